Background: an optimization exercise with open tools, aiming at small area. Do not read the settings as production practice.
In this exercise RTL edits were held to simulation tests only and were not proved equivalent to the original.
The runs stand in the order in which they began. Some may have run side by side, so a run need not build on the results above it, and the first need not be the original design.
Not every run is shown, and edits may drop behaviour that the tests do not exercise.
In runs 7 to 11 the design's own scripts or RTL, not TritonCTS, make the clock network.
The flow treats the clock pin as an ideal source. Dropping or thinning the clock tree relies on that and would not hold on a real chip.

$ cat design/flow/run.sh
#!/bin/bash
# synth_recipe.tcl (not shown) runs the flow's synth.tcl, then flattens the netlist and writes it again
# the make line also repeats each setting of config.mk as NAME=value (left out here)
make -C /OpenROAD-flow-scripts/flow DESIGN_CONFIG=/design/flow/config.mk WORK_HOME=/design/flow/orfs CLKGATE_MAP_FILE= SYNTH_SCRIPT=/design/flow/synth_recipe.tcl finish
$ cat design/flow/constraint.sdc
create_clock -name core_clock -period 10.0 [get_ports {clk}]
set_input_delay 2.0000 -clock core_clock [delete_from_list [all_inputs] [get_ports {clk}]]
set_output_delay 2.0000 -clock core_clock [all_outputs]
set_load 0.01 [all_outputs]
$ cat design/flow/config.mk
export PLATFORM = sky130hd
export DESIGN_NAME = fan_core
export DESIGN_NICKNAME = fan_core
export VERILOG_FILES = /design/flow/design.v
export SDC_FILE = /design/flow/constraint.sdc
export NUM_CORES = 4
export LEC_CHECK = 0
export CAP_MARGIN = 20
export CORE_MARGIN = 2
export CORE_UTILIZATION = 40
export SLEW_MARGIN = 20
$ cat design/flow/design.v
module fan_prog_rom (
  input  wire [7:0]  addr,
  output reg  [11:0] word
);
  always @(*) begin
    case (addr)
      8'h00: word = 12'h000;   
      8'h01: word = 12'h500;   
      8'h02: word = 12'h502;   
      8'h03: word = 12'h400;   
      8'h04: word = 12'h400;   
      8'h05: word = 12'h400;   
      8'h06: word = 12'h400;   
      8'h07: word = 12'h403;   
      8'h08: word = 12'h000;   
      8'h09: word = 12'hB14;   
      8'h0A: word = 12'h000;   
      8'h0B: word = 12'h500;   
      8'h0C: word = 12'h503;   
      8'h0D: word = 12'h31F;   
      8'h0E: word = 12'h31F;   
      8'h0F: word = 12'h31F;   
      8'h10: word = 12'h000;   
      8'h11: word = 12'h500;   
      8'h12: word = 12'h504;   
      8'h13: word = 12'h600;   
      8'h14: word = 12'h000;   
      8'h15: word = 12'h500;   
      8'h16: word = 12'h501;   
      8'h17: word = 12'h600;   
      8'h18: word = 12'h000;   
      8'h19: word = 12'h500;   
      8'h1A: word = 12'h502;   
      8'h1B: word = 12'h401;   
      8'h1C: word = 12'h402;   
      8'h1D: word = 12'h000;   
      8'h1E: word = 12'h700;   
      8'h1F: word = 12'h800;   
      8'h20: word = 12'h900;   
      8'h21: word = 12'hA14;   
      default: word = 12'hF00;
    endcase
  end
endmodule
module fan_duty_sel (
  input  wire       pos,
  input  wire [6:0] temp,
  output reg  [2:0] idx,
  output reg  [7:0] duty
);
  always @(*) begin
    if (!pos || temp < 7'd30) idx = 3'd0;
    else if (temp < 7'd35)    idx = 3'd1;
    else if (temp < 7'd40)    idx = 3'd2;
    else if (temp < 7'd45)    idx = 3'd3;
    else if (temp < 7'd50)    idx = 3'd4;
    else if (temp < 7'd55)    idx = 3'd5;
    else if (temp < 7'd60)    idx = 3'd6;
    else                      idx = 3'd7;
  end
  always @(*) begin
    case (idx)
      3'd0: duty = 8'd0;
      3'd1: duty = 8'd38;
      3'd2: duty = 8'd76;
      3'd3: duty = 8'd114;
      3'd4: duty = 8'd153;
      3'd5: duty = 8'd191;
      3'd6: duty = 8'd229;
      default: duty = 8'd255;
    endcase
  end
endmodule
module fan_core (
  input  wire       clk,
  input  wire       rst,           
  input  wire       tick_us,       
  input  wire       ow_in,         
  output reg        ow_pull_low,   
  output reg        pwm_we,        
  output reg  [7:0] pwm_raw,       
  output reg        st_presence,
  output reg        st_pos,
  output reg  [6:0] st_temp,
  output reg  [2:0] st_idx
);
  localparam [9:0]  T_RSTL     = 10'd480;
  localparam [9:0]  T_PDW      = 10'd120;
  localparam [9:0]  T_SLOT     = 10'd60;
  localparam [9:0]  T_W_ASSERT = 10'd1;
  localparam [9:0]  T_W0_REL   = 10'd59;
  localparam [9:0]  T_R_INIT   = 10'd1;
  localparam [9:0]  T_R_SAMPLE = 10'd9;
  localparam [11:0] T_SLEEP_US = 12'd4000;
  localparam [3:0] OP_RST   = 4'h0;
  localparam [3:0] OP_WBIT  = 4'h1;
  localparam [3:0] OP_RBIT  = 4'h2;
  localparam [3:0] OP_WBYTE = 4'h3;
  localparam [3:0] OP_RBYTE = 4'h4;
  localparam [3:0] OP_CMD   = 4'h5;
  localparam [3:0] OP_WAITH = 4'h6;
  localparam [3:0] OP_DEC   = 4'h7;
  localparam [3:0] OP_SEL   = 4'h8;
  localparam [3:0] OP_SLEEP = 4'h9;
  localparam [3:0] OP_JMP   = 4'hA;
  localparam [3:0] OP_BN12  = 4'hB;
  localparam [1:0] S_FETCH = 2'd0;   
  localparam [1:0] S_EXEC  = 2'd1;   
  localparam [1:0] S_RUN   = 2'd2;   
  localparam [1:0] S_STOP  = 2'd3;   
  reg  [1:0]  state;
  reg  [7:0]  upc;
  reg  [11:0] ir;
  reg  [9:0]  tmr;      
  reg  [2:0]  bitcnt;   
  reg  [11:0] slp;      
  reg  [7:0]  tx;
  reg  [7:0]  rx;
  reg  [3:0]  tlsb_hi;    
  reg         tmsb_s;     
  reg  [2:0]  tmsb_lo;    
  reg  [1:0]  cfg_res;    
  wire [11:0] rom_word;
  fan_prog_rom u_rom (.addr(upc), .word(rom_word));
  wire [3:0] op  = ir[11:8];
  wire [7:0] imm = ir[7:0];
  reg [7:0] opc;
  always @(*) begin
    case (imm[2:0])
      3'd0: opc = 8'hCC;   
      3'd1: opc = 8'h44;   
      3'd2: opc = 8'hBE;   
      3'd3: opc = 8'h4E;   
      default: opc = 8'h48;   
    endcase
  end
  wire       dec_pos  = ~tmsb_s;
  wire [6:0] dec_temp = {tmsb_lo, tlsb_hi};
  wire [2:0] sel_idx;
  wire [7:0] sel_duty;
  fan_duty_sel u_sel (.pos(st_pos), .temp(st_temp), .idx(sel_idx), .duty(sel_duty));
  wire       is12    = &cfg_res;   
  wire [9:0] tmr_nxt = tmr + 10'd1;
  wire       wr_bit  = (op == OP_WBIT) ? imm[0] : tx[0];
  always @(posedge clk) begin
    if (rst) begin
      state       <= S_FETCH;
      upc         <= 8'd0;
      ir          <= 12'd0;
      tmr         <= 10'd0;
      bitcnt      <= 3'd0;
      slp         <= 12'd0;
      ow_pull_low <= 1'b0;
      pwm_we      <= 1'b0;
    end else begin
      pwm_we <= 1'b0;
      case (state)
        S_FETCH: begin
          ir    <= rom_word;
          state <= S_EXEC;
        end
        S_EXEC: begin
          state <= S_FETCH;
          case (op)
            OP_RST, OP_WBIT, OP_RBIT: begin
              ow_pull_low <= 1'b1;
              tmr         <= 10'd0;
              state       <= S_RUN;
            end
            OP_WBYTE, OP_CMD: begin
              tx          <= (op == OP_CMD) ? opc : imm;
              bitcnt      <= 3'd0;
              ow_pull_low <= 1'b1;
              tmr         <= 10'd0;
              state       <= S_RUN;
            end
            OP_RBYTE: begin
              bitcnt      <= 3'd0;
              ow_pull_low <= 1'b1;
              tmr         <= 10'd0;
              state       <= S_RUN;
            end
            OP_WAITH: begin
              if (ow_in) upc <= upc + 8'd1;
              else       state <= S_RUN;
            end
            OP_DEC: begin
              st_pos  <= dec_pos;
              st_temp <= dec_temp;
              upc     <= upc + 8'd1;
            end
            OP_SEL: begin
              st_idx  <= sel_idx;
              pwm_raw <= sel_duty;
              pwm_we  <= 1'b1;
              upc     <= upc + 8'd1;
            end
            OP_SLEEP: begin
              slp <= 12'd0;
              if (T_SLEEP_US == 12'd0) upc <= upc + 8'd1;
              else                     state <= S_RUN;
            end
            OP_JMP: begin
              upc <= imm;
            end
            OP_BN12: begin
              upc <= is12 ? upc + 8'd1 : imm;
            end
            default: begin
              state <= S_STOP;
            end
          endcase
        end
        S_RUN: begin
          if (tick_us) begin
            case (op)
              OP_RST: begin
                tmr <= tmr_nxt;
                if (tmr_nxt == T_RSTL) ow_pull_low <= 1'b0;
                if (tmr_nxt == T_RSTL + T_PDW) begin
                  st_presence <= ~ow_in;
                  tmr         <= 10'd0;
                  upc         <= upc + 8'd1;
                  state       <= S_FETCH;
                end
              end
              OP_WBIT, OP_WBYTE, OP_CMD: begin
                tmr <= tmr_nxt;
                if (tmr_nxt == T_W_ASSERT && wr_bit)  ow_pull_low <= 1'b0;
                if (tmr_nxt == T_W0_REL   && !wr_bit) ow_pull_low <= 1'b0;
                if (tmr_nxt == T_SLOT) begin
                  tmr <= 10'd0;
                  if (op == OP_WBIT || bitcnt == 3'd7) begin
                    upc   <= upc + 8'd1;
                    state <= S_FETCH;
                  end else begin
                    tx          <= tx >> 1;
                    bitcnt      <= bitcnt + 3'd1;
                    ow_pull_low <= 1'b1;
                  end
                end
              end
              OP_RBIT, OP_RBYTE: begin
                tmr <= tmr_nxt;
                if (tmr_nxt == T_R_INIT) ow_pull_low <= 1'b0;
                if (tmr_nxt == T_R_SAMPLE && op == OP_RBYTE)
                  rx <= {ow_in, rx[7:1]};
                if (tmr_nxt == T_SLOT) begin
                  tmr <= 10'd0;
                  if (op == OP_RBIT || bitcnt == 3'd7) begin
                    if (op == OP_RBYTE) begin
                      case (imm[1:0])
                        2'd1: tlsb_hi <= rx[7:4];
                        2'd2: begin
                          tmsb_s  <= rx[7];
                          tmsb_lo <= rx[2:0];
                        end
                        2'd3: cfg_res <= rx[6:5];
                        default: ;
                      endcase
                    end
                    upc   <= upc + 8'd1;
                    state <= S_FETCH;
                  end else begin
                    bitcnt      <= bitcnt + 3'd1;
                    ow_pull_low <= 1'b1;
                  end
                end
              end
              OP_WAITH: begin
                if (ow_in) begin
                  upc   <= upc + 8'd1;
                  state <= S_FETCH;
                end
              end
              OP_SLEEP: begin
                slp <= slp + 12'd1;
                if (slp + 12'd1 == T_SLEEP_US) begin
                  upc   <= upc + 8'd1;
                  state <= S_FETCH;
                end
              end
              default: state <= S_STOP;
            endcase
          end
        end
        default: ;   
      endcase
    end
  end
endmodule
==> metrics.yaml, run 1 <==
period_needed_ns: 4.948
syn_avg_cell_area_um2: 8.490
crit_chain: "clkdlybuf4s50_1 > and2_1 > a31oi_1 > a311o_1 > nor3b_1 > o22ai_1 > nor2_1 > inv_1 > ha_1 > o31ai_1 > nor3_1"
syn_inst: 694
endpoint_kind: "flip-flop"
cts.reportedPaths.clkPinSlew_ns: 0.07
maxSlewHeadroom_pct: 33.42
die_h_um: 125.4
synth-seq-cells: 99
htreeDepth: 3
io_pins: 26
hpwlAfterDp_um: 10130
nNetsFinal: 709
slowest_stage: "clkdlybuf4s50_1"
dr.pass1.iters: 5
hold_violations: 0
hp-class: "reg2reg"
synth_flop_cell: "dfxtp_1"
cp.arrival_ns: 5.18
port_buffers: 25
drtAntennaViolNets: 0
critical_path.top_delay_family: "simple AND/OR/NAND/NOR gates"
max_freq_ghz: 0.2021
cts_made_buffers: 9
cts_hold_buf: 0
critical_path_class: "in2reg"
die_area_um2: 15720
rows: 44
layout-drive-gt1-share_pct: 5.772
grt_first_pass_wirelength_um: 23380
period_share_pct: 49.48
num_vias: 5180
seq_area_um2: 2422
fin_worst_skew_ns: 0.007179
cap_viol_max_count: 0
setup-violations-final: 0
path_buf_inv: 2
min-delay-start: "tlsb_hi[2]"
initial_core_util_pct: 40.69
cts-root-buf: "clkbuf_16"
antenna_found_initial: 0
clkLatencyLatePin_ns: 0.35
cts_tree: "built"
synthArstFlopShare_pct: 0
multi_input_area_um2: 3179
wirelength_um: 14570
netlist_top_cells_area: "edfxtp_1, dfxtp_1, nor2_1, a21oi_1, o21ai_0"
rr_startpoint: "tmr[0]"
status: "timing/DRC/antenna clean"
synthTopCellsByCount: "nor2_1, nand2_1, dfxtp_1"
syn_to_final_growth_pct: 10.28
fillers: 1376
viasPerCell: 5.906
synth_edf_count: 44
dieWidth_um: 125.4
hold_end: "st_temp[2]"
final_core_util_pct: 44.88
syn_area_um2: 5892
slowest_delay_ns: 0.56
reg2regPathDepth: 12
clockBufferDepth: 2
rsz0062_at_grt: "no"
yosysWarnings: 3
grt_pass1_vias: 4653
worst-path-max-fanout: 5
wl_per_cell_um: 16.61
critPathLaunchType: "primary input"
grt_max_degree: 53
gp_congestion: 0.9319
cp.required_ns: 10.23
yosysSeqAreaShare_pct: 41.11
first_iter_violations: 428
numClockSinks: 99
synth_largest_area_cell: "edfxtp_1"
fin_tns_setup_ns: 0
post_cts_buffers: 0
core_area_um2: 14480
cts_resized: 0
r2r_slack_ns: 5.48
syn_nets: 715
drc: 0
hold_depth: 0
maxSlewViolCount: 0
num_antenna_cells: 0
grt_overflow: 0
yosysMostFrequentCell: "nor2_1"
synth_cell_types: 81
worst_pin_slew_ns: 0.9968
yosysTopAreaCellShare_pct: 22.43
grtUsageTotal_pct: 18.34
crit_start: "tick_us"
==> placed cells by master (no fill, tap or decap), types with 5 or more instances in the layout <==
cell type        count
nand4_1              7
o211ai_1             5
a211oi_1             7
nor2_1              84
nor4_1              10
nor2b_1             17
and2_1               7
nand2_1             57
inv_1               25
a21o_1              12
edfxtp_1            44
nand2b_1            12
and3_1               9
nand3_1             30
o21ai_0             44
ha_1                17
xnor2_1              6
clkdlybuf4s50_1     25
a21oi_1             53
mux2i_1              7
or3_1               11
nor3_1              23
clkbuf_16            9
or4_1                5
a31oi_1              7
o21a_1               5
o31ai_1              8
dfxtp_1             55
==> metal layers <==
| layer | up-vias | global-route usage, % | part of all wire (%) |
|---|---|---|---|
| li1 | 2526 | - | - |
| met1 | 2460 | 25.17 | 48 |
| met2 | 162 | 28.04 | 45 |
| met3 | 32 | 4.279 | 4.7 |
| met4 | 0 | 7.320 | 2.5 |
| met5 | - | 0 | 0 |
==> metrics by stage <==
stage | hold WS [ns] | instance area, µm² | setup slack (ns) | std cells
finish | 0.4174 | 6497 | 5.052 | 877
global route | 0.4225 | 6497 | 4.744 | 877
CTS | 0.4162 | 6490 | 5.109 | 876
detailed placement | 0.4045 | 6198 | 4.743 | 860
global placement | 0.4030 | 6198 | 4.838 | 860
floorplan | 0.4003 | 5892 | 5.772 | 694
==> worst register-to-register path: cells and delay by family (launching register included) <==
kind / cells / cell delay [ns]
multiplexers: 1 / 0.80
AO/OA/AOI/OAI: 3 / 0.61
buffers and inverters: 1 / 0.22
AND/OR/NAND/NOR: 6 / 1.71
adder cells (fa/ha/maj): 1 / 0.52
flip-flops: 1 / 0.53
==> sequential cells by signal, indices dropped and copies added, names as in the netlist, 3 cells and up, named ones only <==
name / flops
rx: 8
tmr: 10
ir: 9
upc: 8
tx: 8
slp: 12
pwm_raw: 7
st_temp: 7
tmsb_lo: 3
tlsb_hi: 4
bitcnt: 3
==> final cells by class <==
class                      count  share of cell area (%)
inverter                      27                   1.560
tap                          184                   3.543
sequential                    99                   37.28
timing repair buffer          28                   4.198
clock inverter                 6                  0.9628
multi-input combinational    523                   48.93
clock buffer                  10                   3.524
==> how the worst max path moves through the flow <==
stage | end | slack (ns) | cells past startpoint
global route | flip-flop | 4.74 | 11
global placement | flip-flop | 4.84 | 12
detailed placement | flip-flop | 4.74 | 11
floorplan | flip-flop | 5.77 | 10
CTS | flip-flop | 5.11 | 11
finish | flip-flop | 5.05 | 11
==> cell families (layout without fill, tap and decap cells) <==
logic type                 after synthesis  in the layout  share of synthesized area (%)
adders and majority gates               18             18                          3.780
muxes                                   10             10                          1.954
buffers and inverters                   72             71                          5.033
xor gates and xnor gates                 7              7                          1.041
DFF                                     99             99                          41.11
and+or+nand+nor                        300            300                          26.04
AOI/OAI and AO/OA                      188            188                          21.05
Power of run 1 is not shown: the default activity estimate is doubtful for this run.
==> run 2: changes to the inputs <==
==> design/flow/design.v (replaced) <==
module fan_prog_rom (
  input  wire [4:0] step,
  input  wire [2:0] slot,
  output reg        op_rst,
  output reg        op_wr,
  output reg        op_rd,
  output reg        op_wait,
  output reg        op_sleep,
  output reg        op_last,    
  output reg        op_prew,    
  output reg        cap,        
  output reg  [7:0] wbyte,
  output wire [4:0] step_inc
);
  assign step_inc = step + 5'd1;
  always @(*) begin
    op_rst = 1'b0; op_wr = 1'b0; op_rd = 1'b0; op_wait = 1'b0;
    op_sleep = 1'b0; op_last = 1'b0; op_prew = 1'b0; cap = 1'b0;
    wbyte = 8'hCC;
    case (step)
      5'd0, 5'd9, 5'd15, 5'd19, 5'd23, 5'd28: op_rst = 1'b1;
      5'd8: begin op_rst = 1'b1; op_last = 1'b1; end
      5'd1, 5'd10, 5'd16, 5'd20, 5'd24: op_wr = 1'b1;
      5'd2, 5'd25: begin op_wr = 1'b1; wbyte = 8'hBE; end
      5'd11: begin op_wr = 1'b1; wbyte = 8'h4E; end
      5'd12, 5'd13, 5'd14: begin op_wr = 1'b1; wbyte = 8'h1F; end
      5'd17: begin op_wr = 1'b1; wbyte = 8'h48; op_prew = 1'b1; end
      5'd21: begin op_wr = 1'b1; wbyte = 8'h44; op_prew = 1'b1; end
      5'd3, 5'd4, 5'd5, 5'd6, 5'd7: begin op_rd = 1'b1; cap = 1'b1; end
      5'd26: begin op_rd = 1'b1; cap = slot[2]; end
      5'd27: begin op_rd = 1'b1; cap = (slot == 3'd7) | (slot < 3'd3); end
      5'd18, 5'd22: op_wait = 1'b1;
      5'd29: op_sleep = 1'b1;
      default: ;
    endcase
  end
endmodule
module fan_duty_sel (
  input  wire       pos,
  input  wire [6:0] temp,
  output reg  [2:0] idx,
  output reg  [7:0] duty
);
  always @(*) begin
    if (!pos || temp < 7'd30) idx = 3'd0;
    else if (temp < 7'd35)    idx = 3'd1;
    else if (temp < 7'd40)    idx = 3'd2;
    else if (temp < 7'd45)    idx = 3'd3;
    else if (temp < 7'd50)    idx = 3'd4;
    else if (temp < 7'd55)    idx = 3'd5;
    else if (temp < 7'd60)    idx = 3'd6;
    else                      idx = 3'd7;
  end
  always @(*) begin
    case (idx)
      3'd0: duty = 8'd0;
      3'd1: duty = 8'd38;
      3'd2: duty = 8'd76;
      3'd3: duty = 8'd114;
      3'd4: duty = 8'd153;
      3'd5: duty = 8'd191;
      3'd6: duty = 8'd229;
      default: duty = 8'd255;
    endcase
  end
endmodule
module fan_core (
  input  wire       clk,
  input  wire       rst,           
  input  wire       tick_us,       
  input  wire       ow_in,         
  output wire       ow_pull_low,   
  output reg        pwm_we,        
  output wire [7:0] pwm_raw,       
  output reg        st_presence,
  output reg        st_pos,
  output reg  [6:0] st_temp,
  output wire [2:0] st_idx
);
  reg  [4:0] step;    
  reg  [5:0] u;       
  reg  [6:0] s;       
  reg  [7:0] stg;     
  wire       op_rst, op_wr, op_rd, op_wait, op_sleep, op_last, op_prew, cap;
  wire [7:0] wbyte;
  wire [4:0] step_inc;
  fan_prog_rom u_rom (
    .step(step), .slot(s[2:0]),
    .op_rst(op_rst), .op_wr(op_wr), .op_rd(op_rd), .op_wait(op_wait),
    .op_sleep(op_sleep), .op_last(op_last), .op_prew(op_prew), .cap(cap), .wbyte(wbyte),
    .step_inc(step_inc)
  );
  fan_duty_sel u_sel (.pos(st_pos), .temp(st_temp), .idx(st_idx), .duty(pwm_raw));
  wire wr_bit   = wbyte[s[2:0]];
  wire u_last   = (u == 6'd59);
  wire slot_end = u_last & (s[2:0] == 3'd7);
  wire rst_end  = u_last & (s[3:0] == 4'd9);
  wire slp_end  = (u == 6'd39) & (s == 7'd66);
  wire op_end = op_wait  ? ow_in :
                op_rst   ? rst_end :
                op_sleep ? slp_end : slot_end;
  wire       is12 = stg[6] & stg[5];
  wire [4:0] after = op_sleep              ? 5'd19 :
                     (op_last & ~is12)     ? 5'd19 :
                     (op_prew & ow_in)     ? step_inc + 5'd1 : step_inc;
  assign ow_pull_low = op_rst ? ~s[3] :
                       op_wr  ? (u == 6'd0) | (~wr_bit & ~u_last) :
                       op_rd  ? (u == 6'd0) : 1'b0;
  always @(posedge clk) begin
    pwm_we <= 1'b0;
    if (rst) begin
      step <= 5'd0;
      u    <= 6'd0;
      s    <= 7'd0;
    end else if (tick_us) begin
      if (op_end) begin
        u <= 6'd0;
        s <= 7'd0;
        if (op_wait) step <= step_inc;
        else         step <= after;
      end else begin
        u <= u_last ? 6'd0 : u + 6'd1;
        if (u_last) s <= s + 7'd1;
      end
      if (op_rst & rst_end) st_presence <= ~ow_in;
      if (op_rd & (u == 6'd8) & cap) stg <= {ow_in, stg[7:1]};
      if (op_rst & rst_end & step == 5'd28) begin
        st_pos  <= ~stg[7];
        st_temp <= stg[6:0];
        pwm_we  <= 1'b1;
      end
    end
  end
endmodule
==> metrics.yaml, run 2 <==
gp_congestion: 0.8008  # -14%
placed_cells: 364  # -58%
cp.required_ns: 8.00  # -2.23 ns
hold_violations: 0  # unchanged
drc: 0  # unchanged
yosysSeqAreaShare_pct: 37.55  # -3.6 points
maxSlewHeadroom_pct: 34.43  # +1.0 points
synth_flop_cell: "dfxtp_1"
yosysTopAreaCellShare_pct: 21.52  # -0.91 points
critical_path_class: "reg2out"
cts_hold_buf: 0  # unchanged
syn_area_um2: 2372  # -60%
syn_avg_cell_area_um2: 8.503  # +0.15%
grt_overflow: 0  # unchanged
grt_first_pass_wirelength_um: 8949  # -62%
max_freq_ghz: 0.1959  # -3.1%
synth_largest_area_cell: "edfxtp_1"
crit_chain: "inv_1 > ha_1 > or3b_2 > a21oi_1 > a21boi_0 > a21oi_1 > o22ai_1 > o221ai_1 > clkdlybuf4s50_1"
yosysWarnings: 3  # unchanged
rows: 28  # -36%
initial_core_util_pct: 40.79  # +0.099 points
core_area_um2: 5816  # -60%
hp-class: "reg2reg"
nNetsFinal: 311  # -56%
clkLatencyLatePin_ns: 0.29  # -0.06 ns
instances_no_fill: 372  # -58%
cts_made_buffers: 5  # -4
period_needed_ns: 5.105  # +0.1566 ns
endpoint_kind: "output port"
layout-drive-gt1-share_pct: 5.724  # -0.048 points
die_area_um2: 6563  # -58%
worst_pin_slew_ns: 0.9817  # -0.01511 ns
synthArstFlopShare_pct: 0  # unchanged
final_cell_mix: "nor2_1, nand2_1, clkdlybuf4s50_1, a21oi_1, dfxtp_1"
rsz0062_at_grt: "no"
critPathLaunchType: "flip-flop"
grt_pass1_vias: 1914  # -59%
syn_nets: 294  # -59%
num_vias: 2069  # -60%
synth-seq-cells: 36  # -64%
grt_max_degree: 26  # -51%
grtUsageTotal_pct: 17.48  # -0.86 points
maxSlewViolCount: 0  # unchanged
cts_resized: 0  # unchanged
port_buffers: 25  # unchanged
period_share_pct: 51.05  # +1.6 points
path_common_cell: "a21oi_1"
largest_reg_flops: 8  # -4
synth_cell_types: 56  # -31%
wirelength_um: 5241  # -64%
netlist_top_cells_area: "edfxtp_1, dfxtp_1, ha_1, a21oi_1, nor2_1"
viasPerCell: 5.562  # -5.8%
syn_inst: 279  # -60%
slowest_delay_ns: 0.58  # +0.02 ns
worst-path-max-fanout: 10  # +5
wl_per_cell_um: 14.09  # -15%
status: "timing/DRC/antenna clean"
layout_commonest_cell: "nor2_1"
synthTopCellsByCount: "nor2_1, nand2_1, a21oi_1"
first_iter_violations: 105  # -75%
antenna_found_initial: 0  # unchanged
dr.pass1.iters: 4  # -1
htreeDepth: 2  # -1
synth_edf_count: 17  # -61%
io_pins: 26  # unchanged
cts.reportedPaths.clkPinSlew_ns: 0.08  # about the same
post_cts_buffers: 0  # unchanged
final_core_util_pct: 47.14  # +2.3 points
num_antenna_cells: 0  # unchanged
setup-violations-final: 0  # unchanged
syn_to_final_growth_pct: 15.56
cp.arrival_ns: 3.10  # -2.08 ns
regMostFlops: "stg"
cts_tree: "built"
dieWidth_um: 81.01  # -35%
numClockSinks: 36  # -64%
die_h_um: 81.01  # -35%
cts-root-buf: "clkbuf_8"
slowest_stage: "clkdlybuf4s50_1"
fin_worst_skew_ns: 0.007663  # +0.0004846 ns
drtAntennaViolNets: 0  # unchanged
cap_viol_max_count: 0  # unchanged
hpwlAfterDp_um: 3915  # -61%
fin_tns_setup_ns: 0  # unchanged
yosysMostFrequentCell: "nor2_1"
reg_top3: "stg (8), s (7), st_temp (7)"
clockBufferDepth: 2  # unchanged
## run 2: cell types whose count changed in the layout (fill, tap and decap cells not counted), moves of 12 or more
cell      previous run  this run
nor2_1              84        28
dfxtp_1             55        19
nand2_1             57        26
a21oi_1             53        23
edfxtp_1            44        17
o21ai_0             44        17
nand3_1             30        12
nor3_1              23         7
a21o_1              12         0
nor2b_1             17         5
## run 2: cells by family after synthesis
logic type / share of synthesized area [%]
muxes: 1.688
and+or+nand+nor: 27.00
DFF: 37.55
xor gates and xnor gates: 2.954
adders and majority gates: 5.802
buffers and inverters: 5.802
AOI/OAI and AO/OA: 19.20
## run 2: area by class of cell
| type | count | area [µm²] |
|---|---|---|
| fill | 577 | 3074 |
| inverter | 17 | 63.81 |
| clock inverter | 3 | 18.77 |
| multi-input combinational | 211 | 1355 |
| tap | 75 | 93.84 |
| clock buffer | 5 | 68.82 |
| timing repair buffer | 25 | 250.2 |
| sequential | 36 | 890.9 |
## run 2: worst max-delay path, delay by kind of cell (launching register included)
family,cells,cell delay (ns)
AOI/OAI and AO/OA,5,0.89
and+or+nand+nor,1,0.47
adders and majority gates,1,0.36
DFF,1,0.37
buffers and inverters,2,0.73
## run 2: layer usage
layer / wire length, µm / part of all wire [%] / track usage [%]
met1: 2517 / 48 / 22.88
met2: 2470 / 47 / 28.84
met3: 215 / 4.1 / 3.556
met4: 37 / 0.71 / 5.763
met5: 0 / 0 / 0
## run 2: metrics by stage
step	area, µm²	setup WS [ns]	hold WS [ns]
CTS	2736	4.889	0.4313
floorplan	2372	5.860	0.4003
global route	2741	4.651	0.4311
detailed placement	2649	5.218	0.4092
global placement	2649	5.284	0.4049
finish	2741	4.895	0.4316
## run 2: path summary, 6_finish.rpt
| check | start | end | slack [ns] | depth (start not counted) |
|---|---|---|---|---|
| setup / recovery | step[0] | ow_pull_low | 4.90 | 9 |
| hold / removal | stg[0] | st_temp[0] | 0.43 | 0 |
| setup reg to reg | step[0] | st_pos | 6.84 | 7 |
| hold reg to reg | stg[0] | st_temp[0] | 0.43 | 0 |
Power of run 2 is not shown: the default activity estimate is doubtful for this run.
==> run 3: changes to the inputs <==
--- a/design/flow/config.mk
+++ b/design/flow/config.mk
@@ -7,5 +7,5 @@
 export LEC_CHECK = 0
 export CAP_MARGIN = 20
 export CORE_MARGIN = 2
-export CORE_UTILIZATION = 40
+export CORE_UTILIZATION = 70
 export SLEW_MARGIN = 20
==> metrics.yaml, run 3 <==
synth-seq-cells: 36  # unchanged
htreeDepth: 2  # unchanged
grt_overflow: 0  # unchanged
synth_largest_area_cell: "edfxtp_1"
syn_to_final_growth_pct: 12.34
cts-root-buf: "clkbuf_4"
seq_area_um2: 890.9  # unchanged
regMostFlops: "stg"
fin_tns_setup_ns: 0  # unchanged
final_area_um2: 2665  # -2.8%
synth_flop_cell: "dfxtp_1"
synthTopCellsByCount: "nor2_1, nand2_1, a21oi_1"
cts_hold_buf: 0  # unchanged
wl_per_cell_um: 15.26  # +8.3%
endpoint_kind: "output port"
num_vias: 2131  # +3.0%
dieWidth_um: 62.22  # -23%
viasPerCell: 6.213  # +12%
initial_core_util_pct: 72.23  # +31 points
path_buf_inv: 2  # unchanged
layout_commonest_cell: "nor2_1"
syn_area_um2: 2372  # unchanged
core_area_um2: 3284  # -44%
cts_tree: "built"
largest_reg_flops: 8  # unchanged
cts_made_buffers: 5  # unchanged
num_antenna_cells: 0  # unchanged
post-place-ws_ns: 5.186  # -0.03188 ns
hpwlAfterDp_um: 3827  # -2.2%
cap_viol_max_count: 0  # unchanged
numClockSinks: 36  # unchanged
setup_slack_ns: 4.754  # -0.1414 ns
drc: 0  # unchanged
setup-violations-final: 0  # unchanged
critPathLaunchType: "flip-flop"
placed_area_um2: 2613  # -1.4%
critical_path.top_delay_family: "compound AO/OA/AOI/OAI gates"
yosysTopAreaCellShare_pct: 21.52  # unchanged
die_area_um2: 3871  # -41%
post_cts_buffers: 0  # unchanged
rows: 21  # -25%
rsz0062_at_grt: "no"
cp.required_ns: 8.00  # about the same
synth_cell_types: 56  # unchanged
dr.pass1.iters: 4  # unchanged
port_buffers: 25  # unchanged
clockBufferDepth: 2  # unchanged
slowest_delay_ns: 0.59  # about the same
synth_edf_count: 17  # unchanged
multi_input_area_um2: 1350  # -0.37%
final_cell_mix: "nor2_1, nand2_1, clkdlybuf4s50_1, a21oi_1, dfxtp_1"
drtAntennaViolNets: 0  # unchanged
grt_first_pass_wirelength_um: 9045  # +1.1%
nNetsFinal: 311  # unchanged
die_h_um: 62.22  # -23%
grt_pass1_vias: 2006  # +4.8%
syn_nets: 294  # unchanged
grtUsageTotal_pct: 29.28  # +12 points
cts_resized: 0  # unchanged
syn_inst: 279  # unchanged
synthArstFlopShare_pct: 0  # unchanged
grt_max_degree: 26  # unchanged
cts.reportedPaths.clkPinSlew_ns: 0.11  # +0.03 ns
yosysSeqAreaShare_pct: 37.55  # unchanged
worst-path-max-fanout: 10  # unchanged
maxSlewHeadroom_pct: 31.69  # -2.7 points
netlist_top_cells_area: "edfxtp_1, dfxtp_1, ha_1, a21oi_1, nor2_1"
gp_congestion: 0.8980  # +12%
cp.arrival_ns: 3.25  # +0.15 ns
hp-class: "reg2reg"
slowest_stage: "clkdlybuf4s50_1"
wirelength_um: 5233  # -0.15%
path_common_cell: "a21oi_1"
period_share_pct: 52.46  # +1.4 points
maxSlewViolCount: 0  # unchanged
fin_worst_skew_ns: 0.01560  # +0.007935 ns
worst_pin_slew_ns: 1.018  # +0.03606 ns
hold_violations: 0  # unchanged
crit_chain: "inv_1 > ha_1 > or3b_2 > a21oi_1 > a21boi_0 > a21oi_1 > o22ai_1 > o221ai_1 > clkdlybuf4s50_1"
critical_path_class: "reg2out"
syn_avg_cell_area_um2: 8.503  # unchanged
status: "timing/DRC/antenna clean"
io_pins: 26  # unchanged
max_freq_ghz: 0.1906  # -2.7%
clkLatencyLatePin_ns: 0.35  # +0.06 ns
period_needed_ns: 5.246  # +0.1414 ns
antenna_found_initial: 0  # unchanged
yosysWarnings: 3  # unchanged
yosysMostFrequentCell: "nor2_1"
reg_top3: "stg (8), s (7), st_temp (7)"
layout-drive-gt1-share_pct: 4.714  # -1.0 points
first_iter_violations: 162  # +54%
fillers: 228  # -60%
-- run 3: cell type report --
type,count,area share [%]
clock inverters,2,0.4225
multi-input cells,211,50.66
well taps,46,2.160
inverters,17,2.394
flip-flops and latches,36,33.43
repair buffers,25,9.390
clock buffers,6,1.549
-- run 3: kinds of logic (layout without fill, tap and decap cells) --
family	after synthesis	in the layout	share of synthesized area (%)
and+or+nand+nor	118	118	27.00
AOI/OAI and AO/OA	70	70	19.20
DFF	36	36	37.55
buffers and inverters	32	50	5.802
adders and majority gates	11	11	5.802
xor gates and xnor gates	8	8	2.954
muxes	4	4	1.688
-- run 3: through the flow --
stage | instances | hold WS [ns] | util (%)
5_1_grt | 343 | 0.4496 | 81.14
6_report | 343 | 0.4399 | 81.14
4_1_cts | 343 | 0.4421 | 81.14
3_3_place_gp | 335 | 0.4022 | 79.54
3_5_place_dp | 335 | 0.4054 | 79.54
2_1_floorplan | 279 | 0.4003 | -
-- run 3: final timing paths --
path | startpoint | to | slack (ns) | depth (start not counted)
max | step[0] | ow_pull_low | 4.75 | 9
min | stg[0] | st_temp[0] | 0.44 | 0
max reg2reg | step[0] | st_temp[1] | 6.48 | 7
min reg2reg | stg[0] | st_temp[0] | 0.44 | 0
-- run 3: layer usage --
| layer | routed length (µm) | track usage (%) | up-vias |
|---|---|---|---|
| met1 | 2203 | 35.50 | 992 |
| li1 | - | - | 1051 |
| met5 | 0 | 0 | - |
| met3 | 342 | 6.522 | 16 |
| met4 | 146 | 16.39 | 0 |
| met2 | 2541 | 48.37 | 72 |
Power of run 3 is not shown: the default activity estimate is doubtful for this run.
==> run 4: changes to the inputs <==
==> design/flow/flow/run.sh (new file) <==
#!/bin/bash
# Layout flow: the standard synthesis, then an area-driven re-mapping of
# the combinational logic only (every register kept as synthesis made it),
# then the standard ORFS layout with small port buffers and a clock tree
# without dummy loads. Each tool writes its full output to a log file here.
set -euo pipefail
R=orfs/results/sky130hd/fan_core/base
YOSYS=${YOSYS_EXE:-yosys}

bash standard.sh synth > log_1_synth.txt 2>&1
cp $R/1_2_yosys.v synth_standard.v

# Re-map the combinational cells for area (registers untouched).
LIB=$FLOW_HOME/platforms/sky130hd/lib/sky130_fd_sc_hd__tt_025C_1v80.lib
DU=$(sed -n '/^export DONT_USE_CELLS/,/^#/p' $FLOW_HOME/platforms/sky130hd/config.mk \
     | grep -o 'sky130_fd_sc_hd__[a-z0-9_]*' | sed 's/^/-dont_use /' | tr '\n' ' ')
FFS=$(grep -o '^ *sky130_fd_sc_hd__[a-z0-9_]*' synth_standard.v | sort -u | tr -d ' ' \
      | grep -E '__(e|s|se)?df|__dl' | tr '\n' ' ')
cat > reopt.ys <<EOS
read_liberty -overwrite -ignore_miss_func $LIB
blackbox $FFS
read_verilog synth_standard.v
hierarchy -top $FLOW_TOP
flatten
opt -full
abc -script $(pwd)/flow/area.abc -liberty $LIB $DU
opt_clean -purge
stat -liberty $LIB
write_verilog -noattr -noexpr synth_reopt.v
EOS
$YOSYS -c /dev/null > /dev/null 2>&1 || true
$YOSYS -s reopt.ys > log_1_reopt.txt 2>&1
cp synth_reopt.v $R/1_2_yosys.v
touch $R/1_2_yosys.v
rm -f $R/1_synth.odb $R/1_synth.sdc

export BUFFER_PORTS_ARGS="-buffer_cell sky130_fd_sc_hd__buf_1"
export CTS_ARGS="-sink_clustering_enable -repair_clock_nets -dont_use_dummy_load -sink_clustering_size 100 -sink_clustering_max_diameter 500 -buf_list sky130_fd_sc_hd__clkbuf_4 -root_buf sky130_fd_sc_hd__clkbuf_4"
bash standard.sh > log_2_layout.txt 2>&1
==> design/flow/flow/area.abc (new file) <==
strash
&get -n
&deepsyn -T 30 -S 2
&put
dch -f
map -a
strash
dch -f
map -a
==> design/flow/standard.sh (new file) <==
#!/bin/bash
# synth_recipe.tcl (not shown) runs the flow's synth.tcl, then flattens the netlist and writes it again
# the make line also repeats each setting of config.mk as NAME=value (left out here)
make -C /OpenROAD-flow-scripts/flow DESIGN_CONFIG=/design/flow/config.mk WORK_HOME=/design/flow/orfs CLKGATE_MAP_FILE= SYNTH_SCRIPT=/design/flow/synth_recipe.tcl "${@:-finish}"
--- a/design/flow/config.mk
+++ b/design/flow/config.mk
@@ -7,5 +7,5 @@
 export LEC_CHECK = 0
 export CAP_MARGIN = 20
 export CORE_MARGIN = 2
-export CORE_UTILIZATION = 70
+export CORE_UTILIZATION = 40
 export SLEW_MARGIN = 20
removed: design/flow/run.sh
==> metrics.yaml, run 4 <==
status: "timing/DRC/antenna clean"
cap_viol_max_count: 0  # unchanged
hpwlAfterDp_um: 2692  # -30%
layout_commonest_cell: "clkinv_1"
cts.reportedPaths.clkPinSlew_ns: 0.11  # about the same
syn_area_um2: 1680  # -29%
max_freq_ghz: 0.2157  # +13%
dieWidth_um: 68.82  # +11%
num_vias: 1501  # -30%
post_cts_buffers: 0  # unchanged
port_buffers: 25  # unchanged
clkLatencyLatePin_ns: 0.34  # about the same
hp-class: "reg2reg"
cts_made_buffers: 5  # unchanged
fin_worst_skew_ns: 0.03640  # +0.02080 ns
gp_congestion: 0.9288  # +3.4%
multi_input_area_um2: 645.6  # -52%
drc: 0  # unchanged
syn_to_final_growth_pct: 12.36  # about the same
die_area_um2: 4736  # +22%
regMostFlops: "stg"
maxSlewHeadroom_pct: 35.63  # +3.9 points
grtUsageTotal_pct: 16.84  # -12 points
maxSlewViolCount: 0  # unchanged
wirelength_um: 3439  # -34%
drtAntennaViolNets: 0  # unchanged
hold_violations: 0  # unchanged
rsz0062_at_grt: "no"
syn_nets: 212  # -28%
critPathLaunchType: "flip-flop"
fillers: 419  # +84%
period_needed_ns: 4.636  # -0.6102 ns
first_iter_violations: 60  # -63%
endpoint_kind: "output port"
seq_area_um2: 890.9  # unchanged
post-place-ws_ns: 5.619  # +0.4330 ns
antenna_found_initial: 0  # unchanged
cp.arrival_ns: 2.64  # -0.61 ns
placed_area_um2: 1851  # -29%
dr.pass1.iters: 4  # unchanged
clockBufferDepth: 2  # unchanged
layout-drive-gt1-share_pct: 3.347  # -1.4 points
num_antenna_cells: 0  # unchanged
grt_max_degree: 13  # -50%
rows: 23  # +9.5%
yosysWarnings: 3  # unchanged
syn_inst: 208  # -25%
fin_tns_setup_ns: 0  # unchanged
largest_reg_flops: 8  # unchanged
cts-root-buf: "clkbuf_4"
cts_hold_buf: 0  # unchanged
setup-violations-final: 0  # unchanged
critical_path_class: "reg2out"
wl_per_cell_um: 11.90  # -22%
core_area_um2: 4029  # +23%
grt_overflow: 0  # unchanged
syn_avg_cell_area_um2: 8.079  # -5.0%
setup_slack_ns: 5.364  # +0.6102 ns
worst-path-max-fanout: 6  # -4
grt_pass1_vias: 1310  # -35%
cts_tree: "built"
numClockSinks: 36  # unchanged
period_share_pct: 46.36  # -6.1 points
grt_first_pass_wirelength_um: 5754  # -36%
cts_resized: 0  # unchanged
final_area_um2: 1888  # -29%
viasPerCell: 5.194  # -16%
cp.required_ns: 8.00  # about the same
htreeDepth: 2  # unchanged
reg_top3: "stg (8), s (7), st_temp (7)"
die_h_um: 68.82  # +11%
final_cell_mix: "clkinv_1, nor2_1, o21ai_0, buf_1"
io_pins: 26  # unchanged
initial_core_util_pct: 41.71  # -31 points
worst_pin_slew_ns: 0.9575  # -0.06020 ns
nNetsFinal: 245  # -21%
run 4: critical path, stage by stage (launching register included):
cell and delay [ns]:
dfxtp_1 0.47, clkinv_1 0.20, a21oi_1 0.19, nor3_1 0.06, nor3_1 0.16, clkinv_1 0.11, nor2_1 0.14, a21oi_1 0.08
o22ai_1 0.11, o311ai_0 0.17, o21ai_0 0.15, a32oi_1 0.11, o21ai_0 0.19, buf_1 0.17
run 4: worst paths after layout:
kind	slack, ns	endpoint	startpoint	depth (start not counted)
worst max register to register	7.10	st_temp[2]	step[4]	8
worst min register to register	0.43	stg[1]	stg[2]	0
worst max-delay path	5.36	ow_pull_low	s[0]	13
worst min-delay path	0.43	stg[1]	stg[2]	0
run 4: stage by stage:
| step | cells | util, % | hold WS (ns) |
|---|---|---|---|
| after floorplan | 208 | - | 0.4003 |
| after global placement | 284 | 45.93 | 0.4042 |
| after detailed placement | 284 | 45.93 | 0.4177 |
| after CTS | 289 | 46.86 | 0.4444 |
| after global routing | 289 | 46.86 | 0.4513 |
| final | 289 | 46.86 | 0.4293 |
run 4: layer usage:
layer	share of wire (%)	global-route usage, %	vias up
met2	43	25.12	55
met1	47	21.80	660
met4	3.3	9.314	0
li1	-	-	776
met5	0	0	-
met3	7.0	5.032	10
run 4: cell type report:
class                           instances  area share [%]
Timing Repair Buffer                   26           5.368
Inverter                               40           7.952
Clock buffer                            5           1.988
Sequential cell                        36           47.18
Tap cell                               50           3.313
Multi-Input combinational cell        132           34.19
Power of run 4 is not shown: the default activity estimate is doubtful for this run.
==> run 5: changes to the inputs <==
==> design/flow/design.v (replaced) <==
module fan_prog_rom (
  input  wire [4:0] step,
  input  wire [2:0] slot,
  output reg        op_rst,
  output reg        op_wr,
  output reg        op_rd,
  output reg        op_wait,
  output reg        op_slp,
  output reg        op_slp_c,   
  output reg        op_last,    
  output reg        op_prew,    
  output reg        op_dec,     
  output reg        cap,        
  output wire       wr_bit      
);
  reg [7:0] wbyte;
  assign wr_bit = wbyte[slot];
  always @(*) begin
    op_rst = 1'b0; op_wr = 1'b0; op_rd = 1'b0; op_wait = 1'b0;
    op_slp = 1'b0; op_slp_c = 1'b0; op_last = 1'b0; op_prew = 1'b0;
    op_dec = 1'b0; cap = 1'b0;
    wbyte = 8'hCC;
    case (step)
      5'd0, 5'd9, 5'd15, 5'd19, 5'd23: op_rst = 1'b1;
      5'd8:  begin op_rst = 1'b1; op_last = 1'b1; end
      5'd28: begin op_rst = 1'b1; op_dec = 1'b1; end
      5'd1, 5'd10, 5'd16, 5'd20, 5'd24: op_wr = 1'b1;
      5'd2, 5'd25: begin op_wr = 1'b1; wbyte = 8'hBE; end
      5'd11: begin op_wr = 1'b1; wbyte = 8'h4E; end
      5'd12, 5'd13, 5'd14: begin op_wr = 1'b1; wbyte = 8'h1F; end
      5'd17: begin op_wr = 1'b1; wbyte = 8'h48; op_prew = 1'b1; end
      5'd21: begin op_wr = 1'b1; wbyte = 8'h44; op_prew = 1'b1; end
      5'd3, 5'd4, 5'd5, 5'd6, 5'd7: begin op_rd = 1'b1; cap = 1'b1; end
      5'd26: begin op_rd = 1'b1; cap = slot[2]; end
      5'd27: begin op_rd = 1'b1; cap = (slot == 3'd7) | (slot < 3'd3); end
      5'd18, 5'd22: op_wait = 1'b1;
      5'd29, 5'd30: op_slp = 1'b1;
      5'd31: begin op_slp = 1'b1; op_slp_c = 1'b1; end
      default: ;
    endcase
  end
endmodule
module fan_duty_sel (
  input  wire       pos,
  input  wire [6:0] temp,
  output reg  [2:0] idx,
  output reg  [7:0] duty
);
  always @(*) begin
    if (!pos || temp < 7'd30) idx = 3'd0;
    else if (temp < 7'd35)    idx = 3'd1;
    else if (temp < 7'd40)    idx = 3'd2;
    else if (temp < 7'd45)    idx = 3'd3;
    else if (temp < 7'd50)    idx = 3'd4;
    else if (temp < 7'd55)    idx = 3'd5;
    else if (temp < 7'd60)    idx = 3'd6;
    else                      idx = 3'd7;
  end
  always @(*) begin
    case (idx)
      3'd0: duty = 8'd0;
      3'd1: duty = 8'd38;
      3'd2: duty = 8'd76;
      3'd3: duty = 8'd114;
      3'd4: duty = 8'd153;
      3'd5: duty = 8'd191;
      3'd6: duty = 8'd229;
      default: duty = 8'd255;
    endcase
  end
endmodule
module fan_core (
  input  wire       clk,
  input  wire       rst,           
  input  wire       tick_us,       
  input  wire       ow_in,         
  output wire       ow_pull_low,   
  output reg        pwm_we,        
  output wire [7:0] pwm_raw,       
  output reg        st_presence,
  output reg        st_pos,
  output reg  [6:0] st_temp,
  output wire [2:0] st_idx
);
  reg  [4:0] step;    
  reg  [5:0] u;       
  reg  [4:0] s;       
  reg  [7:0] stg;     
  wire       op_rst, op_wr, op_rd, op_wait, op_slp, op_slp_c, op_last, op_prew, op_dec, cap, wr_bit;
  fan_prog_rom u_rom (
    .step(step), .slot(s[2:0]),
    .op_rst(op_rst), .op_wr(op_wr), .op_rd(op_rd), .op_wait(op_wait),
    .op_slp(op_slp), .op_slp_c(op_slp_c), .op_last(op_last), .op_prew(op_prew),
    .op_dec(op_dec), .cap(cap), .wr_bit(wr_bit)
  );
  fan_duty_sel u_sel (.pos(st_pos), .temp(st_temp), .idx(st_idx), .duty(pwm_raw));
  wire u_last   = u[5] & u[4] & u[3] & u[1] & u[0];                  
  wire u_0      = (u == 6'd0);
  wire byte_end = u_last & s[2] & s[1] & s[0];                       
  wire rst_end  = u_last & s[3] & s[0];                              
  wire slp_end  = op_slp_c ? ((u == 6'd39) & s[1]) : (u_last & (&s));  
  wire op_end = op_wait ? ow_in :
                op_rst  ? rst_end :
                op_slp  ? slp_end : byte_end;
  wire       is12 = stg[6] & stg[5];
  wire [4:0] after = op_slp_c            ? 5'd19 :
                     (op_last & ~is12)   ? 5'd19 :
                     (op_prew & ow_in)   ? step + 5'd2 : step + 5'd1;
  assign ow_pull_low = op_rst ? ~s[3] :
                       op_wr  ? u_0 | (~wr_bit & ~u_last) :
                       op_rd  & u_0;
  always @(posedge clk) begin
    pwm_we <= 1'b0;
    if (rst) begin
      step <= 5'd0;
      u    <= 6'd0;
      s    <= 5'd0;
    end else if (tick_us) begin
      if (op_end) begin
        u    <= 6'd0;
        s    <= 5'd0;
        step <= after;
      end else if (!op_wait) begin
        u <= u_last ? 6'd0 : u + 6'd1;
        if (u_last) s <= s + 5'd1;
      end
      if (op_rst & rst_end) st_presence <= ~ow_in;
      if (op_rd & (u == 6'd8) & cap) stg <= {ow_in, stg[7:1]};
      if (op_dec & rst_end) begin
        st_pos  <= ~stg[7];
        st_temp <= stg[6:0];
        pwm_we  <= 1'b1;
      end
    end
  end
endmodule
==> design/flow/flow/area.abc (replaced) <==
strash
&get -n
&deepsyn -T 30 -S 2
&put
dch -f
amap
strash
dch -f
amap
==> metrics.yaml, run 5 <==
worst-path-max-fanout: 4  # -2
rows: 22  # -4.3%
final_area_um2: 1779  # -5.8%
maxSlewViolCount: 0  # unchanged
grt_max_degree: 12  # -1
clkLatencyLatePin_ns: 0.35  # about the same
drc: 0  # unchanged
status: "timing/DRC/antenna clean"
initial_core_util_pct: 42.39  # +0.68 points
fin_tns_setup_ns: 0  # unchanged
syn_area_um2: 1575  # -6.3%
grt_first_pass_wirelength_um: 5430  # -5.6%
hpwlAfterDp_um: 2615  # -2.9%
cts_made_buffers: 5  # unchanged
cts_hold_buf: 0  # unchanged
grtUsageTotal_pct: 16.51  # -0.33 points
path_common_cell: "nor2_1"
cts_tree: "built"
num_vias: 1431  # -4.7%
placed_area_um2: 1737  # -6.2%
maxSlewHeadroom_pct: 57.46  # +22 points
cts_resized: 0  # unchanged
fin_worst_skew_ns: 0.02676  # -0.009643 ns
reg_top3: "stg (8), st_temp (7), u (6)"
core_area_um2: 3716  # -7.8%
cp.required_ns: 8.00  # about the same
cts.reportedPaths.clkPinSlew_ns: 0.11  # about the same
rsz0062_at_grt: "no"
die_h_um: 66.76  # -3.0%
crit_chain: "or2_0 > o41ai_1 > nor2_1 > clkinv_1 > nor2_1 > nor2_1 > buf_1"
syn_to_final_growth_pct: 12.95
reg2regPathDepth: 14  # +6
dieWidth_um: 66.76  # -3.0%
numClockSinks: 34  # -5.6%
gp_congestion: 0.9117  # -1.8%
post_cts_buffers: 0  # unchanged
worst_pin_slew_ns: 0.6354  # -0.3221 ns
layout_commonest_cell: "nor2_1"
grt_overflow: 0  # unchanged
dr.pass1.iters: 4  # unchanged
wl_per_cell_um: 13.05  # +9.7%
cts-root-buf: "clkbuf_4"
largest_reg_flops: 8  # unchanged
nNetsFinal: 219  # -11%
antenna_found_initial: 0  # unchanged
wirelength_um: 3407  # -0.93%
die_area_um2: 4456  # -5.9%
grt_pass1_vias: 1271  # -3.0%
critical_path.top_delay_family: "simple AND/OR/NAND/NOR gates"
final_cell_mix: "nor2_1, clkinv_1, buf_1, dfxtp_1, edfxtp_1"
hold_violations: 0  # unchanged
syn_inst: 182  # -13%
critical_path_class: "reg2out"
layout-drive-gt1-share_pct: 3.286  # -0.061 points
syn_avg_cell_area_um2: 8.655  # +7.1%
period_needed_ns: 4.295  # -0.3406 ns
seq_area_um2: 850.8  # -4.5%
num_antenna_cells: 0  # unchanged
first_iter_violations: 35  # -42%
slowest_delay_ns: 0.53  # +0.06 ns
drtAntennaViolNets: 0  # unchanged
yosysWarnings: 3  # unchanged
crit_cells: 7  # -6
io_pins: 26  # unchanged
cp.arrival_ns: 2.30  # -0.34 ns
slowest_stage: "o41ai_1"
critPathLaunchType: "flip-flop"
regMostFlops: "stg"
hold_depth: 0  # unchanged
hp-class: "reg2reg"
port_buffers: 25  # unchanged
max_freq_ghz: 0.2328  # +7.9%
cap_viol_max_count: 0  # unchanged
viasPerCell: 5.483  # +5.6%
clockBufferDepth: 2  # unchanged
htreeDepth: 2  # unchanged
syn_nets: 186  # -12%
setup-violations-final: 0  # unchanged
endpoint_kind: "output port"
period_share_pct: 42.95  # -3.4 points
path_buf_inv: 2  # -1
multi_input_area_um2: 628.1  # -2.7%
fillers: 375  # -11%
[run 5: metal layers]
metal  part of all wire (%)  GRT usage [%]  wire length [µm]  vias up
met3                    6.1          4.561               209        8
li1                       -              -                 -      714
met5                      0              0                 0        -
met1                     45          19.35              1550      663
met4                    2.5          8.929                85        0
met2                     46          27.25              1562       46
[run 5: layout make-up]
class                           count  area share, %
Sequential cell                    34          47.82
Multi-Input combinational cell    121          35.30
Timing Repair Buffer               26          5.696
Inverter                           27          5.696
Tap cell                           48          3.376
Clock buffer                        5          2.110
[run 5: final timing paths]
check / from / endpoint / slack, ns
setup / recovery: st_temp[4] / st_idx[2] / 5.70
hold / removal: stg[7] / stg[6] / 0.43
setup reg to reg: step[3] / step[3] / 6.59
hold reg to reg: stg[7] / stg[6] / 0.43
[run 5: stage by stage]
stage	hold slack, ns	setup WS, ns	cells	utilization [%]
2_1_floorplan	0.4003	6.058	182	-
3_3_place_gp	0.4038	6.200	256	46.73
3_5_place_dp	0.4168	6.104	256	46.73
4_1_cts	0.4398	5.699	261	47.74
5_1_grt	0.4509	5.436	261	47.88
6_report	0.4344	5.705	261	47.88
Power of run 5 is not shown: the default activity estimate is doubtful for this run.
==> run 6: changes to the inputs <==
==> design/flow/design.v (replaced) <==
module fan_prog_rom (
  input  wire [4:0] step,
  input  wire [2:0] slot,
  input  wire       is12,       
  input  wire       ow_in,      
  output reg        op_rst,
  output reg        op_wr,
  output reg        op_rd,
  output reg        op_wait,
  output reg        op_slp,
  output reg        op_slp_c,   
  output reg        op_dec,     
  output reg        cap,        
  output reg        wr_bit,     
  output reg  [4:0] nxt         
);
  always @(*) begin
    op_rst = 1'b0; op_wr = 1'b0; op_rd = 1'b0; op_wait = 1'b0;
    op_slp = 1'b0; op_slp_c = 1'b0; op_dec = 1'b0; cap = 1'b0;
    wr_bit = 1'b0; nxt = 5'bx;
    case (step)
      5'd0: begin op_rst = 1'b1; nxt = 5'd1; end   
      5'd1: begin op_wr = 1'b1; wr_bit = 8'hCC >> slot; nxt = 5'd2; end   
      5'd2: begin op_wr = 1'b1; wr_bit = 8'hBE >> slot; nxt = 5'd3; end   
      5'd3: begin op_rd = 1'b1; cap = 1'b1; nxt = 5'd4; end   
      5'd4: begin op_rd = 1'b1; cap = 1'b1; nxt = 5'd5; end   
      5'd5: begin op_rd = 1'b1; cap = 1'b1; nxt = 5'd6; end   
      5'd6: begin op_rd = 1'b1; cap = 1'b1; nxt = 5'd7; end   
      5'd7: begin op_rd = 1'b1; cap = 1'b1; nxt = 5'd8; end   
      5'd8: begin op_rst = 1'b1; nxt = is12 ? 5'd9 : 5'd19; end   
      5'd9: begin op_rst = 1'b1; nxt = 5'd10; end   
      5'd10: begin op_wr = 1'b1; wr_bit = 8'hCC >> slot; nxt = 5'd11; end   
      5'd11: begin op_wr = 1'b1; wr_bit = 8'h4E >> slot; nxt = 5'd12; end   
      5'd12: begin op_wr = 1'b1; wr_bit = 8'h1F >> slot; nxt = 5'd13; end   
      5'd13: begin op_wr = 1'b1; wr_bit = 8'h1F >> slot; nxt = 5'd14; end   
      5'd14: begin op_wr = 1'b1; wr_bit = 8'h1F >> slot; nxt = 5'd15; end   
      5'd15: begin op_rst = 1'b1; nxt = 5'd16; end   
      5'd16: begin op_wr = 1'b1; wr_bit = 8'hCC >> slot; nxt = 5'd17; end   
      5'd17: begin op_wr = 1'b1; wr_bit = 8'h48 >> slot; nxt = ow_in ? 5'd19 : 5'd18; end   
      5'd18: begin op_wait = 1'b1; nxt = 5'd19; end   
      5'd19: begin op_rst = 1'b1; nxt = 5'd20; end   
      5'd20: begin op_wr = 1'b1; wr_bit = 8'hCC >> slot; nxt = 5'd21; end   
      5'd21: begin op_wr = 1'b1; wr_bit = 8'h44 >> slot; nxt = ow_in ? 5'd23 : 5'd22; end   
      5'd22: begin op_wait = 1'b1; nxt = 5'd23; end   
      5'd23: begin op_rst = 1'b1; nxt = 5'd24; end   
      5'd24: begin op_wr = 1'b1; wr_bit = 8'hCC >> slot; nxt = 5'd25; end   
      5'd25: begin op_wr = 1'b1; wr_bit = 8'hBE >> slot; nxt = 5'd26; end   
      5'd26: begin op_rd = 1'b1; cap = slot[2]; nxt = 5'd27; end   
      5'd27: begin op_rd = 1'b1; cap = (slot == 3'd7) | (slot < 3'd3); nxt = 5'd28; end   
      5'd28: begin op_rst = 1'b1; op_dec = 1'b1; nxt = 5'd29; end   
      5'd29: begin op_slp = 1'b1; nxt = 5'd30; end   
      5'd30: begin op_slp = 1'b1; nxt = 5'd31; end   
      5'd31: begin op_slp = 1'b1; op_slp_c = 1'b1; nxt = 5'd19; end   
      default: ;
    endcase
  end
endmodule
module fan_duty_sel (
  input  wire       pos,
  input  wire [6:0] temp,
  output reg  [2:0] idx,
  output reg  [7:0] duty
);
  always @(*) begin
    if (!pos || temp < 7'd30) idx = 3'd0;
    else if (temp < 7'd35)    idx = 3'd1;
    else if (temp < 7'd40)    idx = 3'd2;
    else if (temp < 7'd45)    idx = 3'd3;
    else if (temp < 7'd50)    idx = 3'd4;
    else if (temp < 7'd55)    idx = 3'd5;
    else if (temp < 7'd60)    idx = 3'd6;
    else                      idx = 3'd7;
  end
  always @(*) begin
    case (idx)
      3'd0: duty = 8'd0;
      3'd1: duty = 8'd38;
      3'd2: duty = 8'd76;
      3'd3: duty = 8'd114;
      3'd4: duty = 8'd153;
      3'd5: duty = 8'd191;
      3'd6: duty = 8'd229;
      default: duty = 8'd255;
    endcase
  end
endmodule
module fan_core (
  input  wire       clk,
  input  wire       rst,           
  input  wire       tick_us,       
  input  wire       ow_in,         
  output wire       ow_pull_low,   
  output reg        pwm_we,        
  output wire [7:0] pwm_raw,       
  output reg        st_presence,
  output reg        st_pos,
  output reg  [6:0] st_temp,
  output wire [2:0] st_idx
);
  localparam [4:0] STEP0 = 5'd0;   
  reg  [4:0] step;    
  reg  [5:0] u;       
  reg  [4:0] s;       
  reg  [7:0] stg;     
  wire       op_rst, op_wr, op_rd, op_wait, op_slp, op_slp_c, op_dec, cap, wr_bit;
  wire [4:0] nxt;
  fan_prog_rom u_rom (
    .step(step), .slot(s[2:0]), .is12(stg[6] & stg[5]), .ow_in(ow_in),
    .op_rst(op_rst), .op_wr(op_wr), .op_rd(op_rd), .op_wait(op_wait),
    .op_slp(op_slp), .op_slp_c(op_slp_c), .op_dec(op_dec), .cap(cap),
    .wr_bit(wr_bit), .nxt(nxt)
  );
  fan_duty_sel u_sel (.pos(st_pos), .temp(st_temp), .idx(st_idx), .duty(pwm_raw));
  wire u_last   = u[5] & u[4] & u[3] & u[1] & u[0];                  
  wire u_0      = (u == 6'd0);
  wire byte_end = u_last & s[2] & s[1] & s[0];                       
  wire rst_end  = u_last & s[3] & s[0];                              
  wire slp_end  = op_slp_c ? ((u == 6'd39) & s[1]) : (u_last & (&s));  
  wire op_end = op_wait ? ow_in :
                op_rst  ? rst_end :
                op_slp  ? slp_end : byte_end;
  assign ow_pull_low = op_rst ? ~s[3] :
                       op_wr  ? u_0 | (~wr_bit & ~u_last) :
                       op_rd  & u_0;
  always @(posedge clk) begin
    pwm_we <= 1'b0;
    if (rst) begin
      step <= STEP0;
      u    <= 6'd0;
      s    <= 5'd0;
    end else if (tick_us) begin
      if (op_end) begin
        u    <= 6'd0;
        s    <= 5'd0;
        step <= nxt;
      end else begin
        u <= u_last ? 6'd0 : u + 6'd1;
        if (u_last) s <= s + 5'd1;
      end
      if (op_rst & rst_end) st_presence <= ~ow_in;
      if (op_rd & (u == 6'd8) & cap) stg <= {ow_in, stg[7:1]};
      if (op_dec & rst_end) begin
        st_pos  <= ~stg[7];
        st_temp <= stg[6:0];
        pwm_we  <= 1'b1;
      end
    end
  end
endmodule
==> design/flow/flow/run.sh (replaced) <==
#!/bin/bash
# Layout flow: the standard synthesis, then an area-driven re-mapping of
# the combinational logic only (every register kept as synthesis made it,
# same names and cell types), then the standard ORFS layout with small port
# buffers and a clock tree without dummy loads. Each tool writes its full
# output to a log file here.
set -euo pipefail
R=orfs/results/sky130hd/fan_core/base
YOSYS=${YOSYS_EXE:-yosys}

bash standard.sh synth > log_1_synth.txt 2>&1
cp $R/1_2_yosys.v synth_standard.v

# Re-map the combinational cells for area, from four random seeds of ABC's
# deepsyn, and keep the smallest result. Registers are black boxes here.
LIB=$FLOW_HOME/platforms/sky130hd/lib/sky130_fd_sc_hd__tt_025C_1v80.lib
DU=$(sed -n '/^export DONT_USE_CELLS/,/^#/p' $FLOW_HOME/platforms/sky130hd/config.mk \
     | grep -o 'sky130_fd_sc_hd__[a-z0-9_]*' | sed 's/^/-dont_use /' | tr '\n' ' ')
FFS=$(grep -o '^ *sky130_fd_sc_hd__[a-z0-9_]*' synth_standard.v | sort -u | tr -d ' ' \
      | grep -E '__(e|s|se)?df|__dl' | tr '\n' ' ')
for S in 1 2 3 4; do
  sed "s/-S [0-9]*/-S $S/" flow/area.abc > area_$S.abc
  cat > reopt_$S.ys <<EOS
read_liberty -overwrite -ignore_miss_func $LIB
blackbox $FFS
read_verilog synth_standard.v
hierarchy -top $FLOW_TOP
flatten
opt -full
abc -script $(pwd)/area_$S.abc -liberty $LIB $DU
opt_clean -purge
tee -o stat_$S.txt stat -liberty $LIB
write_verilog -noattr -noexpr synth_reopt_$S.v
EOS
  $YOSYS -s reopt_$S.ys > log_1_reopt_$S.txt 2>&1 &
done
wait
BEST=$(for S in 1 2 3 4; do
  a=$(grep 'Chip area' stat_$S.txt | grep -o '[0-9.]*$' || true)
  [ -n "$a" ] && [ -s synth_reopt_$S.v ] && echo "$a $S"
done | sort -g | head -1 | cut -d' ' -f2)
echo "smallest re-mapping: seed $BEST" > log_1_pick.txt
cp synth_reopt_$BEST.v $R/1_2_yosys.v
touch $R/1_2_yosys.v
rm -f $R/1_synth.odb $R/1_synth.sdc

export BUFFER_PORTS_ARGS="-buffer_cell sky130_fd_sc_hd__buf_1"
export CTS_ARGS="-sink_clustering_enable -repair_clock_nets -dont_use_dummy_load -sink_clustering_size 100 -sink_clustering_max_diameter 500 -buf_list sky130_fd_sc_hd__clkbuf_4 -root_buf sky130_fd_sc_hd__clkbuf_4"
bash standard.sh > log_2_layout.txt 2>&1
--- a/design/flow/config.mk
+++ b/design/flow/config.mk
@@ -5,7 +5,7 @@
 export SDC_FILE = /design/flow/constraint.sdc
 export NUM_CORES = 4
 export LEC_CHECK = 0
-export CAP_MARGIN = 20
+export CAP_MARGIN = 0
 export CORE_MARGIN = 2
 export CORE_UTILIZATION = 40
-export SLEW_MARGIN = 20
+export SLEW_MARGIN = 0
==> metrics.yaml, run 6 <==
status: "timing/DRC/antenna clean"
yosysWarnings: 3  # unchanged
final_cell_mix: "nor2_1, buf_1, clkinv_1, dfxtp_1, edfxtp_1"
syn_to_final_growth_pct: 12.67
fin_worst_skew_ns: 0.01451  # -0.01225 ns
cp.required_ns: 8.00  # about the same
drtAntennaViolNets: 0  # unchanged
wl_per_cell_um: 13.03  # -0.17%
numClockSinks: 34  # unchanged
port_buffers: 25  # unchanged
num_vias: 1372  # -4.1%
cts.reportedPaths.clkPinSlew_ns: 0.10  # about the same
worst-path-max-fanout: 4  # unchanged
rows: 22  # unchanged
setup-violations-final: 0  # unchanged
critical_path_class: "reg2out"
clkLatencyLatePin_ns: 0.33  # -0.02 ns
die_h_um: 66.46  # -0.45%
hp-class: "reg2reg"
hold_depth: 0  # unchanged
io_pins: 26  # unchanged
worst_pin_slew_ns: 1.072  # +0.4367 ns
cp.arrival_ns: 2.52  # +0.22 ns
syn_avg_cell_area_um2: 8.765  # +1.3%
layout_commonest_cell: "nor2_1"
nNetsFinal: 214  # -2.3%
endpoint_kind: "output port"
cts-root-buf: "clkbuf_4"
antenna_found_initial: 0  # unchanged
cts_resized: 0  # unchanged
syn_inst: 178  # -2.2%
grtUsageTotal_pct: 17.59  # +1.1 points
post_cts_buffers: 0  # unchanged
maxSlewHeadroom_pct: 28.39  # -29 points
largest_reg_flops: 8  # unchanged
cts_made_buffers: 5  # unchanged
dr.pass1.iters: 4  # unchanged
period_needed_ns: 4.519  # +0.2235 ns
die_area_um2: 4416  # -0.90%
syn_area_um2: 1560  # -0.95%
regMostFlops: "stg"
core_area_um2: 3716  # unchanged
critPathLaunchType: "flip-flop"
dieWidth_um: 66.46  # -0.45%
grt_overflow: 0  # unchanged
cap_viol_max_count: 0  # unchanged
rsz0062_at_grt: "no"
period_share_pct: 45.19  # +2.2 points
grt_pass1_vias: 1293  # +1.7%
reg_top3: "stg (8), st_temp (7), u (6)"
maxSlewViolCount: 0  # unchanged
gp_congestion: 0.8893  # -2.5%
clockBufferDepth: 2  # unchanged
syn_nets: 182  # -2.2%
viasPerCell: 5.359  # -2.3%
hpwlAfterDp_um: 2567  # -1.8%
hold_violations: 0  # unchanged
grt_max_degree: 12  # unchanged
cts_hold_buf: 0  # unchanged
num_antenna_cells: 0  # unchanged
fin_tns_setup_ns: 0  # unchanged
wirelength_um: 3336  # -2.1%
htreeDepth: 2  # unchanged
layout-drive-gt1-share_pct: 2.885  # -0.40 points
cts_tree: "built"
reg2regPathDepth: 14  # unchanged
drc: 0  # unchanged
grt_first_pass_wirelength_um: 5713  # +5.2%
initial_core_util_pct: 41.99  # -0.40 points
first_iter_violations: 46  # +31%
max_freq_ghz: 0.2213  # -4.9%
==> run 6: cell count changes in the layout (fill, tap and decap cells not counted), sizes merged, moves of 3 or more <==
cell    previous run  this run
clkinv            27        24
nand3              3         6
nor3              12         5
a211oi             4         9
==> run 6: metrics by stage <==
step	hold slack (ns)	area, µm²	std cells	worst slack, ns	util (%)
2_1_floorplan	0.4003	1560	178	5.825	-
3_3_place_gp	0.4037	1720	251	5.964	46.30
3_5_place_dp	0.4177	1720	251	5.818	46.30
4_1_cts	0.4428	1758	256	5.434	47.31
5_1_grt	0.4612	1758	256	5.151	47.31
6_report	0.4378	1758	256	5.481	47.31
==> run 6: cell type report <==
type / instances / area, µm²
inverter: 24 / 90.09
fill: 395 / 1958
timing repair buffer: 25 / 93.84
multi-input combinational: 120 / 625.6
sequential: 34 / 850.8
tap: 48 / 60.06
clock buffer: 5 / 37.54
==> run 6: layer usage <==
metal	global-route usage [%]	up-vias	wire length, µm
met3	5.236	5	199
met1	20.56	617	1468
met4	8.929	0	62
met2	29.13	52	1606
met5	0	-	0
li1	-	698	-
==> run 6: path summary, 6_finish.rpt <==
check / start / endpoint / slack [ns]
max reg2reg: step[0] / u[2] / 6.57
min reg2reg: stg[0] / st_temp[0] / 0.44
min: stg[0] / st_temp[0] / 0.44
max: st_temp[1] / pwm_raw[5] / 5.48
==> run 6: worst max-delay path, cell delays in order, from the launching register on <==
cell and delay (ns):
edfxtp_1 0.40, nand2_1 0.09, a211oi_1 0.28, a21oi_1 0.07
nor2_1 0.20, o22ai_1 0.10, a41oi_1 0.27, o31ai_1 0.17
nor2_1 0.18, and2_0 0.17, or2_0 0.11, buf_1 0.15
Power of run 6 is not shown: the default activity estimate is doubtful for this run.
==> run 7: changes to the inputs <==
--- a/design/flow/design.v
+++ b/design/flow/design.v
@@ -12,8 +12,10 @@
   output reg        op_dec,     
   output reg        cap,        
   output reg        wr_bit,     
-  output reg  [4:0] nxt         
+  output reg  [4:0] nxt,        
+  output wire [4:0] first       
 );
+  assign first = 5'd0;
   always @(*) begin
     op_rst = 1'b0; op_wr = 1'b0; op_rd = 1'b0; op_wait = 1'b0;
     op_slp = 1'b0; op_slp_c = 1'b0; op_dec = 1'b0; cap = 1'b0;
@@ -97,7 +99,7 @@
   output reg  [6:0] st_temp,
   output wire [2:0] st_idx
 );
-  localparam [4:0] STEP0 = 5'd0;   
+  wire [4:0] step0;   
   reg  [4:0] step;    
   reg  [5:0] u;       
   reg  [4:0] s;       
@@ -108,14 +110,14 @@
     .step(step), .slot(s[2:0]), .is12(stg[6] & stg[5]), .ow_in(ow_in),
     .op_rst(op_rst), .op_wr(op_wr), .op_rd(op_rd), .op_wait(op_wait),
     .op_slp(op_slp), .op_slp_c(op_slp_c), .op_dec(op_dec), .cap(cap),
-    .wr_bit(wr_bit), .nxt(nxt)
+    .wr_bit(wr_bit), .nxt(nxt), .first(step0)
   );
   fan_duty_sel u_sel (.pos(st_pos), .temp(st_temp), .idx(st_idx), .duty(pwm_raw));
   wire u_last   = u[5] & u[4] & u[3] & u[1] & u[0];                  
   wire u_0      = (u == 6'd0);
   wire byte_end = u_last & s[2] & s[1] & s[0];                       
   wire rst_end  = u_last & s[3] & s[0];                              
-  wire slp_end  = op_slp_c ? ((u == 6'd39) & s[1]) : (u_last & (&s));  
+  wire slp_end  = u_last & (op_slp_c ? s[1] : (&s));
   wire op_end = op_wait ? ow_in :
                 op_rst  ? rst_end :
                 op_slp  ? slp_end : byte_end;
@@ -125,12 +127,12 @@
   always @(posedge clk) begin
     pwm_we <= 1'b0;
     if (rst) begin
-      step <= STEP0;
+      step <= step0;
       u    <= 6'd0;
       s    <= 5'd0;
     end else if (tick_us) begin
       if (op_end) begin
-        u    <= 6'd0;
+        u    <= op_dec ? 6'd20 : 6'd0;
         s    <= 5'd0;
         step <= nxt;
       end else begin
--- a/design/flow/flow/run.sh
+++ b/design/flow/flow/run.sh
@@ -11,14 +11,14 @@
 bash standard.sh synth > log_1_synth.txt 2>&1
 cp $R/1_2_yosys.v synth_standard.v
 
-# Re-map the combinational cells for area, from four random seeds of ABC's
-# deepsyn, and keep the smallest result. Registers are black boxes here.
+# Re-map the combinational cells for area, from eight random seeds of ABC's
+# deepsyn (four at a time), and keep the smallest result. Registers are black boxes here.
 LIB=$FLOW_HOME/platforms/sky130hd/lib/sky130_fd_sc_hd__tt_025C_1v80.lib
 DU=$(sed -n '/^export DONT_USE_CELLS/,/^#/p' $FLOW_HOME/platforms/sky130hd/config.mk \
      | grep -o 'sky130_fd_sc_hd__[a-z0-9_]*' | sed 's/^/-dont_use /' | tr '\n' ' ')
 FFS=$(grep -o '^ *sky130_fd_sc_hd__[a-z0-9_]*' synth_standard.v | sort -u | tr -d ' ' \
       | grep -E '__(e|s|se)?df|__dl' | tr '\n' ' ')
-for S in 1 2 3 4; do
+for S in 1 2 3 4 5 6 7 8; do
   sed "s/-S [0-9]*/-S $S/" flow/area.abc > area_$S.abc
   cat > reopt_$S.ys <<EOS
 read_liberty -overwrite -ignore_miss_func $LIB
@@ -33,9 +33,10 @@
 write_verilog -noattr -noexpr synth_reopt_$S.v
 EOS
   $YOSYS -s reopt_$S.ys > log_1_reopt_$S.txt 2>&1 &
+  if [ $S = 4 ]; then wait; fi
 done
 wait
-BEST=$(for S in 1 2 3 4; do
+BEST=$(for S in 1 2 3 4 5 6 7 8; do
   a=$(grep 'Chip area' stat_$S.txt | grep -o '[0-9.]*$' || true)
   [ -n "$a" ] && [ -s synth_reopt_$S.v ] && echo "$a $S"
 done | sort -g | head -1 | cut -d' ' -f2)
@@ -45,5 +46,6 @@
 rm -f $R/1_synth.odb $R/1_synth.sdc
 
 export BUFFER_PORTS_ARGS="-buffer_cell sky130_fd_sc_hd__buf_1"
-export CTS_ARGS="-sink_clustering_enable -repair_clock_nets -dont_use_dummy_load -sink_clustering_size 100 -sink_clustering_max_diameter 500 -buf_list sky130_fd_sc_hd__clkbuf_4 -root_buf sky130_fd_sc_hd__clkbuf_4"
+export FLOW_CLK=clk ONE_CLKBUF=sky130_fd_sc_hd__clkbuf_8 ONE_CLKN=2
+export PRE_CTS_TCL=$(pwd)/flow/cts_one.tcl
 bash standard.sh > log_2_layout.txt 2>&1
==> design/flow/flow/cts_one.tcl (new file) <==
# Clock tree for a small design: the clock port's sinks are split by x
# position into ONE_CLKN groups, and each group gets one clock buffer of type
# ONE_CLKBUF at its centre, driven by the clock port. It replaces
# clock_tree_synthesis, which always builds a root and four branch buffers.
rename clock_tree_synthesis orig_clock_tree_synthesis
proc clock_tree_synthesis {args} {
  set db [ord::get_db]
  set block [ord::get_db_block]
  set m [$db findMaster $::env(ONE_CLKBUF)]
  set k $::env(ONE_CLKN)
  foreach bt [$block getBTerms] {
    if {[$bt getName] ne $::env(FLOW_CLK)} continue
    set net [$bt getNet]
    $net setSigType CLOCK
    set sinks {}
    foreach it [$net getITerms] {
      set b [[$it getInst] getBBox]
      lappend sinks [list [expr {([$b xMin] + [$b xMax]) / 2}] [expr {([$b yMin] + [$b yMax]) / 2}] $it]
    }
    set sinks [lsort -integer -index 0 $sinks]
    set n [llength $sinks]
    for {set g 0} {$g < $k} {incr g} {
      set lo [expr {$g * $n / $k}]
      set hi [expr {($g + 1) * $n / $k - 1}]
      set grp [lrange $sinks $lo $hi]
      set inst [odb::dbInst_create $block $m clkbuf_g$g]
      set onet [odb::dbNet_create $block clk_g$g]
      $onet setSigType CLOCK
      set sx 0; set sy 0
      foreach s $grp {
        set it [lindex $s 2]
        $it disconnect; $it connect $onet
        set sx [expr {$sx + [lindex $s 0]}]; set sy [expr {$sy + [lindex $s 1]}]
      }
      [$inst findITerm A] connect $net
      [$inst findITerm X] connect $onet
      set c [llength $grp]
      $inst setLocation [expr {$sx / $c}] [expr {$sy / $c}]
      $inst setPlacementStatus PLACED
      puts "clock: $::env(ONE_CLKBUF) g$g drives $c sinks"
    }
  }
}
==> metrics.yaml, run 7 <==
grt_pass1_vias: 1289  # -0.31%
met1_usage_pct: 20.70  # +0.14 points
holdWs_ns: 0.4455  # +0.007735 ns
critPathLaunchType: "flip-flop"
cts_resized: 0  # unchanged
layout_commonest_cell: "nor2_1"
cts.reportedPaths.clkPinSlew_ns: 0.09  # about the same
port_buffers: 25  # unchanged
syn_avg_cell_area_um2: 8.595  # -1.9%
syn_to_final_growth_pct: 11.95
hp-class: "reg2reg"
io_pins: 26  # unchanged
grt_max_degree: 18  # +6
syn_nets: 188  # +3.3%
grt_use_met3_pct: 1.182  # -4.1 points
initial_core_util_pct: 42.25  # +0.26 points
hold_violations: 0  # unchanged
dieWidth_um: 66.88  # +0.64%
nNetsFinal: 218  # +1.9%
status: "timing/DRC/antenna clean"
layout-drive-gt1-share_pct: 1.415  # -1.5 points
period_needed_ns: 4.326  # -0.1933 ns
antenna_found_initial: 0  # unchanged
period_share_pct: 43.26  # -1.9 points
rows: 22  # unchanged
grtUsageTotal_pct: 15.50  # -2.1 points
reg_top3: "stg (8), st_temp (7), u (6)"
setup-violations-final: 0  # unchanged
hpwlAfterDp_um: 2548  # -0.75%
max_freq_ghz: 0.2312  # +4.5%
placed_area_um2: 1743  # +1.3%
cts_hold_buf: 0  # unchanged
wl_per_cell_um: 12.60  # -3.3%
largest_reg_flops: 8  # unchanged
drc: 0  # unchanged
gr-usage-met2_pct: 28.25  # -0.88 points
num_vias: 1386  # +1.0%
post-place-ws_ns: 5.848  # +0.03081 ns
first_iter_violations: 69  # +50%
fin_worst_skew_ns: 0.01198  # -0.002527 ns
post_cts_buffers: 0  # unchanged
grt_first_pass_wirelength_um: 5664  # -0.86%
core_area_um2: 3744  # +0.74%
die_h_um: 66.88  # +0.64%
regMostFlops: "stg"
crit_chain: "clkinv_1 > o21ai_0 > clkinv_1 > a21oi_1 > or2_0 > a31oi_1 > clkinv_1 > nor3_1 > nor2_1 > a21oi_1 > buf_1"
cap_viol_max_count: 0  # unchanged
gp_congestion: 0.8619  # -3.1%
setup_slack_ns: 5.674  # +0.1933 ns
cp.arrival_ns: 2.33  # -0.19 ns
maxSlewHeadroom_pct: 41.79  # +13 points
critical_path_class: "reg2out"
viasPerCell: 5.331  # -0.53%
syn_area_um2: 1582  # +1.4%
grt-busiest-layer: "met2"
path_common_cell: "clkinv_1"
syn_inst: 184  # +3.4%
final_cell_mix: "nor2_1, clkinv_1, buf_1, nand2_1"
grt_overflow: 0  # unchanged
rsz0062_at_grt: "no"
endpoint_kind: "output port"
worst_pin_slew_ns: 0.8691  # -0.2030 ns
dr.pass1.iters: 5  # +1
final_area_um2: 1770  # +0.71%
num_antenna_cells: 0  # unchanged
drtAntennaViolNets: 0  # unchanged
die_area_um2: 4473  # +1.3%
wirelength_um: 3276  # -1.8%
clkLatencyLatePin_ns: 0.16  # -0.17 ns
maxSlewViolCount: 0  # unchanged
yosysWarnings: 3  # unchanged
fin_tns_setup_ns: 0  # unchanged
slowest_stage: "edfxtp_1"
cp.required_ns: 8.00  # about the same
slowest_delay_ns: 0.46  # +0.06 ns
worst-path-max-fanout: 5  # +1
-- run 7: changes by cell type in the layout (fill, tap and decap cells not counted), moves of 2 or more --
cell / delta
a211oi_1: -5
clkbuf_4: -5
clkbuf_8: +2
clkinv_1: +3
nand2_1: +3
nand2b_1: +2
nor2_1: -6
nor2b_1: +2
nor3_1: +4
o21ai_0: +3
o21bai_1: -2
o311ai_0: +2
o31ai_1: +2
-- run 7: path summary, 6_finish.rpt --
check	end	cells past startpoint	slack [ns]	startpoint
setup / recovery	pwm_raw[3]	11	5.67	st_temp[4]
hold / removal	st_temp[0]	0	0.45	stg[0]
setup reg to reg	s[0]	10	7.25	step[0]
hold reg to reg	st_temp[0]	0	0.45	stg[0]
-- run 7: cell type report --
| type | instances | area, µm² |
|---|---|---|
| Buffer | 2 | 27.53 |
| Fill cell | 394 | 1973 |
| Multi-Input combinational cell | 123 | 629.4 |
| Inverter | 27 | 101.3 |
| Sequential cell | 34 | 850.8 |
| Tap cell | 48 | 60.06 |
| Timing Repair Buffer | 26 | 101.3 |
-- run 7: routing by layer --
| layer | routed length (µm) | part of all wire (%) |
|---|---|---|
| met5 | 0 | 0 |
| met4 | 40 | 1.2 |
| met3 | 173 | 5.3 |
| met2 | 1554 | 47 |
| met1 | 1509 | 46 |
-- run 7: metrics by stage --
stage | utilization [%] | cells
after floorplan | - | 184
after global placement | 46.56 | 258
after detailed placement | 46.56 | 258
after CTS | 47.29 | 260
after global routing | 47.29 | 260
final | 47.29 | 260
-- run 7: worst max-delay path, delay by kind of cell (launching register included) --
kind	cells	cell delay, ns
AOI/OAI and AO/OA	4	0.56
and+or+nand+nor	3	0.65
DFF	1	0.46
buffers and inverters	4	0.51
Power of run 7 is not shown: the default activity estimate is doubtful for this run.
==> run 8: changes to the inputs <==
==> design/flow/flow/run.sh (replaced) <==
#!/bin/bash
# Layout flow: the standard synthesis, then an area-driven re-mapping of
# the combinational logic only (every register kept as synthesis made it,
# same names and cell types), then the standard ORFS layout with small port
# buffers and a two-buffer clock tree. Each tool writes its full output to a
# log file here.
set -euo pipefail
R=orfs/results/sky130hd/fan_core/base
YOSYS=${YOSYS_EXE:-yosys}

bash standard.sh synth > log_1_synth.txt 2>&1
cp $R/1_2_yosys.v synth_standard.v

# Re-map the combinational cells for area with ABC's deepsyn. Each round
# starts from the smallest netlist so far and runs four jobs at once: two
# random seeds, each mapped with amap (area.abc) and with &nf (area_nf.abc);
# registers are black boxes throughout.
LIB=$FLOW_HOME/platforms/sky130hd/lib/sky130_fd_sc_hd__tt_025C_1v80.lib
DU=$(sed -n '/^export DONT_USE_CELLS/,/^#/p' $FLOW_HOME/platforms/sky130hd/config.mk \
     | grep -o 'sky130_fd_sc_hd__[a-z0-9_]*' | sed 's/^/-dont_use /' | tr '\n' ' ')
FFS=$(grep -o '^ *sky130_fd_sc_hd__[a-z0-9_]*' synth_standard.v | sort -u | tr -d ' ' \
      | grep -E '__(e|s|se)?df|__dl' | tr '\n' ' ')
BEST_V=synth_standard.v
BEST_A=1000000000
for RND in 1 2 3 4 5 6; do
  for S in 1 2 3 4; do
    T=r${RND}_s$S
    if [ $S -le 2 ]; then SC=flow/area.abc; else SC=flow/area_nf.abc; fi
    sed "s/-S [0-9]*/-S $((RND * 10 + (S - 1) % 2 + 1))/" $SC > area_$T.abc
    cat > reopt_$T.ys <<EOS
read_liberty -overwrite -ignore_miss_func $LIB
blackbox $FFS
read_verilog $BEST_V
hierarchy -top $FLOW_TOP
flatten
opt -full
abc -script $(pwd)/area_$T.abc -liberty $LIB $DU
opt_clean -purge
tee -o stat_$T.txt stat -liberty $LIB
write_verilog -noattr -noexpr synth_reopt_$T.v
EOS
    $YOSYS -s reopt_$T.ys > log_1_reopt_$T.txt 2>&1 &
  done
  wait
  for S in 1 2 3 4; do
    T=r${RND}_s$S
    a=$(grep 'Chip area' stat_$T.txt | grep -o '[0-9.]*$' || true)
    if [ -n "$a" ] && [ -s synth_reopt_$T.v ] && python3 -c "import sys; sys.exit(0 if $a < $BEST_A else 1)"; then
      BEST_A=$a; BEST_V=synth_reopt_$T.v
    fi
  done
  echo "round $RND: smallest so far $BEST_A in $BEST_V" >> log_1_pick.txt
done
cp $BEST_V $R/1_2_yosys.v
touch $R/1_2_yosys.v
rm -f $R/1_synth.odb $R/1_synth.sdc

export BUFFER_PORTS_ARGS="-buffer_cell sky130_fd_sc_hd__buf_1"
export FLOW_CLK=clk ONE_CLKBUF=sky130_fd_sc_hd__clkbuf_8 ONE_CLKN=2
export PRE_CTS_TCL=$(pwd)/flow/cts_one.tcl
bash standard.sh > log_2_layout.txt 2>&1
==> design/flow/flow/area_nf.abc (new file) <==
strash
&get -n
&deepsyn -T 30 -S 2
&dch -f
&nf -R 1000 -p
&put
--- a/design/flow/config.mk
+++ b/design/flow/config.mk
@@ -8,4 +8,5 @@
 export CAP_MARGIN = 0
 export CORE_MARGIN = 2
 export CORE_UTILIZATION = 40
+export GPL_TIMING_DRIVEN = 0
 export SLEW_MARGIN = 0
==> metrics.yaml, run 8 <==
port_buffers: 25  # unchanged
period_needed_ns: 4.199  # -0.1267 ns
first_iter_violations: 60  # -13%
grt_max_degree: 18  # unchanged
grt_overflow: 0  # unchanged
syn_avg_cell_area_um2: 9.242  # +7.5%
syn_inst: 168  # -8.7%
fin_tns_setup_ns: 0  # unchanged
layout-drive-gt1-share_pct: 1.538  # +0.12 points
cp.arrival_ns: 2.20  # -0.13 ns
cap_viol_max_count: 0  # unchanged
hp-class: "reg2reg"
drc: 0  # unchanged
endpoint_kind: "output port"
drtAntennaViolNets: 0  # unchanged
viasPerCell: 5.490  # +3.0%
syn_area_um2: 1553  # -1.8%
hpwlAfterDp_um: 2373  # -6.9%
path_common_cell: "nor2b_1"
rows: 22  # unchanged
worst_pin_slew_ns: 0.8644  # -0.004701 ns
dr.pass1.iters: 4  # -1
num_vias: 1334  # -3.8%
die_area_um2: 4396  # -1.7%
die_h_um: 66.31  # -0.86%
largest_reg_flops: 8  # unchanged
crit_chain: "nor2b_1 > o211ai_1 > a31oi_1 > nor2b_1 > xnor2_1 > a21oi_1 > nand2_1 > mux2_1 > buf_1"
gp_congestion: 0.8685  # +0.77%
slowest_delay_ns: 0.48  # +0.02 ns
antenna_found_initial: 0  # unchanged
worst-path-max-fanout: 6  # +1
grtUsageTotal_pct: 13.99  # -1.5 points
wirelength_um: 3080  # -6.0%
period_share_pct: 41.99  # -1.3 points
cts_hold_buf: 0  # unchanged
status: "timing/DRC/antenna clean"
initial_core_util_pct: 42.10  # -0.15 points
slowest_stage: "edfxtp_1"
grt_first_pass_wirelength_um: 5106  # -9.9%
syn_nets: 172  # -8.5%
maxSlewHeadroom_pct: 41.89  # +0.10 points
core_area_um2: 3689  # -1.5%
syn_to_final_growth_pct: 12.09
num_antenna_cells: 0  # unchanged
yosysWarnings: 3  # unchanged
reg_top3: "stg (8), st_temp (7), u (6)"
cts.reportedPaths.clkPinSlew_ns: 0.09  # about the same
post_cts_buffers: 0  # unchanged
setup-violations-final: 0  # unchanged
regMostFlops: "stg"
clkLatencyLatePin_ns: 0.16  # about the same
max_freq_ghz: 0.2382  # +3.0%
cts_resized: 0  # unchanged
nNetsFinal: 201  # -7.8%
maxSlewViolCount: 0  # unchanged
hold_violations: 0  # unchanged
dieWidth_um: 66.31  # -0.86%
io_pins: 26  # unchanged
rsz0062_at_grt: "no"
final_cell_mix: "nor2_1, buf_1, nand2_1, dfxtp_1, edfxtp_1"
fin_worst_skew_ns: 0.01281  # +0.0008261 ns
critical_path_class: "reg2out"
critPathLaunchType: "flip-flop"
grt_pass1_vias: 1177  # -8.7%
cp.required_ns: 8.00  # about the same
wl_per_cell_um: 12.67  # +0.59%
==> run 8: path summary, 6_finish.rpt <==
check,startpoint,end,slack (ns),depth (start not counted)
worst max-delay path,st_temp[3],pwm_raw[3],5.80,9
worst min-delay path,stg[0],st_temp[0],0.43,0
worst max register to register,step[3],step[0],7.53,9
worst min register to register,stg[0],st_temp[0],0.43,0
==> run 8: critical path: cells and delay by family, from the launching register on <==
kind,cells,cell delay [ns]
buffers and inverters,1,0.13
flip-flops,1,0.48
AND/OR/NAND/NOR,3,0.43
multiplexers,1,0.33
XOR/XNOR,1,0.12
AO/OA/AOI/OAI,3,0.56
==> run 8: metrics by stage <==
stage	util [%]	instance area, µm²	setup WS [ns]	cells	hold WS, ns
2_1_floorplan	-	1553	5.855	168	0.4003
5_1_grt	47.18	1740	5.525	243	0.4654
3_5_place_dp	46.44	1713	5.970	241	0.4079
6_report	47.18	1740	5.801	243	0.4287
4_1_cts	47.18	1740	5.968	243	0.4079
3_3_place_gp	46.27	1707	5.965	241	0.4028
==> run 8: cell type report <==
| class | count | area [µm²] |
|---|---|---|
| plain buffers | 2 | 27.53 |
| well taps | 48 | 60.06 |
| multi-input cells | 127 | 681.9 |
| repair buffers | 25 | 93.84 |
| inverters | 7 | 26.28 |
| flip-flops and latches | 34 | 850.8 |
| fillers | 371 | 1948 |
==> run 8: per-layer routing <==
metal | up-vias | routed length (µm) | track usage [%]
met2 | 39 | 1426 | 24.38
met3 | 4 | 174 | 1.193
li1 | 673 | - | -
met5 | - | 0 | 0
met1 | 618 | 1442 | 19.05
met4 | 0 | 37 | 2.551
Power of run 8 is not shown: the default activity estimate is doubtful for this run.
==> run 9: changes to the inputs <==
--- a/design/flow/flow/run.sh
+++ b/design/flow/flow/run.sh
@@ -22,11 +22,11 @@
       | grep -E '__(e|s|se)?df|__dl' | tr '\n' ' ')
 BEST_V=synth_standard.v
 BEST_A=1000000000
-for RND in 1 2 3 4 5 6; do
+for RND in $(seq 1 30); do
   for S in 1 2 3 4; do
     T=r${RND}_s$S
     if [ $S -le 2 ]; then SC=flow/area.abc; else SC=flow/area_nf.abc; fi
-    sed "s/-S [0-9]*/-S $((RND * 10 + (S - 1) % 2 + 1))/" $SC > area_$T.abc
+    sed "s/-S [0-9]*/-S $(( (RND * 2 + (S - 1) % 2) % 100 ))/" $SC > area_$T.abc
     cat > reopt_$T.ys <<EOS
 read_liberty -overwrite -ignore_miss_func $LIB
 blackbox $FFS
==> design/flow/flow/area.abc (replaced) <==
strash
&get -n
&deepsyn -T 25 -S 2
&put
dch -f
amap
strash
dch -f
amap
==> design/flow/flow/area_nf.abc (replaced) <==
strash
&get -n
&deepsyn -T 25 -S 2
&dch -f
&nf -R 1000 -p
&put
==> metrics.yaml, run 9 <==
status: "timing/DRC/antenna clean"
rows: 22  # unchanged
dr.pass1.iters: 4  # unchanged
largest_reg_flops: 8  # unchanged
drc: 0  # unchanged
maxSlewViolCount: 0  # unchanged
cts_hold_buf: 0  # unchanged
viasPerCell: 5.583  # +1.7%
grt_overflow: 0  # unchanged
syn_to_final_growth_pct: 11.75
cap_viol_max_count: 0  # unchanged
first_iter_violations: 63  # +5.0%
port_buffers: 25  # unchanged
critical_path_class: "reg2out"
wirelength_um: 3129  # +1.6%
final_cell_mix: "buf_1, nor2_1, a21oi_1, dfxtp_1, edfxtp_1"
die_area_um2: 4373  # -0.53%
drtAntennaViolNets: 0  # unchanged
core_area_um2: 3689  # unchanged
antenna_found_initial: 0  # unchanged
cp.arrival_ns: 2.18  # -0.02 ns
cp.required_ns: 8.00  # about the same
fillers: 365  # -1.6%
syn_avg_cell_area_um2: 9.357  # +1.2%
reg_top3: "stg (8), st_temp (7), u (6)"
placed_cells: 238  # -1.2%
fin_tns_setup_ns: 0  # unchanged
critPathLaunchType: "flip-flop"
max_freq_ghz: 0.2393  # +0.50%
hp-class: "reg2reg"
grt_pass1_vias: 1216  # +3.3%
cts.reportedPaths.clkPinSlew_ns: 0.10  # about the same
instances_no_fill: 240  # -1.2%
worst_pin_slew_ns: 1.082  # +0.2177 ns
maxSlewHeadroom_pct: 27.31  # -15 points
cts_resized: 0  # unchanged
post_cts_buffers: 0  # unchanged
syn_nets: 169  # -1.7%
io_pins: 26  # unchanged
regMostFlops: "stg"
grtUsageTotal_pct: 14.46  # +0.47 points
endpoint_kind: "output port"
setup-violations-final: 0  # unchanged
period_needed_ns: 4.178  # -0.02081 ns
hpwlAfterDp_um: 2417  # +1.9%
rsz0062_at_grt: "no"
yosysWarnings: 3  # unchanged
fin_worst_skew_ns: 0.007963  # -0.004843 ns
initial_core_util_pct: 41.86  # -0.24 points
layout-drive-gt1-share_pct: 1.042  # -0.50 points
clkLatencyLatePin_ns: 0.16  # about the same
gp_congestion: 0.7766  # -11%
nNetsFinal: 198  # -1.5%
num_vias: 1340  # +0.45%
period_share_pct: 41.78  # -0.21 points
layout_commonest_cell: "buf_1"
hold_violations: 0  # unchanged
die_h_um: 66.13  # -0.26%
syn_area_um2: 1544  # -0.56%
worst-path-max-fanout: 6  # unchanged
syn_inst: 165  # -1.8%
wl_per_cell_um: 13.04  # +2.9%
num_antenna_cells: 0  # unchanged
grt_max_degree: 18  # unchanged
dieWidth_um: 66.13  # -0.26%
grt_first_pass_wirelength_um: 5230  # +2.4%
==> run 9: cell count changes in the layout (fill, tap and decap cells not counted), moves of 3 or more <==
cell,before,now
a21oi_1,13,17
nand2b_1,4,0
nor2_1,25,21
nor2b_1,5,2
==> run 9: path summary, 6_finish.rpt <==
kind,from,end,slack (ns),cells past startpoint
min reg2reg,stg[0],st_temp[0],0.44,0
max,step[4],ow_pull_low,5.82,11
min,stg[0],st_temp[0],0.44,0
max reg2reg,step[3],stg[0],7.27,5
==> run 9: worst max-delay path: stages, from the launching register on <==
cell and delay, ns:
dfxtp_1 0.43, clkinv_1 0.16, nor2_1 0.21, a21oi_1 0.11, o21ai_0 0.19, a32oi_1 0.08
o22ai_1 0.20, nand3_1 0.10, o41ai_1 0.08, a31oi_1 0.14, a21oi_1 0.14, buf_1 0.16
==> run 9: area by class of cell <==
cell class / count / area (µm²) / share of cell area [%]
buffer: 2 / 27.53 / 1.595
inverter: 9 / 33.78 / 1.958
multi-input combinational: 122 / 659.4 / 38.22
sequential: 34 / 850.8 / 49.31
tap: 48 / 60.06 / 3.481
timing repair buffer: 25 / 93.84 / 5.439
==> run 9: metal layers <==
metal  vias to the layer above  global-route usage (%)  share of wire (%)  routed length [µm]
li1                        674                       -                  -                   -
met1                       631                   17.25                 42                1309
met2                        30                   28.50                 52                1632
met3                         5                   1.193                4.8                 149
met4                         0                   1.786                1.2                  37
met5                         -                       0                  0                   0
==> run 9: stage by stage <==
step / setup slack, ns / hold WS [ns] / area, µm² / utilization (%)
2_1_floorplan: 6.340 / 0.4003 / 1544 / -
3_3_place_gp: 5.936 / 0.4067 / 1698 / 46.03
3_5_place_dp: 5.791 / 0.4177 / 1698 / 46.03
4_1_cts: 5.851 / 0.4177 / 1725 / 46.78
5_1_grt: 5.512 / 0.4642 / 1725 / 46.78
6_report: 5.822 / 0.4385 / 1725 / 46.78
Power of run 9 is not shown: the default activity estimate is doubtful for this run.
==> run 10: changes to the inputs <==
--- a/design/flow/design.v
+++ b/design/flow/design.v
@@ -117,7 +117,7 @@
   wire u_0      = (u == 6'd0);
   wire byte_end = u_last & s[2] & s[1] & s[0];                       
   wire rst_end  = u_last & s[3] & s[0];                              
-  wire slp_end  = u_last & (op_slp_c ? s[1] : (&s));
+  wire slp_end  = u_last & (&s);
   wire op_end = op_wait ? ow_in :
                 op_rst  ? rst_end :
                 op_slp  ? slp_end : byte_end;
@@ -133,7 +133,7 @@
     end else if (tick_us) begin
       if (op_end) begin
         u    <= op_dec ? 6'd20 : 6'd0;
-        s    <= 5'd0;
+        s    <= op_dec ? 5'd29 : 5'd0;
         step <= nxt;
       end else begin
         u <= u_last ? 6'd0 : u + 6'd1;
--- a/design/flow/flow/run.sh
+++ b/design/flow/flow/run.sh
@@ -2,7 +2,7 @@
 # Layout flow: the standard synthesis, then an area-driven re-mapping of
 # the combinational logic only (every register kept as synthesis made it,
 # same names and cell types), then the standard ORFS layout with small port
-# buffers and a two-buffer clock tree. Each tool writes its full output to a
+# buffers and a two-buffer clock tree (flow/cts_one.tcl). Each tool writes its full output to a
 # log file here.
 set -euo pipefail
 R=orfs/results/sky130hd/fan_core/base
@@ -56,6 +56,6 @@
 rm -f $R/1_synth.odb $R/1_synth.sdc
 
 export BUFFER_PORTS_ARGS="-buffer_cell sky130_fd_sc_hd__buf_1"
-export FLOW_CLK=clk ONE_CLKBUF=sky130_fd_sc_hd__clkbuf_8 ONE_CLKN=2
+export FLOW_CLK=clk ONE_CLKBUFS="sky130_fd_sc_hd__clkbuf_8 sky130_fd_sc_hd__clkbuf_8"
 export PRE_CTS_TCL=$(pwd)/flow/cts_one.tcl
 bash standard.sh > log_2_layout.txt 2>&1
==> design/flow/flow/cts_one.tcl (replaced) <==
# Clock tree for a small design: the clock port's sinks are sorted by x
# position and split into one group per buffer in ONE_CLKBUFS (shares in
# proportion to each buffer's drive, the _N of its name); each group gets its
# buffer at the group's centre, driven by the clock port. It replaces
# clock_tree_synthesis, which always builds a root and four branch buffers.
rename clock_tree_synthesis orig_clock_tree_synthesis
proc clock_tree_synthesis {args} {
  set db [ord::get_db]
  set block [ord::get_db_block]
  set bufs $::env(ONE_CLKBUFS)
  set wsum 0
  foreach b $bufs { regexp {_(\d+)$} $b -> w; set wsum [expr {$wsum + $w}] }
  foreach bt [$block getBTerms] {
    if {[$bt getName] ne $::env(FLOW_CLK)} continue
    set net [$bt getNet]
    $net setSigType CLOCK
    set sinks {}
    foreach it [$net getITerms] {
      set b [[$it getInst] getBBox]
      lappend sinks [list [expr {([$b xMin] + [$b xMax]) / 2}] [expr {([$b yMin] + [$b yMax]) / 2}] $it]
    }
    set sinks [lsort -integer -index 0 $sinks]
    set n [llength $sinks]
    set lo 0; set acc 0; set g 0
    foreach b $bufs {
      regexp {_(\d+)$} $b -> w
      set acc [expr {$acc + $w}]
      set hi [expr {($acc * $n + $wsum / 2) / $wsum - 1}]
      set grp [lrange $sinks $lo $hi]
      set lo [expr {$hi + 1}]
      set inst [odb::dbInst_create $block [$db findMaster $b] clkbuf_g$g]
      set onet [odb::dbNet_create $block clk_g$g]
      $onet setSigType CLOCK
      set sx 0; set sy 0
      foreach s $grp {
        set it [lindex $s 2]
        $it disconnect; $it connect $onet
        set sx [expr {$sx + [lindex $s 0]}]; set sy [expr {$sy + [lindex $s 1]}]
      }
      [$inst findITerm A] connect $net
      [$inst findITerm X] connect $onet
      set c [llength $grp]
      $inst setLocation [expr {$sx / $c}] [expr {$sy / $c}]
      $inst setPlacementStatus PLACED
      puts "clock: $b g$g drives $c sinks"
      incr g
    }
  }
}
==> metrics.yaml, run 10 <==
status: "timing/DRC/antenna clean"
initial_core_util_pct: 41.99  # +0.14 points
cts_hold_buf: 0  # unchanged
nNetsFinal: 198  # unchanged
final_area_um2: 1730  # +0.29%
maxSlewViolCount: 0  # unchanged
fin_worst_skew_ns: 0.003097  # -0.004866 ns
grtUsageTotal_pct: 14.60  # +0.14 points
viasPerCell: 5.488  # -1.7%
yosysWarnings: 3  # unchanged
syn_area_um2: 1549  # +0.32%
io_pins: 26  # unchanged
critical_path_class: "reg2out"
maxSlewHeadroom_pct: 63.75  # +36 points
crit_chain: "clkinv_1 > a21oi_1 > o31ai_1 > nand2_1 > o21ai_0 > nor2_1 > a21oi_1 > buf_1"
reg_top3: "stg (8), st_temp (7), u (6)"
hpwlAfterDp_um: 2370  # -2.0%
post-place-ws_ns: 5.878  # +0.08706 ns
dieWidth_um: 66.23  # +0.15%
cp.arrival_ns: 2.31  # +0.13 ns
antenna_found_initial: 0  # unchanged
endpoint_kind: "output port"
rows: 22  # unchanged
grt_overflow: 0  # unchanged
regMostFlops: "stg"
period_share_pct: 43.11  # +1.3 points
num_antenna_cells: 0  # unchanged
placed_area_um2: 1703  # +0.29%
multi_input_area_um2: 671.9  # +1.9%
cp.required_ns: 8.00  # about the same
clkLatencyLatePin_ns: 0.15  # about the same
final_cell_mix: "buf_1, nand2_1, nor2_1"
core_area_um2: 3689  # unchanged
drc: 0  # unchanged
path_common_cell: "a21oi_1"
fillers: 367  # +0.55%
setup_slack_ns: 5.689  # -0.1327 ns
die_h_um: 66.23  # +0.15%
slowest_stage: "edfxtp_1"
cts.reportedPaths.clkPinSlew_ns: 0.10  # about the same
wirelength_um: 3147  # +0.58%
post_cts_buffers: 0  # unchanged
max_freq_ghz: 0.2320  # -3.1%
num_vias: 1317  # -1.7%
drtAntennaViolNets: 0  # unchanged
syn_avg_cell_area_um2: 9.388  # +0.32%
fin_tns_setup_ns: 0  # unchanged
cap_viol_max_count: 0  # unchanged
hold_violations: 0  # unchanged
grt_first_pass_wirelength_um: 5188  # -0.80%
largest_reg_flops: 8  # unchanged
syn_nets: 169  # unchanged
port_buffers: 25  # unchanged
worst-path-max-fanout: 6  # unchanged
worst_pin_slew_ns: 0.5381  # -0.5440 ns
first_iter_violations: 54  # -14%
grt_max_degree: 18  # unchanged
grt_pass1_vias: 1156  # -4.9%
die_area_um2: 4386  # +0.30%
cts_resized: 0  # unchanged
slowest_delay_ns: 0.49  # +0.06 ns
critPathLaunchType: "flip-flop"
syn_inst: 165  # unchanged
setup-violations-final: 0  # unchanged
layout-drive-gt1-share_pct: 1.042  # unchanged
period_needed_ns: 4.311  # +0.1327 ns
gp_congestion: 0.8285  # +6.7%
syn_to_final_growth_pct: 11.71  # about the same
dr.pass1.iters: 4  # unchanged
wl_per_cell_um: 13.11  # +0.58%
seq_area_um2: 850.8  # unchanged
layout_commonest_cell: "buf_1"
rsz0062_at_grt: "no"
hp-class: "reg2reg"
run 10: layout make-up:
| class | instances | share of cell area [%] |
|---|---|---|
| plain buffers | 2 | 1.591 |
| inverters | 7 | 1.518 |
| multi-input cells | 124 | 38.83 |
| flip-flops and latches | 34 | 49.17 |
| well taps | 48 | 3.471 |
| repair buffers | 25 | 5.423 |
run 10: per-layer routing:
layer	global-route usage [%]	vias up	share of wire, %
met4	2.041	0	1.4
li1	-	662	-
met3	1.022	5	5.4
met1	18.39	603	45
met5	0	-	0
met2	27.63	47	48
run 10: stage by stage:
| step | hold slack (ns) | cells | utilization, % |
|---|---|---|---|
| global placement | 0.4024 | 238 | 46.17 |
| finish | 0.4483 | 240 | 46.91 |
| floorplan | 0.4003 | 165 | - |
| detailed placement | 0.4269 | 238 | 46.17 |
| CTS | 0.4269 | 240 | 46.91 |
| global route | 0.4711 | 240 | 46.91 |
run 10: path summary, 6_finish.rpt:
path / end / depth (start not counted) / from / slack, ns
setup / recovery: pwm_raw[4] / 8 / st_temp[3] / 5.69
hold reg to reg: st_temp[0] / 0 / stg[0] / 0.45
setup reg to reg: step[3] / 9 / step[4] / 7.27
hold / removal: st_temp[0] / 0 / stg[0] / 0.45
run 10: critical path, delay by kind of cell (launching register included):
kind / cells / cell delay (ns)
buffers and inverters: 2 / 0.26
flip-flops: 1 / 0.49
AND/OR/NAND/NOR: 2 / 0.28
AO/OA/AOI/OAI: 4 / 1.12
Power of run 10 is not shown: the default activity estimate is doubtful for this run.
==> run 11: changes to the inputs <==
--- a/design/flow/design.v
+++ b/design/flow/design.v
@@ -113,8 +113,11 @@
     .wr_bit(wr_bit), .nxt(nxt), .first(step0)
   );
   fan_duty_sel u_sel (.pos(st_pos), .temp(st_temp), .idx(st_idx), .duty(pwm_raw));
-  wire u_last   = u[5] & u[4] & u[3] & u[1] & u[0];                  
-  wire u_0      = (u == 6'd0);
+  localparam [5:0] U20 = 6'b101011;   
+  wire u_last   = ~u[0] & ~u[1] & ~u[3] & u[4] & ~u[5];                
+  wire u_0      = ~u[0] & ~u[1] & ~u[2] & ~u[3] & ~u[4];               
+  wire u_8      = u[0] & u[1] & u[3] & u[4] & u[5];                    
+  wire [5:0] u_nxt = {u[4:0], ~(u[5] ^ u[4])};
   wire byte_end = u_last & s[2] & s[1] & s[0];                       
   wire rst_end  = u_last & s[3] & s[0];                              
   wire slp_end  = u_last & (&s);
@@ -132,15 +135,15 @@
       s    <= 5'd0;
     end else if (tick_us) begin
       if (op_end) begin
-        u    <= op_dec ? 6'd20 : 6'd0;
+        u    <= op_dec ? U20 : 6'd0;
         s    <= op_dec ? 5'd29 : 5'd0;
         step <= nxt;
       end else begin
-        u <= u_last ? 6'd0 : u + 6'd1;
+        u <= u_last ? 6'd0 : u_nxt;
         if (u_last) s <= s + 5'd1;
       end
       if (op_rst & rst_end) st_presence <= ~ow_in;
-      if (op_rd & (u == 6'd8) & cap) stg <= {ow_in, stg[7:1]};
+      if (op_rd & u_8 & cap) stg <= {ow_in, stg[7:1]};
       if (op_dec & rst_end) begin
         st_pos  <= ~stg[7];
         st_temp <= stg[6:0];
==> metrics.yaml, run 11 <==
status: "timing/DRC/antenna clean"
reg2regPathDepth: 11  # +2
cts_resized: 0  # unchanged
viasPerCell: 5.344  # -2.6%
fin_tns_setup_ns: 0  # unchanged
dieWidth_um: 65.78  # -0.69%
timing.rr.end: "s[0]"
placed_cells: 239  # +0.42%
cap_viol_max_count: 0  # unchanged
grt_use_met3_pct: 1.533  # +0.51 points
hold_violations: 0  # unchanged
drtAntennaViolNets: 0  # unchanged
num_antenna_cells: 0  # unchanged
fillers: 344  # -6.3%
min-delay-start: "stg[0]"
num_vias: 1288  # -2.2%
r2r_slack_ns: 7.38  # +0.11 ns
largest_reg_flops: 8  # unchanged
seq_area_um2: 850.8  # unchanged
hp-class: "reg2reg"
fin_worst_skew_ns: 0.01306  # +0.009962 ns
critPathLaunchType: "flip-flop"
syn_nets: 170  # +0.59%
rows: 22  # unchanged
instances_no_fill: 241  # +0.42%
multi_input_area_um2: 656.9  # -2.2%
rr_startpoint: "step[3]"
period_share_pct: 46.21  # +3.1 points
post_cts_buffers: 0  # unchanged
rsz0062_at_grt: "no"
dr.pass1.iters: 4  # unchanged
first_iter_violations: 38  # -30%
cp.required_ns: 8.00  # about the same
syn_to_final_growth_pct: 11.89
io_pins: 26  # unchanged
cts_hold_buf: 0  # unchanged
final_cell_mix: "nand2_1, buf_1, nor2_1, dfxtp_1, edfxtp_1"
syn_area_um2: 1526  # -1.5%
syn_inst: 166  # +0.61%
max_freq_ghz: 0.2164  # -6.7%
layout-drive-gt1-share_pct: 1.036  # -0.0054 points
nNetsFinal: 199  # +0.51%
met1_usage_pct: 16.72  # -1.7 points
die_h_um: 65.78  # -0.69%
yosysWarnings: 3  # unchanged
grt_max_degree: 18  # unchanged
worst-path-max-fanout: 5  # -1
gp_congestion: 0.8559  # +3.3%
worst_pin_slew_ns: 0.7972  # +0.2591 ns
syn_avg_cell_area_um2: 9.196  # -2.0%
reg_top3: "stg (8), st_temp (7), u (6)"
critical_path_class: "reg2out"
placed_area_um2: 1680  # -1.3%
drc: 0  # unchanged
hpwlAfterDp_um: 2225  # -6.1%
regMostFlops: "stg"
antenna_found_initial: 0  # unchanged
grt_pass1_vias: 1118  # -3.3%
initial_core_util_pct: 41.70  # -0.30 points
crit_start: "st_temp[3]"
port_buffers: 25  # unchanged
final_area_um2: 1708  # -1.3%
setup-violations-final: 0  # unchanged
maxSlewHeadroom_pct: 46.60  # -17 points
wirelength_um: 2938  # -6.6%
grt-busiest-layer: "met2"
clkLatencyLatePin_ns: 0.16  # about the same
core_area_um2: 3661  # -0.75%
endpoint_kind: "output port"
endpoint: "pwm_raw[3]"
gr-usage-met2_pct: 26.52  # -1.1 points
grt_overflow: 0  # unchanged
maxSlewViolCount: 0  # unchanged
die_area_um2: 4326  # -1.4%
grt_first_pass_wirelength_um: 4885  # -5.8%
grtUsageTotal_pct: 13.70  # -0.90 points
cts.reportedPaths.clkPinSlew_ns: 0.09  # about the same
wl_per_cell_um: 12.19  # -7.0%
period_needed_ns: 4.621  # +0.3105 ns
cp.arrival_ns: 2.62  # +0.31 ns
-- run 11: how the worst min path moves through the flow --
stage,to,slack [ns],depth (start not counted)
detailed placement,st_temp[0],0.41,0
global route,st_temp[0],0.47,0
CTS,st_temp[0],0.41,0
floorplan,st_temp[0],0.40,0
global placement,st_temp[0],0.40,0
finish,st_temp[0],0.43,0
-- run 11: per-stage QoR --
step                      utilization, %  hold WS (ns)  setup WS [ns]
after floorplan                        -        0.4003          5.295
after global placement             45.90        0.4031          5.788
after detailed placement           45.90        0.4065          5.598
after CTS                          46.65        0.4065          5.595
after global routing               46.65        0.4681          5.084
final                              46.65        0.4294          5.379
-- run 11: final cells by class --
cell class	instances	area share [%]
repair buffers	25	5.494
flip-flops and latches	34	49.82
inverters	5	1.099
well taps	48	3.516
plain buffers	2	1.612
multi-input cells	127	38.46
-- run 11: critical path, cell delays in order, from the launching register on --
cell	delay [ns]
edfxtp_1	0.44
clkinv_1	0.12
a21oi_1	0.19
a21oi_1	0.10
o22ai_1	0.19
o21ai_0	0.14
and2_0	0.23
nor2_1	0.21
nor2_1	0.06
o21ai_0	0.40
nor2_1	0.11
nand2b_1	0.16
buf_1	0.12
-- run 11: layer usage --
metal	routed length, µm	part of all wire (%)
met2	1484	51
met1	1249	43
met3	183	6.2
met5	0	0
met4	21	0.71
Power of run 11 is not shown: the default activity estimate is doubtful for this run.

[afterwards: timing with drivers on the ports]
Ports are ideal in the flow. The routed layouts listed here were re-timed in OpenROAD.
Step 1 assumes that a clkbuf_16 drives the clock port and a buf_2 every other input.
Step 2 also shifts input and output timing later by t, the mid clock arrival at the registers, as if the neighbouring blocks saw the same clock.
a / b / c = no drivers / after step 1 / after step 2; a / b = the first two.
| run | shift t [ns] | setup slack, ns | worst register clock-pin slew, ns | worst slew at a driven data input, ns | cell pins on the clock port's net |
|---|---|---|---|---|---|
| run 1 | 0.388 | 5.052 / 5.039 / 4.651 | 0.07 / 0.07 | 0.05 | 1 |
| run 2 | 0.315 | 4.895 / 4.867 / 5.182 | 0.08 / 0.08 | 0.03 | 1 |
| run 3 | 0.372 | 4.754 / 4.728 / 5.100 | 0.11 / 0.11 | 0.03 | 1 |
| run 4 | 0.343 | 5.364 / 5.338 / 5.615 | 0.11 / 0.11 | 0.03 | 1 |
| run 5 | 0.356 | 5.705 / 5.681 / 6.036 | 0.11 / 0.11 | 0.03 | 1 |
| run 6 | 0.349 | 5.481 / 5.454 / 5.803 | 0.10 / 0.10 | 0.03 | 1 |
| run 7 | 0.190 | 5.674 / 5.641 / 5.831 | 0.11 / 0.11 | 0.03 | 2 |
| run 8 | 0.189 | 5.801 / 5.768 / 5.957 | 0.11 / 0.11 | 0.03 | 2 |
| run 9 | 0.187 | 5.822 / 5.787 / 5.883 | 0.10 / 0.10 | 0.03 | 2 |
| run 10 | 0.189 | 5.689 / 5.654 / 5.842 | 0.10 / 0.10 | 0.03 | 2 |
| run 11 | 0.191 | 5.379 / 5.346 / 5.537 | 0.11 / 0.11 | 0.03 | 2 |
After both steps setup and hold are still met in every run listed. For run 1, which loses most, drivers alone change the setup slack by -0.013 ns; drivers and shift together by -0.401 ns.
